Background: an optimization exercise with open tools, aiming at small area, a short achievable clock period and few clock cycles per item. Do not read the settings as production practice. Only simulation tests tie the RTL to the original design; equivalence was not proved. Order is by start time. A run may have started before the one above it ended, and the first run may already hold edits. Not every run is shown, and edits may drop behaviour that the tests do not exercise. Power figures rest on the tool's default switching activity, not on a simulated workload.

<file path="design/flow/design.v">
module fp32_add (
    input  wire [31:0] a,
    input  wire [31:0] b,
    output reg  [31:0] y
);
    wire a_nan = (a[30:23] == 8'hFF) && (a[22:0] != 0);
    wire b_nan = (b[30:23] == 8'hFF) && (b[22:0] != 0);
    wire a_inf = (a[30:23] == 8'hFF) && (a[22:0] == 0);
    wire b_inf = (b[30:23] == 8'hFF) && (b[22:0] == 0);
    wire        swap = (b[30:0] > a[30:0]);
    wire [31:0] p    = swap ? b : a;
    wire [31:0] q    = swap ? a : b;
    wire [7:0]  ep   = (p[30:23] == 0) ? 8'd1 : p[30:23];
    wire [7:0]  eq   = (q[30:23] == 0) ? 8'd1 : q[30:23];
    wire [23:0] mp   = {p[30:23] != 0, p[22:0]};
    wire [23:0] mq   = {q[30:23] != 0, q[22:0]};
    wire [7:0]  d    = ep - eq;
    wire        sub  = p[31] ^ q[31];
    wire [26:0] qx = {mq, 3'b000};
    reg  [26:0] qa;
    always @* begin
        if (d > 8'd26)
            qa = {26'd0, (mq != 0)};
        else
            qa = (qx >> d) | {26'd0, ((qx & ((27'd1 << d) - 27'd1)) != 0)};
    end
    wire [27:0] px  = {1'b0, mp, 3'b000};
    wire [27:0] sum = sub ? (px - {1'b0, qa}) : (px + {1'b0, qa});
    reg [27:0] n;
    reg [8:0]  e;
    reg [4:0]  lz;
    reg        found;
    integer i;
    always @* begin
        n = sum;
        e = {1'b0, ep};
        lz = 5'd0;
        found = 1'b0;
        if (sum[27]) begin
            n = {1'b0, sum[27:2], sum[1] | sum[0]};
            e = e + 9'd1;
        end else begin
            for (i = 26; i >= 0; i = i - 1)
                if (!found) begin
                    if (sum[i]) found = 1'b1;
                    else lz = lz + 5'd1;
                end
            if ({4'b0, lz} > e - 9'd1) begin
                n = sum << (e - 9'd1);
                e = 9'd1;
            end else begin
                n = sum << lz;
                e = e - {4'b0, lz};
            end
        end
    end
    wire [7:0]  e_field = n[26] ? e[7:0] : 8'd0;
    wire        guard   = n[2];
    wire        sticky  = n[1] | n[0];
    wire        rup     = guard & (sticky | n[3]);
    wire [30:0] packed_r  = {e_field, n[25:3]};
    wire [30:0] rounded = packed_r + {30'd0, rup};
    always @* begin
        if (a_nan || b_nan || (a_inf && b_inf && (a[31] != b[31])))
            y = 32'h7FC00000;
        else if (a_inf)
            y = a;
        else if (b_inf)
            y = b;
        else if (sum == 0)
            y = {a[31] & b[31], 31'd0};
        else if (e > 9'd254)
            y = {p[31], 8'hFF, 23'd0};
        else
            y = {p[31], rounded};
    end
endmodule
module lac_gscale (
    input  wire        clk,
    input  wire        rst_n,
    input  wire        in_valid,
    output wire        in_ready,
    input  wire [31:0] in_r0,
    output reg         out_valid,
    input  wire        out_ready,
    output reg  [31:0] out_s
);
    localparam [31:0] EPS = 32'h3A800000;
    localparam [2:0] S_IDLE = 3'd0,
                     S_ADD  = 3'd1,
                     S_SQRT = 3'd2,
                     S_DINIT = 3'd3,
                     S_DIV  = 3'd4,
                     S_DONE = 3'd5;
    reg  [2:0]  state;
    reg  [31:0] r0;
    wire [31:0] x;       
    fp32_add u_add (.a(r0), .b(EPS), .y(x));
    reg  [31:0] q;       
    reg  [4:0]  cnt;
    reg  [49:0] rad;     
    reg  [26:0] rem;     
    reg  [24:0] root;
    reg  signed [9:0] e_sqrt;
    wire [28:0] rem_sh  = {rem, rad[49:48]};
    wire [28:0] trial   = {2'b00, root, 2'b01};
    wire        sq_ge   = (rem_sh >= trial);
    reg  [25:0] quo;
    reg  [24:0] drem;
    reg  [23:0] dvs;
    wire [24:0] drem_sh = {drem[23:0], 1'b0};
    wire        dv_ge   = (drem_sh >= {1'b0, dvs});
    wire        sq_st   = (rem != 0);
    wire        sq_rup  = root[0] & (sq_st | root[1]);
    wire [24:0] sq_rnd  = {1'b0, root[24:1]} + {24'd0, sq_rup};
    wire [8:0]  sq_ebias = e_sqrt + 10'sd127 + {9'd0, sq_rnd[24]};
    wire [31:0] sq_res  = {1'b0, sq_ebias[7:0], sq_rnd[24] ? sq_rnd[23:1] : sq_rnd[22:0]};
    wire        q_exact = quo[25];
    wire        dv_st   = (drem != 0);
    wire        dv_rup  = quo[0] & (dv_st | quo[1]);
    wire [24:0] dv_rnd  = {1'b0, quo[24:1]} + {24'd0, dv_rup};
    wire signed [9:0] eq = $signed({2'b0, q[30:23]}) - 10'sd127;
    wire signed [9:0] e_div = (q_exact ? -eq : (-eq - 10'sd1)) + 10'sd127 + {9'd0, dv_rnd[24]};
    wire [22:0] dv_frac = q_exact ? 23'd0 : (dv_rnd[24] ? dv_rnd[23:1] : dv_rnd[22:0]);
    wire [31:0] dv_res  = {1'b0, e_div[7:0], dv_frac};
    assign in_ready = (state == S_IDLE);
    always @(posedge clk) begin
        if (!rst_n) begin
            state <= S_IDLE;
            out_valid <= 1'b0;
        end else begin
            case (state)
            S_IDLE: begin
                if (in_valid) begin
                    r0 <= in_r0;
                    state <= S_ADD;
                end
            end
            S_ADD: begin
                if (((x[30:23] == 8'hFF) && (x[22:0] != 0)) || (x[31] && x[30:0] != 0)) begin
                    out_s <= 32'h7FC00000;
                    out_valid <= 1'b1;
                    state <= S_DONE;
                end else if (x[30:0] == 0) begin
                    out_s <= 32'h7F800000;           
                    out_valid <= 1'b1;
                    state <= S_DONE;
                end else if (x[30:23] == 8'hFF) begin
                    out_s <= 32'h00000000;           
                    out_valid <= 1'b1;
                    state <= S_DONE;
                end else begin
                    if (x[23] == 1'b0) begin         
                        rad <= {1'b1, x[22:0], 26'd0};
                        e_sqrt <= ($signed({2'b0, x[30:23]}) - 10'sd128) >>> 1;
                    end else begin
                        rad <= {1'b0, 1'b1, x[22:0], 25'd0};
                        e_sqrt <= ($signed({2'b0, x[30:23]}) - 10'sd127) >>> 1;
                    end
                    rem <= 27'd0;
                    root <= 25'd0;
                    cnt <= 5'd0;
                    state <= S_SQRT;
                end
            end
            S_SQRT: begin
                rad <= {rad[47:0], 2'b00};
                if (sq_ge) begin
                    rem  <= rem_sh[26:0] - trial[26:0];
                    root <= {root[23:0], 1'b1};
                end else begin
                    rem  <= rem_sh[26:0];
                    root <= {root[23:0], 1'b0};
                end
                cnt <= cnt + 5'd1;
                if (cnt == 5'd24)
                    state <= S_DINIT;
            end
            S_DINIT: begin
                q <= sq_res;
                dvs <= {1'b1, sq_res[22:0]};
                drem <= 25'h0400000;
                quo <= 26'd0;
                cnt <= 5'd0;
                state <= S_DIV;
            end
            S_DIV: begin
                if (dv_ge) begin
                    drem <= drem_sh - {1'b0, dvs};
                    quo  <= {quo[24:0], 1'b1};
                end else begin
                    drem <= drem_sh;
                    quo  <= {quo[24:0], 1'b0};
                end
                cnt <= cnt + 5'd1;
                if (cnt == 5'd25)
                    state <= S_DONE;
            end
            S_DONE: begin
                if (!out_valid) begin
                    out_s <= dv_res;
                    out_valid <= 1'b1;
                end else if (out_ready) begin
                    out_valid <= 1'b0;
                    state <= S_IDLE;
                end
            end
            default: state <= S_IDLE;
            endcase
        end
    end
endmodule
</file>
<file path="design/flow/config.mk">
export PLATFORM = sky130hd
export DESIGN_NAME = lac_gscale
export DESIGN_NICKNAME = lac_gscale
export VERILOG_FILES = /design/flow/design.v
export SDC_FILE = /design/flow/constraint.sdc
export NUM_CORES = 4
export LEC_CHECK = 0
export CAP_MARGIN = 20
export CORE_MARGIN = 2
export CORE_UTILIZATION = 40
export SLEW_MARGIN = 20
</file>
<file path="design/flow/constraint.sdc">
create_clock -name core_clock -period 30.0 [get_ports {clk}]
set_input_delay 6.0000 -clock core_clock [delete_from_list [all_inputs] [get_ports {clk}]]
set_output_delay 6.0000 -clock core_clock [all_outputs]
set_load 0.01 [all_outputs]
</file>
<file path="design/flow/run.sh">
#!/bin/bash
# synth_recipe.tcl (not shown) runs the flow's synth.tcl, then flattens the netlist and writes it again
# the make line also repeats each setting of config.mk as NAME=value (left out here)
make -C /OpenROAD-flow-scripts/flow DESIGN_CONFIG=/design/flow/config.mk WORK_HOME=/design/flow/orfs CLKGATE_MAP_FILE= SYNTH_SCRIPT=/design/flow/synth_recipe.tcl finish
</file>
==> reports/results.ini, run 1 <==
[die]
die_w_um = 260
start_util = 0.405
core_mm2 = 0.0646
num_rows = 93
dieArea_mm2 = 0.0674
ios = 70
chipHeight_um = 260

[final_layout]
n_antenna_cell = 0
area_growth_pct = 10.6
drive_gt1_frac = 0.0692
fin_area_mm2 = 0.0289
finalNetCount = 3446

[yosys]
netlist_top_cells_area = edfxtp_1, ha_1, nor2_1
async_flop_share = 0
post_synth_num_cell_types = 117
synth_top_cell_by_area = edfxtp_1
synth_top_area_share = 0.270
postSynth.topFlopCell = edfxtp_1
seq_area_frac_synth = 0.273
ys_seq_elements = 239
syn_inst = 3258
avgSynthCellArea_um2 = 8.03
synth_edf_count = 235
synth_area_mm2 = 0.0261
yosys_warnings = 2

[global_routing]
grtUsageTotal = 0.232
grt_max_degree = 78
grt_overflow = 0
grt_pass1_vias = 23075
grt_pass1_wl_mm = 127
antenna_found_initial = 0

[place]
place_area_mm2 = 0.0277
gp_congestion = 0.981
dp_hpwl_mm = 61.6
portBuffers = 68

[detailed_routing]
drt_iter0_markers = 2151
drc_errors = 0
drtAntennaViolNets = 0
viasPerCell = 5.90
vias = 24415
routed_wl_mm = 80.2
avgRoutedWirePerCell_um = 19.4
dr.pass1.iters = 6

[clock_network]
worstSkewPairLatency_ns = 0.59
cts_buffer_depth = 3
hold_buffers = 0
root_buffer = clkbuf_16
cts_made_buffers = 29
clkSlewWorstSetupHoldPaths_ns = 0.06
cts_tree = built
cts_sinks = 239
h-tree-depth = 1

[setup_path]
crit_start = r0[26]
slowest_stage = or4_1
crit_type = reg2reg
start_kind = flop
worstPathArrival_ns = 28.26
cpPeakStageDelay_ns = 0.58
timing.rr.start = r0[26]
worstPathRequired_ns = 30.25
worst_path_most_repeated_cell = ha_1
crit_fanout = 31
endpoint_kind = flop

[power_and_ir_drop]
max-vdd-ir-drop_mv = 0.0518
seqPwrFrac = 0.202
switchingPower_w = 0.00120
internal_power_w = 0.00126
pwr-share-comb = 0.638
p_clk_frac = 0.160
power.leakage_nw = 11.7
cellPowerDensity_mw_per_mm2 = 85.2
p_sw_frac = 0.487

[sta]
rsz0062_at_grt = no
final-hold-violation-count = 0
timing.final.crit_share = 0.934
drv_slew = 0
max_freq_ghz = 0.0357
fin_tns_setup_ns = 0
tightest_slew_ns = 1.04
fin_crit_ns = 28.01
setup_viol = 0
finClkSkew_ns = 0.0170
slew_headroom = 0.306

[hold_path]
hold_path_class = reg2reg
min_from = rad[27]

[status]
status = finished clean

[job]
maxCapViolations = 0

Yosys cell counts, types with 32 or more instances:
library cell	count
xnor2_1	127
nor3_1	84
nand4_1	51
nor2_1	371
nor4_1	37
ha_1	148
a21oi_1	241
and2_1	72
mux2i_1	114
clkbuf_1	110
nand3_1	90
edfxtp_1	235
xor2_1	85
inv_1	159
and3_1	83
o21ai_0	196
nand2b_1	45
nand2_1	325
a31oi_1	32
a21o_1	79
metal layers:
layer,GRT usage,vias up,part of all wire
li1,-,11925,-
met1,0.305,11494,0.44
met2,0.389,824,0.46
met3,0.0368,172,0.065
met4,0.0744,0,0.033
met5,0,-,0
critical path, delay by kind of cell (launching register included):
kind / cells / cell delay (ns)
adders and majority gates: 26 / 7.88
AOI/OAI and AO/OA: 37 / 8.15
buffers and inverters: 9 / 1.81
and+or+nand+nor: 34 / 6.78
muxes: 12 / 2.45
DFF: 1 / 0.54
stage by stage:
step / instances / hold WS [ns] / total power, W / utilization / setup slack, ns
detailed placement: 4075 / 0.506 / 0.00203 / 0.429 / 1.14
global route: 4136 / 0.539 / 0.00265 / 0.448 / 0.0259
finish: 4136 / 0.528 / 0.00246 / 0.448 / 1.99
global placement: 4075 / 0.504 / 0.00203 / 0.429 / 1.43
floorplan: 3259 / 0.496 / 0.00163 / - / 0.532
CTS: 4129 / 0.526 / 0.00243 / 0.446 / 1.01
cell usage in the layout, fill, tap and decap left out, types with 29 or more instances in the layout:
| cell | count |
|---|---|
| nor2_1 | 368 |
| nand2_1 | 325 |
| a21oi_1 | 238 |
| edfxtp_1 | 235 |
| o21ai_0 | 195 |
| inv_1 | 159 |
| ha_1 | 148 |
| xnor2_1 | 125 |
| mux2i_1 | 114 |
| nand3_1 | 90 |
| xor2_1 | 83 |
| nor3_1 | 83 |
| and3_1 | 82 |
| a21o_1 | 79 |
| and2_1 | 71 |
| clkdlybuf4s50_1 | 68 |
| nand4_1 | 51 |
| buf_4 | 51 |
| nand2b_1 | 45 |
| nor4_1 | 37 |
| a31oi_1 | 30 |
| nor2b_1 | 29 |
| clkbuf_16 | 29 |
kinds of logic (layout without fill, tap and decap cells):
kind of cell             after synthesis  count (layout)  synth area share
multiplexers                         155             155            0.0657
adder cells (fa/ha/maj)              155             155            0.0750
AND/OR/NAND/NOR                     1307            1307             0.245
buffers and inverters                321             343            0.0484
AO/OA/AOI/OAI                        858             858             0.215
flip-flops                           239             239             0.273
XOR/XNOR                             221             221            0.0781
other                                  2               3          0.000287
worst paths after layout:
| check | to | slack [ns] | cells after the start |
|---|---|---|---|
| setup / recovery | out_s[26] | 1.99 | 118 |
| hold / removal | rad[29] | 0.53 | 2 |
| setup reg to reg | out_s[26] | 1.99 | 118 |
| hold reg to reg | rad[29] | 0.53 | 2 |
flip-flops by register name, summed over array words and instances (netlist names):
| name | cells |
|---|---|
| rad | 25 |
| rem | 27 |
| quo | 26 |
| out_valid | 1 |
| drem | 25 |
| out_s | 31 |
| root | 25 |
| q | 31 |
| cnt | 5 |
| r0 | 32 |
| state | 3 |
| e_sqrt | 8 |
power by group through the flow:
stage	combinational, W	clock [W]	sequential [W]
floorplan	0.00114	0	0.000491
global placement	0.00153	0	0.000504
detailed placement	0.00152	0	0.000504
CTS	0.00153	0.000403	0.000498
global route	0.00173	0.000415	0.000504
finish	0.00157	0.000395	0.000498
layout make-up:
type | count | area, µm²
inverters | 166 | 623
clock buffers | 30 | 729
repair buffers | 123 | 1110
fillers | 6550 | 35700
well taps | 855 | 1070
flip-flops and latches | 239 | 7140
clock inverters | 24 | 347
multi-input cells | 2699 | 17900
repair_timing:
item | in CTS | in global routing
setup buffers | 0 | 7
setup endpoints to repair | 0 | 141
resized for setup | 0 | 17
Testbench counts, summed over its fixed seeds: cycles 134,400, items 2,400.
==> inputs of run 2 (changes only) <==
==> design/flow/design.v (replaced) <==
module fp32_add (
    input  wire [31:0] a,
    output wire [22:0] mx,
    output wire [7:0]  ex,
    output wire [1:0]  sp
);
    wire        sa = a[31];
    wire [7:0]  ea = a[30:23];
    wire [22:0] fa = a[22:0];
    wire        fz = (fa == 23'd0);
    wire        a_zero = (ea == 8'd0) && fz;
    wire        neg = sa && !a_zero;
    wire a_max = (ea == 8'hFF);
    wire gt_eps = (ea > 8'd117) || ((ea == 8'd117) && !fz);    
    wire eq_eps = (ea == 8'd117) && fz;
    assign sp = (a_max && !fz)          ? 2'd1 :
                (a_max)                 ? (sa ? 2'd1 : 2'd3) :
                (neg && gt_eps)         ? 2'd1 :
                (neg && eq_eps)         ? 2'd2 : 2'd0;
    wire [23:0] m = {ea != 8'd0, fa};
    wire        big = (ea >= 8'd117);
    wire [7:0]  pb = 8'd140 - ea;
    wire [24:0] addend = (ea <= 8'd140) ? (25'd1 << pb[4:0]) :
                         (ea == 8'd141) ? {24'd0, m[0]} : 25'd0;
    wire [24:0] sumb = {1'b0, m} + addend;
    wire [23:0] big_pre = sumb[24] ? sumb[24:1] : sumb[23:0];
    wire        big_rup = sumb[24] & sumb[0] & sumb[1];
    wire [7:0]  big_e = ea + {7'd0, sumb[24]};
    wire [7:0]  ea1 = (ea == 8'd0) ? 8'd1 : ea;
    wire [7:0]  k = 8'd116 - ea1;                  
    wire [27:0] A = {m, 4'b0000};
    wire        kbig = (k >= 8'd28);
    wire [27:0] ash = kbig ? 28'd0 : (A >> k[4:0]);
    wire [27:0] lmask = (28'd1 << k[4:0]) - 28'd1;
    wire        st = kbig ? (m != 24'd0) : ((A & lmask) != 28'd0);
    wire [28:0] tpos = {1'b1, ash};
    wire [27:0] tneg = 28'd0 - ash - {27'd0, st};
    wire [28:0] ts = neg ? {tneg, 1'b0} : tpos;
    wire [23:0] sm_pre = ts[28:5];
    wire        sm_g = ts[4];
    wire        sm_st = (ts[3:0] != 4'd0) | st;
    wire        sm_rup = sm_g & (sm_st | ts[5]);
    wire [7:0]  sm_e = neg ? 8'd116 : 8'd117;
    wire        cancel = neg && (ea == 8'd116);
    wire [23:0] d = 24'd0 - m;
    reg  [4:0]  lz;
    integer n;
    always @* begin
        lz = 5'd0;
        for (n = 0; n <= 23; n = n + 1)
            if (d[n]) lz = 5'd23 - n[4:0];
    end
    wire [23:0] dn = d << lz;
    wire [23:0] pre = big ? big_pre : sm_pre;
    wire        rup = big ? big_rup : sm_rup;
    wire [7:0]  e0  = big ? big_e : sm_e;
    wire [24:0] rnd = {1'b0, pre} + {24'd0, rup};
    assign mx = cancel ? dn[22:0] : rnd[22:0];      
    assign ex = cancel ? (8'd116 - {3'd0, lz}) : (e0 + {7'd0, rnd[24]});
endmodule
module lac_gscale (
    input  wire        clk,
    input  wire        rst_n,
    input  wire        in_valid,
    output wire        in_ready,
    input  wire [31:0] in_r0,
    output reg         out_valid,
    input  wire        out_ready,
    output reg  [31:0] out_s
);
    localparam [24:0] SQ_REG = 25'b0_0010_0001_0000_1000_0100_0001;
    localparam [24:0] DV_REG = 25'b0_0100_1001_0010_0100_1001_0000;
    localparam [1:0] SP_NUM = 2'd0, SP_NAN = 2'd1, SP_INF = 2'd2, SP_ZERO = 2'd3;
    reg  skid_valid;
    reg  [31:0] skid_s;
    wire adv = !skid_valid;
    assign in_ready = adv;
    reg        v0;
    reg [31:0] r0;
    always @(posedge clk) begin
        if (!rst_n) v0 <= 1'b0;
        else if (adv) v0 <= in_valid;
        if (adv) r0 <= in_r0;
    end
    wire [22:0] x_f;
    wire [7:0]  x_e;
    wire [1:0]  x_sp;
    fp32_add u_add (.a(r0), .mx(x_f), .ex(x_e), .sp(x_sp));
    reg        v1;
    reg [22:0] f1;
    reg [7:0]  e1;
    reg [1:0]  sp1;
    always @(posedge clk) begin
        if (!rst_n) v1 <= 1'b0;
        else if (adv) v1 <= v0;
        if (adv) begin
            f1 <= x_f; e1 <= x_e; sp1 <= x_sp;
        end
    end
    wire signed [9:0] eq1 = ($signed({2'b0, e1}) - 10'sd127) >>> 1;
    wire [9:0] es_w = 10'sd126 - eq1;
    wire odd1 = ~e1[0];    
    wire [1:0]  top2 = odd1 ? {1'b1, f1[22]} : 2'b01;
    wire [23:0] rest = odd1 ? {f1[21:0], 2'b00} : {f1[22:0], 1'b0};   
    wire [24:0] sq_R   [0:24];
    wire [26:0] sq_rem [0:24];
    wire [23:0] sq_rad [0:24];
    wire        sq_v   [0:24];
    wire [1:0]  sq_sp  [0:24];
    wire [7:0]  sq_es  [0:24];
    assign sq_R[0]   = 25'd1;
    assign sq_rem[0] = {25'd0, top2 - 2'd1};
    assign sq_rad[0] = rest;
    assign sq_v[0]   = v1;
    assign sq_sp[0]  = sp1;
    assign sq_es[0]  = es_w[7:0];
    genvar j;
    generate
        for (j = 1; j <= 24; j = j + 1) begin : sq
            wire [1:0]   p      = sq_rad[j-1][23:22];
            wire [j+2:0] rem_sh = {sq_rem[j-1][j:0], p};
            wire [j+1:0] trial  = {sq_R[j-1][j-1:0], 2'b01};
            wire [j+3:0] diff   = {1'b0, rem_sh} - {2'b00, trial};
            wire         b      = ~diff[j+3];
            wire [j+1:0] rem_n  = b ? diff[j+1:0] : rem_sh[j+1:0];
            wire [j:0]   R_n    = {sq_R[j-1][j-1:0], b};
            wire [23:0]  rad_n  = {sq_rad[j-1][21:0], 2'b00};
            if (SQ_REG[j]) begin : r
                reg [j:0]   Rq;
                reg [j+1:0] remq;
                reg [23:0]  radq;
                reg         vq;
                reg [1:0]   spq;
                reg [7:0]   esq;
                always @(posedge clk) begin
                    if (!rst_n) vq <= 1'b0;
                    else if (adv) vq <= sq_v[j-1];
                    if (adv) begin
                        Rq <= R_n; remq <= rem_n; spq <= sq_sp[j-1]; esq <= sq_es[j-1];
                    end
                end
                if (j < 12) begin : rr
                    reg [23-2*j:0] radr;
                    always @(posedge clk) if (adv) radr <= rad_n[23:2*j];
                    assign sq_rad[j] = {radr, {(2*j){1'b0}}};
                end else begin : rz
                    assign sq_rad[j] = 24'd0;
                end
                assign sq_R[j]   = {{(24-j){1'b0}}, Rq};
                assign sq_rem[j] = {{(25-j){1'b0}}, remq};
                assign sq_v[j]   = vq;
                assign sq_sp[j]  = spq;
                assign sq_es[j]  = esq;
            end else begin : w
                assign sq_R[j]   = {{(24-j){1'b0}}, R_n};
                assign sq_rem[j] = {{(25-j){1'b0}}, rem_n};
                assign sq_rad[j] = (j < 12) ? rad_n : 24'd0;
                assign sq_v[j]   = sq_v[j-1];
                assign sq_sp[j]  = sq_sp[j-1];
                assign sq_es[j]  = sq_es[j-1];
            end
        end
    endgenerate
    wire [24:0] R = sq_R[24];
    wire        g = R[0];
    wire        pw_one = (R[23:1] == 23'd0) && !g;     
    wire        pw_two = (R[23:1] == {23{1'b1}}) && g;  
    wire [23:0] M  = R[24:1] + {23'd0, g};              
    wire [23:0] r0d = 24'd0 - M;                        
    wire [23:0] dv_r  [0:24];
    wire [23:0] dv_q  [0:24];    
    wire [22:0] dv_m  [0:24];
    wire        dv_v  [0:24];
    wire [1:0]  dv_sp [0:24];
    wire [7:0]  dv_es [0:24];
    wire        dv_pw [0:24];
    assign dv_r[0]  = r0d;
    assign dv_q[0]  = 24'd0;
    assign dv_m[0]  = M[22:0];
    assign dv_v[0]  = sq_v[24];
    assign dv_sp[0] = sq_sp[24];
    assign dv_es[0] = sq_es[24] + {7'd0, pw_one};
    assign dv_pw[0] = pw_one | pw_two;
    genvar i;
    generate
        for (i = 1; i <= 24; i = i + 1) begin : dv
            wire [25:0] t   = {1'b0, dv_r[i-1], 1'b0} - {2'b01, dv_m[i-1]};
            wire        b   = ~t[25];
            wire [23:0] r_n = b ? t[23:0] : {dv_r[i-1][22:0], 1'b0};
            wire [i-1:0] q_n;
            if (i == 1) begin : q1
                assign q_n = b;
            end else begin : qn
                assign q_n = {dv_q[i-1][i-2:0], b};
            end
            if (DV_REG[i]) begin : r
                reg [23:0]  rq;
                reg [i-1:0] qq;
                reg [22:0]  mq;
                reg         vq;
                reg [1:0]   spq;
                reg [7:0]   esq;
                reg         pwq;
                always @(posedge clk) begin
                    if (!rst_n) vq <= 1'b0;
                    else if (adv) vq <= dv_v[i-1];
                    if (adv) begin
                        rq <= r_n; qq <= q_n; mq <= dv_m[i-1];
                        spq <= dv_sp[i-1]; esq <= dv_es[i-1]; pwq <= dv_pw[i-1];
                    end
                end
                assign dv_r[i]  = rq;
                assign dv_q[i]  = {{(24-i){1'b0}}, qq};
                assign dv_m[i]  = mq;
                assign dv_v[i]  = vq;
                assign dv_sp[i] = spq;
                assign dv_es[i] = esq;
                assign dv_pw[i] = pwq;
            end else begin : w
                assign dv_r[i]  = r_n;
                assign dv_q[i]  = {{(24-i){1'b0}}, q_n};
                assign dv_m[i]  = dv_m[i-1];
                assign dv_v[i]  = dv_v[i-1];
                assign dv_sp[i] = dv_sp[i-1];
                assign dv_es[i] = dv_es[i-1];
                assign dv_pw[i] = dv_pw[i-1];
            end
        end
    endgenerate
    wire [23:0] Q = dv_q[24];                  
    wire [22:0] frac = Q[23:1] + {22'd0, Q[0]};
    reg  [31:0] s_new;
    always @* begin
        case (dv_sp[24])
        SP_NAN:  s_new = 32'h7FC00000;
        SP_INF:  s_new = 32'h7F800000;
        SP_ZERO: s_new = 32'h00000000;
        default: s_new = {1'b0, dv_es[24], dv_pw[24] ? 23'd0 : frac};
        endcase
    end
    wire new_v = adv && dv_v[24];
    always @(posedge clk) begin
        if (!rst_n) begin
            out_valid <= 1'b0;
            skid_valid <= 1'b0;
        end else begin
            if (out_valid && out_ready) begin
                if (skid_valid) begin
                    out_s <= skid_s;
                    skid_valid <= 1'b0;
                end else if (new_v) begin
                    out_s <= s_new;
                end else begin
                    out_valid <= 1'b0;
                end
            end else if (!out_valid) begin
                if (new_v) begin
                    out_s <= s_new;
                    out_valid <= 1'b1;
                end
            end else if (new_v) begin
                skid_s <= s_new;
                skid_valid <= 1'b1;
            end
        end
    end
endmodule
==> reports/results.ini, run 2 <==
[yosys]
post_synth_num_cell_types = 110  ; -6.0%
postSynth.topFlopCell = edfxtp_1
yosysMostFrequentCell = ha_1
yosys_warnings = 2  ; unchanged
seq_area_frac_synth = 0.299  ; +0.0257
synth_commonest_cells = ha_1, nor2_1, edfxtp_1
syn_inst = 9051  ; +180%
synth_top_cell_by_area = edfxtp_1
synth_edf_count = 791  ; +240%
netlist_top_cells_area = edfxtp_1, ha_1, mux2_2
synth_area_mm2 = 0.0806  ; +210%
async_flop_share = 0  ; unchanged
ys_seq_elements = 806  ; +240%
avgSynthCellArea_um2 = 8.90  ; +11%
synth_top_area_share = 0.295  ; +0.0250

[setup_path]
rrSetupSlack_ns = 3.54  ; +1.55 ns
endpoint_kind = flop
slowest_stage = xnor2_1
worstPathArrival_ns = 26.93  ; -1.33 ns
r2r_cells = 107  ; -9.3%
crit_type = reg2reg
timing.rr.start = sq[21].r.Rq[1]
start_kind = flop
cpPeakStageDelay_ns = 0.65  ; +0.07 ns
crit_start = sq[21].r.Rq[1]
crit_fanout = 36  ; +16%
reg2reg_to = dv[4].r.rq[15]
crit_path_end = dv[4].r.rq[15]
worstPathRequired_ns = 30.47  ; +0.22 ns

[place]
dp_hpwl_mm = 172  ; +180%
place_area_mm2 = 0.0843  ; +200%
portBuffers = 69  ; +1.5%
gp_congestion = 0.912  ; -7.1%

[final_layout]
largest_register_ffs = 168  ; +430%
largest-register = dv.r.rq
final_cell_mix = ha_1, nor2_1, edfxtp_1, nand2_1, a21oi_1
top_regs = dv.r.rq (168), dv.r.mq (161), dv.r.qq (91)
final_common_cell = ha_1
area_growth_pct = 9.12
finalNetCount = 9996  ; +190%
fin_area_mm2 = 0.0879  ; +200%
drive_gt1_frac = 0.0909  ; +0.0217
fill_cells = 19262  ; +190%

[clock_network]
worstSkewPairLatency_ns = 0.78  ; +0.19 ns
h-tree-depth = 3  ; +2
cts_resized = 0  ; unchanged
cts_buffer_depth = 3  ; unchanged
cts_sinks = 806  ; +240%
cts_setup_buffers = 0  ; unchanged
cts_tree = built
hold_buffers = 0  ; unchanged
cts_made_buffers = 97  ; +230%
clkSlewWorstSetupHoldPaths_ns = 0.06  ; about the same
root_buffer = clkbuf_16

[sta]
rsz0062_at_grt = no
max_freq_ghz = 0.0378  ; +5.9%
finClkSkew_ns = 0.0759  ; +0.0589 ns
fin_crit_ns = 26.46  ; -1.55 ns
fin_tns_setup_ns = 0  ; unchanged
timing.final.crit_share = 0.882  ; -0.0518
final-hold-violation-count = 0  ; unchanged
drv_slew = 0  ; unchanged
slew_headroom = 0.304  ; -0.00186
setup_viol = 0  ; unchanged
tightest_slew_ns = 1.04  ; +0.00200 ns

[die]
chipHeight_um = 453  ; +74%
start_util = 0.403  ; -0.00185
num_rows = 164  ; +76%
die_w_um = 453  ; +74%
core_mm2 = 0.200  ; +210%
dieArea_mm2 = 0.205  ; +200%
ios = 70  ; unchanged

[hold_path]
hold_path_class = reg2reg
hold_depth = 0  ; -2

[job]
maxCapViolations = 0  ; unchanged

[status]
status = finished clean

[detailed_routing]
vias = 67195  ; +180%
dr.pass1.iters = 6  ; unchanged
routed_wl_mm = 220  ; +170%
drtAntennaViolNets = 0  ; unchanged
avgRoutedWirePerCell_um = 18.7  ; -3.7%
drc_errors = 0  ; unchanged
drt_iter0_markers = 4833  ; +120%
viasPerCell = 5.69  ; -3.5%

[global_routing]
grt_overflow = 0  ; unchanged
grtUsageTotal = 0.208  ; -0.0241
antenna_found_initial = 8  ; +8
grt_max_degree = 168  ; +120%
grt_pass1_wl_mm = 348  ; +170%
grt_pass1_vias = 63772  ; +180%

-- run 2: cell types whose count changed in the layout (fill, tap and decap cells not counted), sizes merged, moves of 170 or more --
cell / change
nor2: +421
mux2: +388
a21oi: +448
xnor2: +398
edfxtp: +556
xor2: +175
nand2: +391
o21ai: +351
ha: +743
nor3: +170
inv: +417
-- run 2: worst max-delay path: cells and delay by family (launching register included) --
family,cells,cell delay [ns]
and+or+nand+nor,24,5.24
adders and majority gates,9,2.55
DFF,1,0.43
muxes,3,1.26
xor gates and xnor gates,2,0.86
AOI/OAI and AO/OA,59,13.51
buffers and inverters,10,2.25
-- run 2: cell type report --
class                      count  area (µm²)  share of cell area
tap                         2656        3320              0.0378
multi-input combinational   7424       53500               0.608
antenna                        3        7.51           0.0000854
clock buffer                 104        2450              0.0279
inverter                     585        2210              0.0251
sequential                   806       24100               0.274
clock inverter                79        1120              0.0127
timing repair buffer         142        1280              0.0145
-- run 2: cell families (layout without fill, tap and decap cells) --
kind of cell | after synthesis | after routing | share of synthesized area
other | 0 | 3 | 0
adders and majority gates | 904 | 904 | 0.142
and+or+nand+nor | 2734 | 2734 | 0.161
buffers and inverters | 821 | 910 | 0.0388
DFF | 806 | 806 | 0.299
muxes | 576 | 576 | 0.0803
AOI/OAI and AO/OA | 2420 | 2420 | 0.194
xor gates and xnor gates | 790 | 790 | 0.0859
-- run 2: worst min-delay path by stage --
stage	from	to	slack, ns
2_1_floorplan	dv[7].r.esq[0]	dv[10].r.esq[0]	0.40
3_3_place_gp	dv[4].r.spq[1]	dv[7].r.spq[1]	0.40
3_5_place_dp	dv[7].r.esq[0]	dv[10].r.esq[0]	0.40
4_1_cts	dv[16].r.qq[10]	dv[19].r.qq[13]	0.37
5_1_grt	dv[16].r.qq[10]	dv[19].r.qq[13]	0.38
6_report	dv[16].r.qq[10]	dv[19].r.qq[13]	0.37
-- run 2: metal layers --
layer	track usage	wire length (µm)	vias up
li1	-	-	33482
met3	0.0282	10700	306
met1	0.281	102000	31874
met4	0.0586	6130	4
met2	0.346	102000	1529
met5	0	27	-
-- run 2: stage by stage --
stage | utilization | setup slack (ns) | hold WS (ns) | cells
2_1_floorplan | - | 8.36 | 0.400 | 9051
4_1_cts | 0.440 | 3.79 | 0.371 | 11796
3_3_place_gp | 0.422 | 4.39 | 0.401 | 11613
3_5_place_dp | 0.422 | 3.98 | 0.405 | 11613
6_report | 0.440 | 3.54 | 0.369 | 11799
5_1_grt | 0.440 | 1.22 | 0.385 | 11797
Testbench counts for the RTL of run 2, summed over its fixed seeds: cycles 2,512, items 2,400.
Power of run 2 is left out: the tool's default activity adds up to more than one toggle a clock period on the data nets, which glitch-free logic cannot reach.
==> inputs of run 3 (changes only) <==
==> design/flow/design.v (replaced) <==
module fp32_add (
    input  wire [31:0] a,
    output wire [23:0] pre,
    output wire        rup,
    output wire [7:0]  e0,
    output wire [1:0]  sp
);
    wire        sa = a[31];
    wire [7:0]  ea = a[30:23];
    wire [22:0] fa = a[22:0];
    wire        fz = (fa == 23'd0);
    wire        a_zero = (ea == 8'd0) && fz;
    wire        neg = sa && !a_zero;
    wire a_max = (ea == 8'hFF);
    wire gt_eps = (ea > 8'd117) || ((ea == 8'd117) && !fz);    
    wire eq_eps = (ea == 8'd117) && fz;
    assign sp = (a_max && !fz)          ? 2'd1 :
                (a_max)                 ? (sa ? 2'd1 : 2'd3) :
                (neg && gt_eps)         ? 2'd1 :
                (neg && eq_eps)         ? 2'd2 : 2'd0;
    wire [23:0] m = {ea != 8'd0, fa};
    wire        big = (ea >= 8'd117);
    wire [7:0]  pb = 8'd140 - ea;
    wire [24:0] addend = (ea <= 8'd140) ? (25'd1 << pb[4:0]) :
                         (ea == 8'd141) ? {24'd0, m[0]} : 25'd0;
    wire [24:0] sumb = {1'b0, m} + addend;
    wire [23:0] big_pre = sumb[24] ? sumb[24:1] : sumb[23:0];
    wire        big_rup = sumb[24] & sumb[0] & sumb[1];
    wire [7:0]  big_e = ea + {7'd0, sumb[24]};
    wire [7:0]  ea1 = (ea == 8'd0) ? 8'd1 : ea;
    wire [7:0]  k = 8'd116 - ea1;                  
    wire [27:0] A = {m, 4'b0000};
    wire        kbig = (k >= 8'd28);
    wire [27:0] ash = kbig ? 28'd0 : (A >> k[4:0]);
    wire [27:0] lmask = (28'd1 << k[4:0]) - 28'd1;
    wire        st = kbig ? (m != 24'd0) : ((A & lmask) != 28'd0);
    wire [4:0]  lo = {1'b0, ~ash[3:0]} + {4'd0, !st};
    wire        n_rup = lo[4] | (lo[3] & ((lo[2:0] != 3'd0) | st | ~ash[4]));
    wire        p_rup = ash[4] & ((ash[3:0] != 4'd0) | st | ash[5]);
    wire [23:0] sm_pre = neg ? ~ash[27:4] : {1'b1, ash[27:5]};
    wire        sm_rup = neg ? n_rup : p_rup;
    wire [7:0]  sm_e = neg ? 8'd116 : 8'd117;
    wire        cancel = neg && (ea == 8'd116);
    wire [23:0] d = 24'd0 - m;
    reg  [4:0]  lz;
    integer n;
    always @* begin
        lz = 5'd0;
        for (n = 0; n <= 23; n = n + 1)
            if (d[n]) lz = 5'd23 - n[4:0];
    end
    wire [23:0] dn = d << lz;
    assign pre = cancel ? dn : (big ? big_pre : sm_pre);
    assign rup = cancel ? 1'b0 : (big ? big_rup : sm_rup);
    assign e0  = cancel ? (8'd116 - {3'd0, lz}) : (big ? big_e : sm_e);
endmodule
module lac_gscale (
    input  wire        clk,
    input  wire        rst_n,
    input  wire        in_valid,
    output wire        in_ready,
    input  wire [31:0] in_r0,
    output reg         out_valid,
    input  wire        out_ready,
    output reg  [31:0] out_s
);
    parameter [24:0] SQ_REG = 25'b0010101010100100010001000;
    parameter [13:0] DV_REG = 14'b10101010101010;
    parameter [13:0] DV_MID = 14'b00000000000000;
    localparam [7:0] ES_NAN = 8'hC0, ES_INF = 8'hD0, ES_ZERO = 8'hE0;
    reg  skid_valid;
    reg  [31:0] skid_s;
    wire adv = !skid_valid;
    assign in_ready = adv;
    reg        v0;
    reg [31:0] r0;
    always @(posedge clk) begin
        if (!rst_n) v0 <= 1'b0;
        else if (adv) v0 <= in_valid;
        if (adv) r0 <= in_r0;
    end
    wire [23:0] a_pre;
    wire        a_rup;
    wire [7:0]  a_e;
    wire [1:0]  a_sp;
    fp32_add u_add (.a(r0), .pre(a_pre), .rup(a_rup), .e0(a_e), .sp(a_sp));
    reg        v1;
    reg [23:0] pre1;
    reg        rup1;
    reg [7:0]  e01;
    reg [1:0]  sp1;
    always @(posedge clk) begin
        if (!rst_n) v1 <= 1'b0;
        else if (adv) v1 <= v0;
        if (adv) begin
            pre1 <= a_pre; rup1 <= a_rup; e01 <= a_e; sp1 <= a_sp;
        end
    end
    wire [24:0] rnd1 = {1'b0, pre1} + {24'd0, rup1};
    wire [22:0] f1 = rnd1[22:0];
    wire [7:0]  e1 = e01 + {7'd0, rnd1[24]};
    wire signed [9:0] eq1 = ($signed({2'b0, e1}) - 10'sd127) >>> 1;
    wire [9:0] es_n = 10'sd126 - eq1;
    wire [7:0] es_w = (sp1 == 2'd1) ? ES_NAN : (sp1 == 2'd2) ? ES_INF :
                      (sp1 == 2'd3) ? ES_ZERO : es_n[7:0];
    wire odd1 = ~e1[0];    
    wire [1:0]  top2 = odd1 ? {1'b1, f1[22]} : 2'b01;
    wire [23:0] rest = odd1 ? {f1[21:0], 2'b00} : {f1[22:0], 1'b0};   
    wire [25:0] sq_R   [0:24];
    wire [26:0] sq_rem [0:24];
    wire [23:0] sq_rad [0:24];
    wire        sq_v   [0:24];
    wire [7:0]  sq_es  [0:24];
    assign sq_R[0]   = 26'd1;
    assign sq_rem[0] = {25'd0, top2 - 2'd1};
    assign sq_rad[0] = rest;
    assign sq_v[0]   = v1;
    assign sq_es[0]  = es_w;
    genvar j;
    generate
        for (j = 1; j <= 24; j = j + 1) begin : sq
            wire [1:0]   p      = sq_rad[j-1][23:22];
            wire [j+2:0] rem_sh = {sq_rem[j-1][j:0], p};
            wire [j+1:0] trial  = {sq_R[j-1][j-1:0], 2'b01};
            wire [j+3:0] diff   = {1'b0, rem_sh} - {2'b00, trial};
            wire         b      = ~diff[j+3];
            wire [j+1:0] rem_n  = b ? diff[j+1:0] : rem_sh[j+1:0];
            wire [j:0]   R_n    = {sq_R[j-1][j-1:0], b};
            wire [23:0]  rad_n  = {sq_rad[j-1][21:0], 2'b00};
            if (SQ_REG[j]) begin : r
                reg [j:0]   Rq;
                reg [j+1:0] remq;
                reg         vq;
                reg [7:0]   esq;
                always @(posedge clk) begin
                    if (!rst_n) vq <= 1'b0;
                    else if (adv) vq <= sq_v[j-1];
                    if (adv) begin
                        Rq <= R_n; remq <= rem_n; esq <= sq_es[j-1];
                    end
                end
                if (j < 12) begin : rr
                    reg [23-2*j:0] radr;
                    always @(posedge clk) if (adv) radr <= rad_n[23:2*j];
                    assign sq_rad[j] = {radr, {(2*j){1'b0}}};
                end else begin : rz
                    assign sq_rad[j] = 24'd0;
                end
                assign sq_R[j]   = {{(25-j){1'b0}}, Rq};
                assign sq_rem[j] = {{(25-j){1'b0}}, remq};
                assign sq_v[j]   = vq;
                assign sq_es[j]  = esq;
            end else begin : w
                assign sq_R[j]   = {{(25-j){1'b0}}, R_n};
                assign sq_rem[j] = {{(25-j){1'b0}}, rem_n};
                assign sq_rad[j] = (j < 12) ? rad_n : 24'd0;
                assign sq_v[j]   = sq_v[j-1];
                assign sq_es[j]  = sq_es[j-1];
            end
        end
    endgenerate
    wire [24:0] R = sq_R[24][24:0];
    wire        g = R[0];
    wire        pw_one = (R[23:1] == 23'd0) && !g;     
    function [2:0] srt_sel;    
        input [6:0] y;
        input [2:0] di;
        reg signed [6:0] t2, t1, t0, tm;
        reg signed [6:0] ys;
        begin
            ys = y;
            case (di)
            3'd0: begin t2 = 7'sd12; t1 = 7'sd4; t0 = -7'sd5; tm = -7'sd13; end
            3'd1: begin t2 = 7'sd14; t1 = 7'sd4; t0 = -7'sd5; tm = -7'sd15; end
            3'd2: begin t2 = 7'sd15; t1 = 7'sd4; t0 = -7'sd5; tm = -7'sd16; end
            3'd3: begin t2 = 7'sd16; t1 = 7'sd4; t0 = -7'sd5; tm = -7'sd18; end
            3'd4: begin t2 = 7'sd18; t1 = 7'sd6; t0 = -7'sd6; tm = -7'sd20; end
            3'd5: begin t2 = 7'sd20; t1 = 7'sd6; t0 = -7'sd6; tm = -7'sd20; end
            3'd6: begin t2 = 7'sd20; t1 = 7'sd6; t0 = -7'sd6; tm = -7'sd22; end
            default: begin t2 = 7'sd24; t1 = 7'sd6; t0 = -7'sd7; tm = -7'sd24; end
            endcase
            if (ys >= t2)      srt_sel = 3'b010;
            else if (ys >= t1) srt_sel = 3'b001;
            else if (ys >= t0) srt_sel = 3'b000;
            else if (ys >= tm) srt_sel = 3'b101;
            else               srt_sel = 3'b110;
        end
    endfunction
    wire [24:0] dv_ws [0:13];
    wire [24:0] dv_wc [0:13];
    wire [39:0] dv_q  [0:13];    
    wire [22:0] dv_m  [0:13];
    wire        dv_v  [0:13];
    wire [7:0]  dv_es [0:13];
    wire        dv_g  [0:13];
    assign dv_ws[0] = 25'h0400000;
    assign dv_wc[0] = 25'd0;
    assign dv_q[0]  = 40'd0;
    assign dv_m[0]  = R[23:1];
    assign dv_g[0]  = g;
    assign dv_v[0]  = sq_v[24];
    assign dv_es[0] = sq_es[24] + {7'd0, pw_one};    
    genvar i;
    generate
        for (i = 1; i <= 13; i = i + 1) begin : dv
            wire [6:0]  y  = dv_ws[i-1][24:18] + dv_wc[i-1][24:18];
            wire [2:0]  qs = srt_sel(y, dv_m[i-1][22:20]);
            wire [24:0] ws, wc;
            wire [22:0] m;
            wire [2:0]  qd;
            wire [3*i-4:0] qo;
            wire        vo, go;
            wire [7:0]  eso;
            if (DV_MID[i]) begin : h
                reg [24:0] wsh, wch;
                reg [22:0] mh;
                reg [2:0]  qh;
                reg [3*i-4:0] qoh;
                reg        vh, gh;
                reg [7:0]  esh;
                always @(posedge clk) begin
                    if (!rst_n) vh <= 1'b0;
                    else if (adv) vh <= dv_v[i-1];
                    if (adv) begin
                        wsh <= dv_ws[i-1]; wch <= dv_wc[i-1]; mh <= dv_m[i-1]; qh <= qs;
                        qoh <= dv_q[i-1][3*i-4:0]; esh <= dv_es[i-1]; gh <= dv_g[i-1];
                    end
                end
                assign ws = wsh; assign wc = wch; assign m = mh; assign qd = qh;
                assign qo = qoh; assign vo = vh; assign eso = esh; assign go = gh;
            end else begin : nh
                assign ws = dv_ws[i-1]; assign wc = dv_wc[i-1]; assign m = dv_m[i-1];
                assign qd = qs; assign qo = dv_q[i-1][3*i-4:0]; assign vo = dv_v[i-1];
                assign eso = dv_es[i-1]; assign go = dv_g[i-1];
            end
            wire [23:0] mf = {1'b1, m};
            wire        pos = !qd[2] && (qd[1:0] != 2'd0);
            wire [24:0] x  = qd[1] ? {mf, 1'b0} : (qd[0] ? {1'b0, mf} : 25'd0);
            wire [24:0] c  = pos ? {~x[24:1], ~x[0] & !(qd[1] & go)} : x;
            wire        c0 = pos ? !go : (qd[2] & qd[0] & go);
            wire        c1 = qd[2] & qd[1] & go;
            wire [24:0] a  = {ws[22:0], 2'b00};
            wire [24:0] bb = {wc[22:0], 2'b00};
            wire [24:0] ws_n = a ^ bb ^ c;
            wire [24:0] mj   = (a & bb) | (a & c) | (bb & c);
            wire [24:0] wc_n = {mj[23:1], c1, c0};    
            wire [3*i-1:0] q_n = {qo, qd};
            if (DV_REG[i]) begin : r
                reg [24:0]    wsq, wcq;
                reg [3*i-1:0] qq;
                reg [22:0]    mq;
                reg           vq, gq;
                reg [7:0]     esq;
                always @(posedge clk) begin
                    if (!rst_n) vq <= 1'b0;
                    else if (adv) vq <= vo;
                    if (adv) begin
                        wsq <= ws_n; wcq <= wc_n; qq <= q_n; mq <= m; esq <= eso; gq <= go;
                    end
                end
                assign dv_ws[i] = wsq;
                assign dv_wc[i] = wcq;
                assign dv_q[i]  = {{(40-3*i){1'b0}}, qq};
                assign dv_m[i]  = mq;
                assign dv_v[i]  = vq;
                assign dv_es[i] = esq;
                assign dv_g[i]  = gq;
            end else begin : w
                assign dv_ws[i] = ws_n;
                assign dv_wc[i] = wc_n;
                assign dv_q[i]  = {{(40-3*i){1'b0}}, q_n};
                assign dv_m[i]  = m;
                assign dv_v[i]  = vo;
                assign dv_es[i] = eso;
                assign dv_g[i]  = go;
            end
        end
    endgenerate
    reg  [25:0] qp, qn;
    integer k;
    always @* begin
        for (k = 0; k < 13; k = k + 1) begin
            qp[2*k +: 2] = dv_q[13][3*k+2] ? 2'd0 : dv_q[13][3*k +: 2];
            qn[2*k +: 2] = dv_q[13][3*k+2] ? dv_q[13][3*k +: 2] : 2'd0;
        end
    end
    wire [24:0] wf = dv_ws[13] + dv_wc[13];
    wire        wneg = wf[24];
    wire [25:0] qd_diff = qp - qn;                       
    wire [25:0] q_inc = qd_diff + {25'd0, !wneg};        
    wire [22:0] frac = q_inc[23:1];
    wire [7:0]  es_f = dv_es[13];
    reg  [31:0] s_new;
    always @* begin
        if (es_f[7:6] == 2'b11)
            s_new = (es_f[5:4] == 2'd0) ? 32'h7FC00000 :
                    (es_f[5:4] == 2'd1) ? 32'h7F800000 : 32'h00000000;
        else
            s_new = {1'b0, es_f, frac};
    end
    wire new_v = adv && dv_v[13];
    always @(posedge clk) begin
        if (!rst_n) begin
            out_valid <= 1'b0;
            skid_valid <= 1'b0;
        end else begin
            if (out_valid && out_ready) begin
                if (skid_valid) begin
                    out_s <= skid_s;
                    skid_valid <= 1'b0;
                end else if (new_v) begin
                    out_s <= s_new;
                end else begin
                    out_valid <= 1'b0;
                end
            end else if (!out_valid) begin
                if (new_v) begin
                    out_s <= s_new;
                    out_valid <= 1'b1;
                end
            end else if (new_v) begin
                skid_s <= s_new;
                skid_valid <= 1'b1;
            end
        end
    end
endmodule
==> reports/results.ini, run 3 <==
[status]
status = finished clean

[final_layout]
largest_register_ffs = 175  ; +4.2%
finalNetCount = 8386  ; -16%
largest-register = dv.r.wsq
area_growth_pct = 9.63
n_antenna_cell = 0  ; -3
drive_gt1_frac = 0.0783  ; -0.0127
final_cells = 10247  ; -13%
final_common_cell = edfxtp_1
top_regs = dv.r.wsq (175), dv.r.wcq (145), dv.r.mq (138)
final_cell_mix = edfxtp_1, ha_1, a21oi_1, inv_1

[die]
ios = 70  ; unchanged
num_rows = 164  ; unchanged
die_w_um = 453  ; +0.11%
dieArea_mm2 = 0.205  ; +0.23%
start_util = 0.403  ; about the same
chipHeight_um = 453  ; +0.11%
core_mm2 = 0.200  ; +0.21%

[yosys]
postSynth.topFlopCell = edfxtp_1
yosysMostFrequentCell = edfxtp_1
seq_area_frac_synth = 0.414  ; +0.115
synth_commonest_cells = edfxtp_1, ha_1, a21oi_1
synth_top_area_share = 0.409  ; +0.114
synth_edf_count = 1100  ; +39%
async_flop_share = 0  ; unchanged
syn_inst = 7618  ; -16%
netlist_top_cells_area = edfxtp_1, ha_1, fa_1
yosys_warnings = 3  ; +1
post_synth_num_cell_types = 110  ; unchanged
ys_seq_elements = 1119  ; +39%
avgSynthCellArea_um2 = 10.6  ; +19%
synth_top_cell_by_area = edfxtp_1
synth_area_mm2 = 0.0807  ; +0.23%

[setup_path]
critPathTopFamily = simple AND/OR/NAND/NOR gates
start_kind = flop
worst_path_most_repeated_cell = inv_1
worstPathArrival_ns = 11.46  ; -15.47 ns
worstPathRequired_ns = 30.69  ; +0.22 ns
timing.rr.start = dv[9].r.mq[21]
crit_buf_inv = 7  ; -3
r2r_cells = 33  ; -69%
slowest_stage = nand2_1
crit_fanout = 27  ; -25%
rrSetupSlack_ns = 19.23  ; +15.69 ns
cpPeakStageDelay_ns = 0.79  ; +0.14 ns
endpoint_kind = flop
reg2reg_to = dv[11].r.wsq[3]
crit_type = reg2reg

[clock_network]
cts_sinks = 1119  ; +39%
clkSlewWorstSetupHoldPaths_ns = 0.06  ; about the same
root_buffer = clkbuf_16
cts_made_buffers = 135  ; +39%
cts_resized = 0  ; unchanged
cts_tree = built
hold_buffers = 0  ; unchanged
worstSkewPairLatency_ns = 0.81  ; +0.03 ns
h-tree-depth = 4  ; +1
cts_setup_buffers = 0  ; unchanged
cts_buffer_depth = 3  ; unchanged

[detailed_routing]
vias = 58811  ; -12%
viasPerCell = 5.74  ; +0.78%
drt_iter0_markers = 5120  ; +5.9%
avgRoutedWirePerCell_um = 20.8  ; +12%
dr.pass1.iters = 6  ; unchanged
routed_wl_mm = 213  ; -3.1%
drtAntennaViolNets = 0  ; unchanged
drc_errors = 0  ; unchanged

[global_routing]
grt_pass1_wl_mm = 334  ; -4.2%
grt_overflow = 0  ; unchanged
grt_pass1_vias = 57270  ; -10%
grt_max_degree = 161  ; -4.2%
grtUsageTotal = 0.204  ; -0.00425
antenna_found_initial = 1  ; -7

[place]
dp_cells = 9999  ; -14%
portBuffers = 69  ; unchanged
dp_hpwl_mm = 158  ; -8.4%
gp_congestion = 0.911  ; about the same

[sta]
tightest_slew_ns = 1.13  ; +0.0901 ns
slew_headroom = 0.247  ; -0.0570
setup_viol = 0  ; unchanged
fin_tns_setup_ns = 0  ; unchanged
holdWs_ns = 0.375  ; +0.00627 ns
finClkSkew_ns = 0.0522  ; -0.0237 ns
max_freq_ghz = 0.0928  ; +150%
drv_slew = 0  ; unchanged
timing.final.crit_share = 0.359  ; -0.523
final-hold-violation-count = 0  ; unchanged
fin_crit_ns = 10.77  ; -15.69 ns
rsz0062_at_grt = no

[hold_path]
hold_path_class = reg2reg
hold_end = dv[13].r.qq[25]
min_from = dv[11].r.qq[19]
hold_depth = 0  ; unchanged

[job]
maxCapViolations = 0  ; unchanged

[run 3: cell types whose count changed after synthesis, moves of 135 or more]
cell,delta
edfxtp_1,+309
a21oi_1,-135
mux2_2,-279
o21ai_0,-175
nand2_1,-249
ha_1,-274
nor2_1,-325
fa_1,+240
xnor2_1,-217
[run 3: area by class of cell]
class,count,area (µm²)
well taps,2656,3320
clock inverters,86,1100
flip-flops and latches,1119,33400
multi-input cells,5524,43700
fillers,18646,112000
clock buffers,162,3530
repair buffers,152,1350
inverters,548,2070
[run 3: stage by stage]
stage / instance area (µm²) / setup WS (ns) / utilization
CTS: 88500 / 19.32 / 0.442
global placement: 83800 / 19.37 / 0.419
global route: 88500 / 18.34 / 0.442
floorplan: 80700 / 3.58 / -
finish: 88500 / 19.23 / 0.442
detailed placement: 83900 / 19.33 / 0.419
[run 3: kinds of logic after synthesis]
logic type / after synthesis / share of synthesized area
adders and majority gates: 879 / 0.159
buffers and inverters: 975 / 0.0465
and+or+nand+nor: 1684 / 0.0997
muxes: 363 / 0.0497
AOI/OAI and AO/OA: 2118 / 0.179
DFF: 1119 / 0.414
xor gates and xnor gates: 480 / 0.0521
[run 3: worst max path at each step]
| stage | from | end | slack (ns) | cells past startpoint |
|---|---|---|---|---|
| after floorplan | skid_valid | in_ready | 3.58 | 1 |
| after detailed placement | dv[9].r.mq[21] | dv[11].r.wsq[3] | 19.33 | 33 |
| after CTS | dv[9].r.mq[21] | dv[11].r.wsq[3] | 19.32 | 33 |
| after global placement | dv[9].r.mq[21] | dv[11].r.wsq[3] | 19.37 | 33 |
| after global routing | dv[9].r.mq[21] | dv[11].r.wsq[3] | 18.34 | 33 |
| final | dv[9].r.mq[21] | dv[11].r.wsq[3] | 19.23 | 33 |
[run 3: per-layer routing]
layer  up-vias  part of all wire  global-route usage
li1      28040                 -                   -
met1     28817              0.45               0.283
met2      1675              0.47               0.332
met3       279             0.057              0.0320
met4         0             0.021              0.0501
met5         -                 0                   0
Testbench counts for the RTL of run 3, summed over its fixed seeds: cycles 2,544, items 2,400.
Power of run 3 is left out for the same reason.
==> inputs of run 4 (changes only) <==
--- a/design/flow/design.v
+++ b/design/flow/design.v
@@ -68,5 +68,6 @@
     parameter [13:0] DV_REG = 14'b10101010101010;
     parameter [13:0] DV_MID = 14'b00000000000000;
-    localparam [7:0] ES_NAN = 8'hC0, ES_INF = 8'hD0, ES_ZERO = 8'hE0;
+    localparam [6:0] ES_NAN = 7'd0, ES_INF = 7'd1, ES_ZERO = 7'd2;
+    localparam integer CONV = 6;    
     reg  skid_valid;
     reg  [31:0] skid_s;
@@ -100,8 +101,7 @@
     wire [22:0] f1 = rnd1[22:0];
     wire [7:0]  e1 = e01 + {7'd0, rnd1[24]};
-    wire signed [9:0] eq1 = ($signed({2'b0, e1}) - 10'sd127) >>> 1;
-    wire [9:0] es_n = 10'sd126 - eq1;
-    wire [7:0] es_w = (sp1 == 2'd1) ? ES_NAN : (sp1 == 2'd2) ? ES_INF :
-                      (sp1 == 2'd3) ? ES_ZERO : es_n[7:0];
+    wire [8:0] t1 = {1'b0, e1} + 9'd1;
+    wire [6:0] es_w = (sp1 == 2'd1) ? ES_NAN : (sp1 == 2'd2) ? ES_INF :
+                      (sp1 == 2'd3) ? ES_ZERO : t1[7:1];
     wire odd1 = ~e1[0];    
     wire [1:0]  top2 = odd1 ? {1'b1, f1[22]} : 2'b01;
@@ -111,5 +111,5 @@
     wire [23:0] sq_rad [0:24];
     wire        sq_v   [0:24];
-    wire [7:0]  sq_es  [0:24];
+    wire [6:0]  sq_es  [0:24];
     assign sq_R[0]   = 26'd1;
     assign sq_rem[0] = {25'd0, top2 - 2'd1};
@@ -132,5 +132,5 @@
                 reg [j+1:0] remq;
                 reg         vq;
-                reg [7:0]   esq;
+                reg [6:0]   esq;
                 always @(posedge clk) begin
                     if (!rst_n) vq <= 1'b0;
@@ -192,5 +192,5 @@
     wire [22:0] dv_m  [0:13];
     wire        dv_v  [0:13];
-    wire [7:0]  dv_es [0:13];
+    wire [6:0]  dv_es [0:13];
     wire        dv_g  [0:13];
     assign dv_ws[0] = 25'h0400000;
@@ -200,8 +200,10 @@
     assign dv_g[0]  = g;
     assign dv_v[0]  = sq_v[24];
-    assign dv_es[0] = sq_es[24] + {7'd0, pw_one};    
+    assign dv_es[0] = sq_es[24] - {6'd0, pw_one & (sq_es[24][6:2] != 5'd0)};
     genvar i;
     generate
         for (i = 1; i <= 13; i = i + 1) begin : dv
+            localparam integer QW  = (i <= CONV) ? 3*i : 2*CONV + 3*(i-CONV);
+            localparam integer QWP = (i-1 <= CONV) ? 3*(i-1) : 2*CONV + 3*(i-1-CONV);
             wire [6:0]  y  = dv_ws[i-1][24:18] + dv_wc[i-1][24:18];
             wire [2:0]  qs = srt_sel(y, dv_m[i-1][22:20]);
@@ -209,14 +211,14 @@
             wire [22:0] m;
             wire [2:0]  qd;
-            wire [3*i-4:0] qo;
+            wire [QWP-1:0] qo;
             wire        vo, go;
-            wire [7:0]  eso;
+            wire [6:0]  eso;
             if (DV_MID[i]) begin : h
                 reg [24:0] wsh, wch;
                 reg [22:0] mh;
                 reg [2:0]  qh;
-                reg [3*i-4:0] qoh;
+                reg [QWP-1:0] qoh;
                 reg        vh, gh;
-                reg [7:0]  esh;
+                reg [6:0]  esh;
                 always @(posedge clk) begin
                     if (!rst_n) vh <= 1'b0;
@@ -224,5 +226,5 @@
                     if (adv) begin
                         wsh <= dv_ws[i-1]; wch <= dv_wc[i-1]; mh <= dv_m[i-1]; qh <= qs;
-                        qoh <= dv_q[i-1][3*i-4:0]; esh <= dv_es[i-1]; gh <= dv_g[i-1];
+                        qoh <= dv_q[i-1][QWP-1:0]; esh <= dv_es[i-1]; gh <= dv_g[i-1];
                     end
                 end
@@ -231,5 +233,5 @@
             end else begin : nh
                 assign ws = dv_ws[i-1]; assign wc = dv_wc[i-1]; assign m = dv_m[i-1];
-                assign qd = qs; assign qo = dv_q[i-1][3*i-4:0]; assign vo = dv_v[i-1];
+                assign qd = qs; assign qo = dv_q[i-1][QWP-1:0]; assign vo = dv_v[i-1];
                 assign eso = dv_es[i-1]; assign go = dv_g[i-1];
             end
@@ -245,11 +247,25 @@
             wire [24:0] mj   = (a & bb) | (a & c) | (bb & c);
             wire [24:0] wc_n = {mj[23:1], c1, c0};    
-            wire [3*i-1:0] q_n = {qo, qd};
+            wire [QW-1:0] q_n;
+            if (i == CONV + 1) begin : cv
+                reg [2*CONV-1:0] cp, cn;
+                integer k;
+                always @* begin
+                    for (k = 0; k < CONV; k = k + 1) begin
+                        cp[2*k +: 2] = qo[3*k+2] ? 2'd0 : qo[3*k +: 2];
+                        cn[2*k +: 2] = qo[3*k+2] ? qo[3*k +: 2] : 2'd0;
+                    end
+                end
+                wire [2*CONV-1:0] bq = cp - cn;    
+                assign q_n = {bq, qd};
+            end else begin : nc
+                assign q_n = {qo, qd};
+            end
             if (DV_REG[i]) begin : r
                 reg [24:0]    wsq, wcq;
-                reg [3*i-1:0] qq;
+                reg [QW-1:0] qq;
                 reg [22:0]    mq;
                 reg           vq, gq;
-                reg [7:0]     esq;
+                reg [6:0]     esq;
                 always @(posedge clk) begin
                     if (!rst_n) vq <= 1'b0;
@@ -261,5 +277,5 @@
                 assign dv_ws[i] = wsq;
                 assign dv_wc[i] = wcq;
-                assign dv_q[i]  = {{(40-3*i){1'b0}}, qq};
+                assign dv_q[i]  = {{(40-QW){1'b0}}, qq};
                 assign dv_m[i]  = mq;
                 assign dv_v[i]  = vq;
@@ -269,5 +285,5 @@
                 assign dv_ws[i] = ws_n;
                 assign dv_wc[i] = wc_n;
-                assign dv_q[i]  = {{(40-3*i){1'b0}}, q_n};
+                assign dv_q[i]  = {{(40-QW){1'b0}}, q_n};
                 assign dv_m[i]  = m;
                 assign dv_v[i]  = vo;
@@ -277,25 +293,29 @@
         end
     endgenerate
-    reg  [25:0] qp, qn;
+    localparam integer ND = 13 - CONV;
+    reg  [2*ND-1:0] qp, qn;
     integer k;
     always @* begin
-        for (k = 0; k < 13; k = k + 1) begin
+        for (k = 0; k < ND; k = k + 1) begin
             qp[2*k +: 2] = dv_q[13][3*k+2] ? 2'd0 : dv_q[13][3*k +: 2];
             qn[2*k +: 2] = dv_q[13][3*k+2] ? dv_q[13][3*k +: 2] : 2'd0;
         end
     end
+    wire [2*CONV-1:0] qb = dv_q[13][3*ND +: 2*CONV];
     wire [24:0] wf = dv_ws[13] + dv_wc[13];
     wire        wneg = wf[24];
-    wire [25:0] qd_diff = qp - qn;                       
+    wire [25:0] qd_diff = {qb, qp} - {{(2*CONV){1'b0}}, qn};    
     wire [25:0] q_inc = qd_diff + {25'd0, !wneg};        
     wire [22:0] frac = q_inc[23:1];
-    wire [7:0]  es_f = dv_es[13];
+    wire [6:0]  es_t = dv_es[13];
+    wire [7:0]  es_f = 8'd190 - {1'b0, es_t};
     reg  [31:0] s_new;
     always @* begin
-        if (es_f[7:6] == 2'b11)
-            s_new = (es_f[5:4] == 2'd0) ? 32'h7FC00000 :
-                    (es_f[5:4] == 2'd1) ? 32'h7F800000 : 32'h00000000;
-        else
-            s_new = {1'b0, es_f, frac};
+        case (es_t)
+        ES_NAN:  s_new = 32'h7FC00000;
+        ES_INF:  s_new = 32'h7F800000;
+        ES_ZERO: s_new = 32'h00000000;
+        default: s_new = {1'b0, es_f, frac};
+        endcase
     end
     wire new_v = adv && dv_v[13];
==> design/flow/flow/run.sh (new file) <==
#!/bin/bash
# Own flow: the standard layout (standard.sh: the standard synthesis,
# floorplan, placement, CTS, routing and finishing, all unchanged), with
# ORFS's timing repair (floorplan, CTS and global-route repair_timing) asked
# to keep SETUP_SLACK_MARGIN ns of setup slack at the design's clock period.
# The constraints (constraint.sdc) are the design's; only how hard the
# resizer works changes.  make's output goes to layout.log; ORFS writes each
# step's own log under orfs/logs.
set -euo pipefail
export SETUP_SLACK_MARGIN=22
bash standard.sh finish > layout.log 2>&1
==> design/flow/standard.sh (new file) <==
#!/bin/bash
# synth_recipe.tcl (not shown) runs the flow's synth.tcl, then flattens the netlist and writes it again
# the make line also repeats each setting of config.mk as NAME=value (left out here)
make -C /OpenROAD-flow-scripts/flow DESIGN_CONFIG=/design/flow/config.mk WORK_HOME=/design/flow/orfs CLKGATE_MAP_FILE= SYNTH_SCRIPT=/design/flow/synth_recipe.tcl "${@:-finish}"
removed: design/flow/run.sh
==> reports/results.ini, run 4 <==
[status]
status = finished clean

[sta]
fin_crit_ns = 7.86  ; -2.91 ns
finClkSkew_ns = 0.0393  ; -0.0129 ns
final-hold-violation-count = 0  ; unchanged
max_freq_ghz = 0.127  ; +37%
drv_slew = 0  ; unchanged
setup_viol = 0  ; unchanged
slew_headroom = 0.222  ; -0.0247
rsz0062_at_grt = yes
fin_tns_setup_ns = 0  ; unchanged
timing.final.crit_share = 0.262  ; -0.0971
tightest_slew_ns = 1.14  ; +0.0100 ns

[hold_path]
hold_depth = 0  ; unchanged
hold_end = sq[11].r.esq[0]
hold_path_class = reg2reg
min_from = sq[7].r.esq[0]

[global_routing]
grtUsageTotal = 0.197  ; -0.00703
antenna_found_initial = 2  ; +1
grt_pass1_vias = 56562  ; -1.2%
grt_pass1_wl_mm = 316  ; -5.2%
grt_overflow = 0  ; unchanged
grt_max_degree = 183  ; +14%

[clock_network]
hold_buffers = 0  ; unchanged
h-tree-depth = 3  ; -1
cts_buffer_depth = 3  ; unchanged
worstSkewPairLatency_ns = 0.79  ; -0.02 ns
cts_tree = built
clkSlewWorstSetupHoldPaths_ns = 0.06  ; about the same
root_buffer = clkbuf_16
cts_made_buffers = 118  ; -13%
cts_sinks = 1084  ; -3.1%

[setup_path]
worstPathArrival_ns = 8.38  ; -3.08 ns
endpoint_kind = flop
rrSetupSlack_ns = 22.14  ; +2.91 ns
worstPathRequired_ns = 30.52  ; -0.17 ns
reg2reg_to = sq[11].r.remq[3]
timing.rr.start = sq[7].r.Rq[3]
crit_type = reg2reg
r2r_cells = 37  ; +12%
crit_fanout = 6  ; -78%
cpPeakStageDelay_ns = 0.42  ; -0.37 ns
slowest_stage = edfxtp_1
worst_path_most_repeated_cell = ha_4
start_kind = flop

[final_layout]
seq_area_mm2 = 0.0324  ; -3.1%
drive_gt1_frac = 0.134  ; +0.0556
area_growth_pct = 13.7
final_common_cell = edfxtp_1
largest_register_ffs = 175  ; unchanged
fill_cells = 17972  ; -3.6%
largest-register = dv.r.wsq
finalNetCount = 8473  ; +1.0%
final_cell_mix = edfxtp_1, ha_1, nor2_1, inv_1, a21oi_1
fin_area_mm2 = 0.0895  ; +1.1%
top_regs = dv.r.wsq (175), dv.r.wcq (145), dv.r.mq (138)
multi_input_area_mm2 = 0.0446  ; +1.9%

[detailed_routing]
routed_wl_mm = 206  ; -3.7%
drc_errors = 0  ; unchanged
vias = 58248  ; -0.96%
avgRoutedWirePerCell_um = 20.0  ; -4.1%
drtAntennaViolNets = 0  ; unchanged
viasPerCell = 5.66  ; -1.3%
dr.pass1.iters = 6  ; unchanged
drt_iter0_markers = 4742  ; -7.4%

[yosys]
avgSynthCellArea_um2 = 10.5  ; -0.90%
yosys_warnings = 3  ; unchanged
synth_top_area_share = 0.406  ; -0.00271
synth_commonest_cells = edfxtp_1, ha_1, nor2_1
synth-simple-area-share = 0.0979  ; -0.00178
synth_top_cell_by_area = edfxtp_1
syn_inst = 7492  ; -1.7%
synth_comb_area_leader = compound AO/OA/AOI/OAI gates
netlist_top_cells_area = edfxtp_1, ha_1, fa_1
seq_area_frac_synth = 0.411  ; -0.00258
ys_seq_elements = 1084  ; -3.1%
synth_area_mm2 = 0.0787  ; -2.5%
synth-compound-area-share = 0.177  ; -0.00218
synthMuxAreaShare = 0.0537  ; +0.00396
synth_edf_count = 1065  ; -3.2%
yosysMostFrequentCell = edfxtp_1
post_synth_num_cell_types = 112  ; +1.8%
synth_fa_ha_area_frac = 0.164  ; +0.00441
synth_xor_area_frac = 0.0495  ; -0.00256
async_flop_share = 0  ; unchanged
postSynth.topFlopCell = edfxtp_1

[die]
num_rows = 162  ; -1.2%
dieArea_mm2 = 0.200  ; -2.5%
core_mm2 = 0.195  ; -2.5%
chipHeight_um = 448  ; -1.3%
start_util = 0.403  ; about the same
ios = 70  ; unchanged
die_w_um = 448  ; -1.3%

[place]
gp_congestion = 0.888  ; -2.5%
portBuffers = 69  ; unchanged
dp_hpwl_mm = 142  ; -10%
place_area_mm2 = 0.0819  ; -2.3%

[job]
maxCapViolations = 0  ; unchanged

-- run 4: cell types whose count changed in the layout (fill, tap and decap cells not counted), sizes merged, moves of 35 or more --
cell,delta
a21boi,+46
o22ai,+66
a221oi,-60
nand2,-52
nor2,+83
a22oi,+80
edfxtp,-35
mux2i,+51
a21o,-41
nand3,-38
buf,+183
-- run 4: repair_timing --
item                                    CTS  global route
setup buffers                            81           105
pin swaps                                36            87
endpoints found under the setup margin  404           397
gates resized for setup                 160           270
gates cloned                             24            17
-- run 4: worst max-delay path by stage --
stage / start / endpoint / slack (ns) / cells past startpoint
floorplan: skid_valid / in_ready / 12.84 / 1
global placement: dv[7].r.mq[21] / dv[9].r.wsq[3] / 19.40 / 34
detailed placement: dv[7].r.mq[21] / dv[9].r.wsq[12] / 19.27 / 33
CTS: sq[18].r.Rq[0] / sq[20].r.remq[7] / 21.99 / 33
global route: sq[7].r.Rq[3] / sq[11].r.remq[3] / 21.89 / 37
finish: sq[7].r.Rq[3] / sq[11].r.remq[3] / 22.14 / 37
-- run 4: critical path, delay by kind of cell (launching register included) --
| family | cells | cell delay [ns] |
|---|---|---|
| flip-flops | 1 | 0.42 |
| multiplexers | 2 | 0.60 |
| AO/OA/AOI/OAI | 18 | 3.56 |
| buffers and inverters | 5 | 0.73 |
| AND/OR/NAND/NOR | 8 | 0.97 |
| adder cells (fa/ha/maj) | 4 | 1.28 |
-- run 4: cell type report --
cell class	instances	share of cell area
antenna	2	0.0000559
clock buffer	138	0.0338
clock inverter	76	0.0102
inverter	547	0.0238
multi-input combinational	5463	0.498
sequential	1084	0.362
tap	2624	0.0367
timing repair buffer	341	0.0349
timing repair inverter	9	0.000559
-- run 4: logic make-up after synthesis --
group,count (synthesis)
AO/OA/AOI/OAI,2077
buffers and inverters,969
flip-flops,1084
AND/OR/NAND/NOR,1634
XOR/XNOR,444
multiplexers,403
adder cells (fa/ha/maj),881
-- run 4: through the flow --
step	setup slack [ns]	hold WS (ns)	util	std cells
floorplan	12.84	0.400	-	7492
global placement	19.40	0.401	0.420	9840
detailed placement	19.27	0.405	0.420	9840
finish	22.14	0.402	0.458	10284
global route	21.89	0.409	0.458	10284
CTS	21.99	0.406	0.447	10159
-- run 4: metal layers --
layer | track usage | wire length (µm)
met2 | 0.333 | 99500
met1 | 0.264 | 90000
met3 | 0.0231 | 10400
met5 | 0 | 0
met4 | 0.0573 | 5640
Testbench counts for the RTL of run 4, summed over its fixed seeds: cycles 2,544, items 2,400.
Power of run 4 is left out for the same reason.
==> inputs of run 5 (changes only) <==
--- a/design/flow/flow/run.sh
+++ b/design/flow/flow/run.sh
@@ -8,4 +8,4 @@
 # step's own log under orfs/logs.
 set -euo pipefail
-export SETUP_SLACK_MARGIN=22
+export SETUP_SLACK_MARGIN=22.7
 bash standard.sh finish > layout.log 2>&1
==> reports/results.ini, run 5 <==
[status]
status = finished clean

[yosys]
synth_fa_ha_area_frac = 0.164  ; unchanged
ys_seq_elements = 1084  ; unchanged
synth_area_mm2 = 0.0787  ; unchanged
syn_inst = 7492  ; unchanged
postSynth.topFlopCell = edfxtp_1
synth-simple-area-share = 0.0979  ; unchanged
seq_area_frac_synth = 0.411  ; unchanged
synth-compound-area-share = 0.177  ; unchanged
synth_top_cell_by_area = edfxtp_1
synth_xor_area_frac = 0.0495  ; unchanged
yosys_warnings = 3  ; unchanged
synthMuxAreaShare = 0.0537  ; unchanged
synth_top_area_share = 0.406  ; unchanged
synth_comb_area_leader = compound AO/OA/AOI/OAI gates
async_flop_share = 0  ; unchanged
synth_edf_count = 1065  ; unchanged
post_synth_num_cell_types = 112  ; unchanged
avgSynthCellArea_um2 = 10.5  ; unchanged
yosysMostFrequentCell = edfxtp_1
netlist_top_cells_area = edfxtp_1, ha_1, fa_1
synth_commonest_cells = edfxtp_1, ha_1, nor2_1

[global_routing]
grtUsageTotal = 0.206  ; +0.00923
grt_overflow = 0  ; unchanged
grt_pass1_vias = 58619  ; +3.6%
grt_max_degree = 178  ; -2.7%
antenna_found_initial = 5  ; +3
grt_pass1_wl_mm = 330  ; +4.2%

[clock_network]
root_buffer = clkbuf_16
cts_tree = built
cts_made_buffers = 119  ; +0.85%
cts_buffer_depth = 3  ; unchanged
worstSkewPairLatency_ns = 0.78  ; about the same
cts_sinks = 1084  ; unchanged
hold_buffers = 0  ; unchanged
h-tree-depth = 3  ; unchanged
clkSlewWorstSetupHoldPaths_ns = 0.06  ; about the same

[die]
die_w_um = 448  ; unchanged
start_util = 0.403  ; unchanged
num_rows = 162  ; unchanged
dieArea_mm2 = 0.200  ; unchanged
chipHeight_um = 448  ; unchanged
core_mm2 = 0.195  ; unchanged
ios = 70  ; unchanged

[detailed_routing]
viasPerCell = 5.73  ; +1.2%
drt_iter0_markers = 5275  ; +11%
drtAntennaViolNets = 0  ; unchanged
dr.pass1.iters = 7  ; +1
avgRoutedWirePerCell_um = 20.8  ; +4.3%
vias = 60921  ; +4.6%
routed_wl_mm = 222  ; +7.8%
drc_errors = 0  ; unchanged

[final_layout]
area_growth_pct = 21.8
largest_register_ffs = 175  ; unchanged
drive_gt1_frac = 0.233  ; +0.0988
fill_cells = 17143  ; -4.6%
finalNetCount = 8812  ; +4.0%
largest-register = dv.r.wsq
fin_area_mm2 = 0.0959  ; +7.2%
top_regs = dv.r.wsq (175), dv.r.wcq (145), dv.r.mq (138)
final_cell_mix = edfxtp_1, ha_1, nor2_1, inv_1, buf_4
final_common_cell = edfxtp_1

[setup_path]
slowest_stage = edfxtp_1
r2r_cells = 39  ; +5.4%
crit_type = reg2reg
endpoint_kind = flop
worstPathArrival_ns = 8.40  ; +0.02 ns
worstPathRequired_ns = 30.62  ; +0.10 ns
reg2reg_to = sq[11].r.remq[8]
crit_fanout = 7  ; +1
start_kind = flop
worst_path_most_repeated_cell = buf_4
timing.rr.start = sq[7].r.Rq[0]
rrSetupSlack_ns = 22.23  ; +0.09 ns
cpPeakStageDelay_ns = 0.39  ; -0.03 ns

[sta]
final-hold-violation-count = 0  ; unchanged
tightest_slew_ns = 1.08  ; -0.0620 ns
drv_slew = 0  ; unchanged
fin_crit_ns = 7.77  ; -0.0858 ns
rsz0062_at_grt = yes
fin_tns_setup_ns = 0  ; unchanged
holdWs_ns = 0.411  ; +0.00943 ns
timing.final.crit_share = 0.259  ; -0.00286
setup_viol = 0  ; unchanged
max_freq_ghz = 0.129  ; +1.1%
slew_headroom = 0.277  ; +0.0554
finClkSkew_ns = 0.0353  ; -0.00403 ns

[hold_path]
hold_path_class = reg2reg
min_from = dv[11].r.qq[1]
hold_depth = 0  ; unchanged
hold_end = dv[13].r.qq[7]

[place]
place_area_mm2 = 0.0822  ; +0.34%
gp_congestion = 0.879  ; -0.92%
portBuffers = 69  ; unchanged
dp_hpwl_mm = 144  ; +1.4%

[job]
maxCapViolations = 0  ; unchanged

[run 5: layout make-up]
| class | instances | area [µm²] | area share |
|---|---|---|---|
| Antenna cell | 1 | 2.50 | 0.0000261 |
| Clock buffer | 141 | 3100 | 0.0324 |
| Clock inverter | 82 | 845 | 0.00881 |
| Inverter | 547 | 2210 | 0.0231 |
| Multi-Input combinational cell | 5475 | 48000 | 0.501 |
| Sequential cell | 1084 | 32400 | 0.338 |
| Tap cell | 2624 | 3280 | 0.0342 |
| Timing Repair Buffer | 666 | 5960 | 0.0622 |
| Timing Repair inverter | 10 | 63.8 | 0.000666 |
[run 5: timing repair]
| item | 4_1_cts | 5_1_grt |
|---|---|---|
| endpoints found under the setup margin | 536 | 450 |
| resized for setup | 585 | 653 |
| setup buffers | 254 | 248 |
| gates cloned | 44 | 26 |
| pin swaps | 163 | 378 |
[run 5: how the worst max path moves through the flow]
| stage | from | endpoint | slack [ns] |
|---|---|---|---|
| after global placement | dv[7].r.mq[22] | dv[9].r.wsq[18] | 20.23 |
| after global routing | sq[7].r.Rq[0] | sq[11].r.remq[1] | 21.92 |
| after CTS | skid_valid | in_ready | 22.29 |
| after detailed placement | dv[11].r.mq[21] | dv[13].r.wsq[12] | 20.09 |
| final | sq[7].r.Rq[0] | sq[11].r.remq[8] | 22.23 |
| after floorplan | skid_valid | in_ready | 12.84 |
[run 5: metal layers]
layer / wire [µm] / GRT usage / vias up
met4: 7020 / 0.0623 / 2
met2: 107000 / 0.348 / 2058
met3: 13200 / 0.0267 / 448
li1: - / - / 28538
met5: 13 / 0 / -
met1: 94600 / 0.275 / 29875
[run 5: critical path: cells and delay by family (launching register included)]
kind | cells | cell delay, ns
compound gates | 20 | 4.10
fa+ha+maj | 4 | 1.21
buf+inv | 8 | 1.07
flops | 1 | 0.39
mux | 1 | 0.21
simple gates | 6 | 0.63
[run 5: per-stage QoR]
stage	util	worst slack, ns	instances
6_report	0.491	22.23	10630
2_1_floorplan	-	12.84	7492
4_1_cts	0.463	22.29	10355
3_3_place_gp	0.421	20.23	9834
5_1_grt	0.491	21.92	10630
3_5_place_dp	0.421	20.09	9834
[run 5: cells by family after synthesis]
kind of cell,Yosys count
compound gates,2077
simple gates,1634
flops,1084
buf+inv,969
fa+ha+maj,881
xor+xnor,444
mux,403
Power of run 5 is left out for the same reason.
==> inputs of run 6 (changes only) <==
--- a/design/flow/flow/run.sh
+++ b/design/flow/flow/run.sh
@@ -8,4 +8,4 @@
 # step's own log under orfs/logs.
 set -euo pipefail
-export SETUP_SLACK_MARGIN=22.7
+export SETUP_SLACK_MARGIN=22
 bash standard.sh finish > layout.log 2>&1
--- a/design/flow/config.mk
+++ b/design/flow/config.mk
@@ -8,4 +8,4 @@
 export CAP_MARGIN = 20
 export CORE_MARGIN = 2
-export CORE_UTILIZATION = 40
+export CORE_UTILIZATION = 55
 export SLEW_MARGIN = 20
==> reports/results.ini, run 6 <==
[clock_network]
hold_buffers = 0  ; unchanged
cts_made_buffers = 118  ; -0.84%
root_buffer = clkbuf_16
cts_buffer_depth = 3  ; unchanged
cts_tree = built
worstSkewPairLatency_ns = 0.76  ; -0.02 ns
cts_sinks = 1084  ; unchanged
clkSlewWorstSetupHoldPaths_ns = 0.06  ; about the same
h-tree-depth = 3  ; unchanged

[setup_path]
rrSetupSlack_ns = 22.14  ; -0.09 ns
path_cells = clkinvlp_4 > buf_12 > clkdlybuf4s50_1
reg2reg_to = sq[11].r.remq[3]
timing.rr.start = sq[7].r.Rq[2]
crit_fanout = 2  ; -5
worstPathArrival_ns = 1.89  ; -6.51 ns
slowest_stage = clkdlybuf4s50_1
crit_type = reg2out
worstPathRequired_ns = 24.00  ; -6.62 ns
cpPeakStageDelay_ns = 0.54  ; +0.15 ns
start_kind = flop
endpoint_kind = output pin
r2r_cells = 35  ; -10%

[final_layout]
top_regs = dv.r.wsq (175), dv.r.wcq (145), dv.r.mq (138)
n_antenna_cell = 0  ; -1
final_common_cell = edfxtp_1
fill_cells = 11526  ; -33%
largest-register = dv.r.wsq
final_cell_mix = edfxtp_1, ha_1, nor2_1, inv_1, a21oi_1
drive_gt1_frac = 0.140  ; -0.0921
largest_register_ffs = 175  ; unchanged
finalNetCount = 8473  ; -3.8%
area_growth_pct = 13.1

[yosys]
synth_commonest_cells = edfxtp_1, ha_1, nor2_1
synth_edf_count = 1065  ; unchanged
post_synth_num_cell_types = 112  ; unchanged
yosysMostFrequentCell = edfxtp_1
ys_seq_elements = 1084  ; unchanged
postSynth.topFlopCell = edfxtp_1
yosys_warnings = 3  ; unchanged
seq_area_frac_synth = 0.411  ; unchanged
netlist_top_cells_area = edfxtp_1, ha_1, fa_1
avgSynthCellArea_um2 = 10.5  ; unchanged
synth_top_cell_by_area = edfxtp_1
synth_area_mm2 = 0.0787  ; unchanged
async_flop_share = 0  ; unchanged
syn_inst = 7492  ; unchanged
synth_top_area_share = 0.406  ; unchanged

[sta]
max_freq_ghz = 0.127  ; -1.5%
timing.final.crit_share = 0.263  ; +0.00401
drv_slew = 0  ; unchanged
rsz0062_at_grt = yes
holdWs_ns = 0.399  ; -0.0124 ns
fin_crit_ns = 7.89  ; +0.120 ns
tightest_slew_ns = 1.23  ; +0.155 ns
fin_tns_setup_ns = 0  ; unchanged
final-hold-violation-count = 0  ; unchanged
slew_headroom = 0.158  ; -0.119
finClkSkew_ns = 0.0754  ; +0.0401 ns
setup_viol = 0  ; unchanged

[global_routing]
grt_overflow = 0  ; unchanged
grtUsageTotal = 0.277  ; +0.0712
grt_max_degree = 185  ; +3.9%
grt_pass1_vias = 56762  ; -3.2%
grt_pass1_wl_mm = 322  ; -2.2%
antenna_found_initial = 3  ; -2

[hold_path]
min_from = sq[3].r.rr.radr[6]
hold_depth = 0  ; unchanged
hold_path_class = reg2reg
hold_end = sq[7].r.rr.radr[6]

[die]
start_util = 0.555  ; +0.152
num_rows = 138  ; -15%
die_w_um = 382  ; -15%
ios = 70  ; unchanged
dieArea_mm2 = 0.146  ; -27%
chipHeight_um = 382  ; -15%
core_mm2 = 0.142  ; -27%

[detailed_routing]
avgRoutedWirePerCell_um = 21.7  ; +4.2%
vias = 58401  ; -4.1%
routed_wl_mm = 208  ; -6.3%
viasPerCell = 6.11  ; +6.6%
drtAntennaViolNets = 0  ; unchanged
drc_errors = 0  ; unchanged
drt_iter0_markers = 5047  ; -4.3%
dr.pass1.iters = 6  ; -1

[place]
gp_congestion = 0.944  ; +7.4%
dp_hpwl_mm = 146  ; +1.2%
portBuffers = 69  ; unchanged

[job]
maxCapViolations = 0  ; unchanged

[status]
status = finished clean

==> run 6: cell count changes in the layout (fill, tap and decap cells not counted), sizes merged, moves of 2 or more <==
cell / before / now
clkdlybuf4s50: 35 / 69
clkinvlp: 26 / 34
bufinv: 12 / 22
clkbuf: 152 / 139
inv: 544 / 536
buf: 619 / 270
nand2: 420 / 413
a21oi: 535 / 533
clkinv: 57 / 52
nand2b: 103 / 101
==> run 6: worst max-delay path, delay by kind of cell (launching register included) <==
family / cells / cell delay, ns
buf+inv: 3 / 0.76
flops: 1 / 0.35
==> run 6: worst max path at each step <==
stage                     from                to  slack (ns)
3_5_place_dp    dv[3].r.mq[21]   dv[5].r.wsq[22]       19.36
4_1_cts          sq[7].r.Rq[0]  sq[11].r.remq[3]       21.98
3_3_place_gp    dv[3].r.mq[21]   dv[5].r.wsq[13]       19.46
2_1_floorplan       skid_valid          in_ready       12.84
5_1_grt        sq[7].r.remq[0]  sq[11].r.remq[3]       21.85
6_report            skid_valid          in_ready       22.11
==> run 6: stage by stage <==
stage | setup WS, ns | area [µm²] | util | instances
final | 22.11 | 89000 | 0.628 | 9556
after global routing | 21.85 | 89000 | 0.628 | 9556
after CTS | 21.98 | 86900 | 0.613 | 9436
after detailed placement | 19.36 | 81000 | 0.571 | 9102
after global placement | 19.46 | 81000 | 0.571 | 9102
after floorplan | 12.84 | 78900 | - | 7492
==> run 6: cells by family (layout without fill, tap and decap cells) <==
kind of cell / after synthesis / in the layout / share of synthesized area
xor+xnor: 444 / 444 / 0.0495
fa+ha+maj: 881 / 881 / 0.164
mux: 403 / 403 / 0.0537
simple gates: 1634 / 1650 / 0.0979
buf+inv: 969 / 1123 / 0.0472
flops: 1084 / 1084 / 0.411
compound gates: 2077 / 2081 / 0.177
==> run 6: area by class of cell <==
| cell class | instances | area [µm²] | share of cell area |
|---|---|---|---|
| Timing Repair inverter | 11 | 60.1 | 0.000675 |
| Clock inverter | 86 | 1190 | 0.0134 |
| Tap cell | 1890 | 2360 | 0.0266 |
| Clock buffer | 136 | 3020 | 0.0339 |
| Inverter | 547 | 2140 | 0.0240 |
| Timing Repair Buffer | 343 | 3120 | 0.0351 |
| Multi-Input combinational cell | 5459 | 44700 | 0.503 |
| Sequential cell | 1084 | 32400 | 0.364 |
==> run 6: timing repair <==
action                     4_1_cts  5_1_grt
setup endpoints to repair      410      405
pin swaps                       28       89
cloned                          27       10
setup buffers                   85      108
resized for setup              177      289
==> run 6: metal layers <==
metal  track usage  wire length (µm)  up-vias
li1              -                 -    27796
met1         0.382             90600    28547
met5             0                 0        -
met2         0.465            100000     1733
met4        0.0802              6190        0
met3        0.0288             10900      325
Power of run 6 is left out for the same reason.
==> inputs of run 7 (changes only) <==
--- a/design/flow/config.mk
+++ b/design/flow/config.mk
@@ -6,6 +6,7 @@
 export NUM_CORES = 4
 export LEC_CHECK = 0
+export ABC_AREA = 1
 export CAP_MARGIN = 20
 export CORE_MARGIN = 2
-export CORE_UTILIZATION = 55
+export CORE_UTILIZATION = 40
 export SLEW_MARGIN = 20
==> reports/results.ini, run 7 <==
[yosys]
synth_edf_count = 1065  ; unchanged
synth_commonest_cells = nand2_1, inv_1, edfxtp_1
yosysMostFrequentCell = nand2_1
async_flop_share = 0  ; unchanged
synth_top_cell_by_area = edfxtp_1
ys_seq_elements = 1084  ; unchanged
yosys_warnings = 3  ; unchanged
synth_top_area_share = 0.407  ; +0.00108
postSynth.topFlopCell = edfxtp_1
synth_area_mm2 = 0.0785  ; -0.26%
post_synth_num_cell_types = 84  ; -25%
seq_area_frac_synth = 0.412  ; +0.00109
avgSynthCellArea_um2 = 8.91  ; -15%
netlist_top_cells_area = edfxtp_1, nand2_1, ha_1
syn_inst = 8806  ; +18%

[die]
ios = 70  ; unchanged
start_util = 0.402  ; -0.153
num_rows = 162  ; +17%
die_w_um = 447  ; +17%
chipHeight_um = 447  ; +17%
dieArea_mm2 = 0.200  ; +37%
core_mm2 = 0.195  ; +38%

[setup_path]
crit_fanout = 64  ; +62
reg2reg_to = dv[7].r.wsq[9]
timing.rr.start = dv[5].r.wsq[18]
rrSetupSlack_ns = 22.35  ; +0.21 ns
endpoint_kind = output pin
r2r_cells = 33  ; -5.7%
start_kind = flop
worstPathArrival_ns = 1.84  ; -0.05 ns
worstPathRequired_ns = 24.00  ; about the same
crit_type = reg2out

[sta]
max_freq_ghz = 0.128  ; +0.68%
finClkSkew_ns = 0.0404  ; -0.0350 ns
fin_crit_ns = 7.84  ; -0.0532 ns
timing.final.crit_share = 0.261  ; -0.00177
holdWs_ns = 0.410  ; +0.0108 ns
final-hold-violation-count = 0  ; unchanged
drv_slew = 0  ; unchanged
setup_viol = 0  ; unchanged
rsz0062_at_grt = no
fin_tns_setup_ns = 0  ; unchanged
tightest_slew_ns = 1.13  ; -0.103 ns
slew_headroom = 0.248  ; +0.0899

[clock_network]
worstSkewPairLatency_ns = 0.78  ; +0.02 ns
cts_sinks = 1084  ; unchanged
clkSlewWorstSetupHoldPaths_ns = 0.06  ; about the same
h-tree-depth = 4  ; +1
cts_tree = built
root_buffer = clkbuf_16
cts_buffer_depth = 3  ; unchanged
hold_buffers = 0  ; unchanged
cts_made_buffers = 130  ; +10%

[detailed_routing]
dr.pass1.iters = 6  ; unchanged
viasPerCell = 5.18  ; -15%
drt_iter0_markers = 4694  ; -7.0%
drc_errors = 0  ; unchanged
avgRoutedWirePerCell_um = 17.8  ; -18%
vias = 60325  ; +3.3%
routed_wl_mm = 208  ; about the same
drtAntennaViolNets = 0  ; unchanged

[status]
status = finished clean

[final_layout]
largest_register_ffs = 175  ; unchanged
top_regs = dv.r.wsq (175), dv.r.wcq (145), dv.r.mq (138)
largest-register = dv.r.wsq
fill_cells = 18737  ; +63%
final_cell_mix = nand2_1, inv_1, edfxtp_1, ha_1, o21ai_0
finalNetCount = 9838  ; +16%
drive_gt1_frac = 0.0719  ; -0.0686
final_common_cell = nand2_1
area_growth_pct = 11.8

[place]
gp_congestion = 0.930  ; -1.5%
dp_hpwl_mm = 155  ; +6.4%
portBuffers = 69  ; unchanged

[global_routing]
grt_max_degree = 179  ; -3.2%
grt_overflow = 0  ; unchanged
antenna_found_initial = 4  ; +1
grt_pass1_vias = 58885  ; +3.7%
grtUsageTotal = 0.204  ; -0.0729
grt_pass1_wl_mm = 324  ; +0.54%

[job]
maxCapViolations = 0  ; unchanged

[hold_path]
hold_end = dv[5].r.qq[7]
hold_depth = 0  ; unchanged
min_from = dv[3].r.qq[1]
hold_path_class = reg2reg

run 7: layout make-up:
class / count / area (µm²) / area share
Antenna cell: 1 / 2.50 / 0.0000285
Inverter: 1226 / 4700 / 0.0536
Timing Repair inverter: 6 / 41.3 / 0.000471
Clock inverter: 82 / 947 / 0.0108
Tap cell: 2624 / 3280 / 0.0374
Sequential cell: 1084 / 32400 / 0.369
Timing Repair Buffer: 191 / 1890 / 0.0216
Clock buffer: 153 / 3400 / 0.0388
Multi-Input combinational cell: 6290 / 41100 / 0.468
run 7: per-stage QoR:
stage	utilization	setup WS, ns	instances	instance area [µm²]
2_1_floorplan	-	20.96	8806	78500
3_3_place_gp	0.419	19.81	11316	81700
3_5_place_dp	0.419	19.71	11316	81700
4_1_cts	0.444	22.00	11579	86600
5_1_grt	0.450	21.97	11657	87700
6_report	0.450	22.16	11657	87700
run 7: worst max-delay path by stage:
| stage | startpoint | end | depth (start not counted) |
|---|---|---|---|
| finish | skid_valid | in_ready | 2 |
| global placement | dv[7].r.mq[20] | dv[9].r.wsq[3] | 39 |
| floorplan | skid_valid | in_ready | 4 |
| detailed placement | dv[7].r.mq[20] | dv[9].r.wsq[16] | 38 |
| CTS | dv[7].r.wsq[18] | dv[9].r.wsq[16] | 36 |
| global route | dv[11].r.wcq[18] | dv[13].r.wsq[21] | 35 |
run 7: worst max-delay path, stage by stage, from the launching register on:
cell and delay, ns:
dfxtp_4 0.43, inv_16 0.20, buf_2 0.30
run 7: routing by layer:
metal / vias to the layer above / GRT usage / wire [µm]
met5: - / 0 / 13
met2: 1559 / 0.347 / 99300
met3: 316 / 0.0255 / 10300
met4: 2 / 0.0626 / 6080
li1: 29819 / - / -
met1: 28629 / 0.271 / 91900
run 7: what timing repair did:
item / 4_1_cts / 5_1_grt
gates cloned: 15 / 9
resized for setup: 68 / 107
pin swaps: 14 / 26
setup buffers: 13 / 67
setup endpoints to repair: 291 / 338
run 7: logic make-up after synthesis:
| family | share of synthesized area |
|---|---|
| AND/OR/NAND/NOR | 0.179 |
| AO/OA/AOI/OAI | 0.110 |
| adder cells (fa/ha/maj) | 0.163 |
| buffers and inverters | 0.0727 |
| multiplexers | 0.00102 |
| XOR/XNOR | 0.0613 |
| flip-flops | 0.412 |
Power of run 7 is left out for the same reason.
==> inputs of run 8 (changes only) <==
--- a/design/flow/config.mk
+++ b/design/flow/config.mk
@@ -6,7 +6,8 @@
 export NUM_CORES = 4
 export LEC_CHECK = 0
-export ABC_AREA = 1
 export CAP_MARGIN = 20
 export CORE_MARGIN = 2
 export CORE_UTILIZATION = 40
+export CTS_BUF_LIST = sky130_fd_sc_hd__clkbuf_8
+export CTS_CLUSTER_SIZE = 30
 export SLEW_MARGIN = 20
==> reports/results.ini, run 8 <==
[status]
status = finished clean

[clock_network]
worstSkewPairLatency_ns = 0.96  ; +0.18 ns
cts_made_buffers = 190  ; +46%
cts_sinks = 1084  ; unchanged
clkSlewWorstSetupHoldPaths_ns = 0.06  ; about the same
hold_buffers = 0  ; unchanged
h-tree-depth = 4  ; unchanged
cts_buffer_depth = 3  ; unchanged
cts_tree = built
root_buffer = clkbuf_8

[global_routing]
grt_max_degree = 183  ; +2.2%
grtUsageTotal = 0.198  ; -0.00630
grt_overflow = 0  ; unchanged
antenna_found_initial = 3  ; -1
grt_pass1_wl_mm = 318  ; -2.0%
grt_pass1_vias = 57168  ; -2.9%

[setup_path]
endpoint_kind = output pin
crit_buf_inv = 1  ; -1
cpPeakStageDelay_ns = 0.61  ; +0.18 ns
reg2reg_to = dv[7].r.wsq[7]
critPathTopFamily = buffers and inverters
slowest_stage = clkdlybuf4s50_1
timing.rr.start = dv[5].r.wsq[18]
worstPathArrival_ns = 1.89  ; +0.05 ns
r2r_cells = 26  ; -21%
crit_start = out_s[5]
crit_fanout = 2  ; -97%
start_kind = flop
path_cells = clkdlybuf4s50_1
rrSetupSlack_ns = 22.21  ; -0.14 ns
worstPathRequired_ns = 24.00  ; about the same
crit_type = reg2out

[die]
ios = 70  ; unchanged
dieArea_mm2 = 0.200  ; +0.26%
chipHeight_um = 448  ; +0.13%
core_mm2 = 0.195  ; +0.10%
start_util = 0.403  ; +0.000646
num_rows = 162  ; unchanged
die_w_um = 448  ; +0.13%

[detailed_routing]
drc_errors = 0  ; unchanged
viasPerCell = 5.64  ; +9.0%
avgRoutedWirePerCell_um = 19.8  ; +11%
drtAntennaViolNets = 0  ; unchanged
vias = 58710  ; -2.7%
routed_wl_mm = 206  ; -0.66%
drt_iter0_markers = 4814  ; +2.6%
dr.pass1.iters = 6  ; unchanged

[final_layout]
largest_register_ffs = 175  ; unchanged
drive_gt1_frac = 0.141  ; +0.0695
final_common_cell = edfxtp_1
area_growth_pct = 13.3
final_cell_mix = edfxtp_1, ha_1, inv_1, nor2_1, a21oi_1
finalNetCount = 8539  ; -13%
top_regs = dv.r.wsq (175), dv.r.wcq (145), dv.r.mq (138)
largest-register = dv.r.wsq
final_cells = 10409  ; -11%

[sta]
tightest_slew_ns = 1.15  ; +0.0220 ns
finClkSkew_ns = 0.0669  ; +0.0265 ns
slew_headroom = 0.214  ; -0.0345
fin_crit_ns = 7.89  ; +0.0490 ns
rsz0062_at_grt = yes
fin_tns_setup_ns = 0  ; unchanged
drv_slew = 0  ; unchanged
max_freq_ghz = 0.127  ; -0.62%
final-hold-violation-count = 0  ; unchanged
setup_viol = 0  ; unchanged
timing.final.crit_share = 0.263  ; +0.00163
setup_slack_ns = 22.11  ; -0.0490 ns

[yosys]
yosys_warnings = 3  ; unchanged
synth_edf_count = 1065  ; unchanged
netlist_top_cells_area = edfxtp_1, ha_1, fa_1
async_flop_share = 0  ; unchanged
seq_area_frac_synth = 0.411  ; -0.00109
postSynth.topFlopCell = edfxtp_1
yosysMostFrequentCell = edfxtp_1
synth_area_mm2 = 0.0787  ; +0.26%
avgSynthCellArea_um2 = 10.5  ; +18%
synth_top_cell_by_area = edfxtp_1
synth_top_area_share = 0.406  ; -0.00108
synth_commonest_cells = edfxtp_1, ha_1, nor2_1
post_synth_num_cell_types = 112  ; +33%
ys_seq_elements = 1084  ; unchanged
syn_inst = 7492  ; -15%

[job]
maxCapViolations = 0  ; unchanged

[hold_path]
min_from = dv[5].r.esq[5]
hold_depth = 0  ; unchanged
hold_end = dv[7].r.esq[5]
hold_path_class = reg2reg

[place]
gp_congestion = 0.888  ; -4.5%
dp_hpwl_mm = 142  ; -8.4%
dp_slack_ns = 19.27  ; -0.443 ns
dp_cells = 9840  ; -13%
portBuffers = 69  ; unchanged

run 8: cell types whose count changed after synthesis, moves of 238 or more:
cell      change
clkbuf_1    +238
nand3_1     -279
inv_1       -619
mux2i_1     +246
nand2_1    -1753
run 8: per-stage QoR:
step,util,area [µm²],hold WS [ns]
after CTS,0.446,87100,0.372
after floorplan,-,78900,0.400
after global placement,0.420,81900,0.401
final,0.457,89200,0.383
after detailed placement,0.420,81900,0.405
after global routing,0.457,89200,0.399
run 8: area by class of cell:
type / count / area (µm²)
antenna: 5 / 12.5
timing repair inverter: 9 / 50.0
timing repair buffer: 338 / 3110
tap: 2624 / 3280
fill: 18059 / 106000
inverter: 547 / 2120
sequential: 1084 / 32400
clock buffer: 191 / 2630
multi-input combinational: 5460 / 44600
clock inverter: 151 / 1000
run 8: logic make-up (layout without fill, tap and decap cells):
logic type,after synthesis,after routing,synth area share
compound gates,2077,2085,0.177
xor+xnor,444,444,0.0495
fa+ha+maj,881,881,0.164
buf+inv,969,1236,0.0472
flops,1084,1084,0.411
mux,403,403,0.0537
other cells,0,5,0
simple gates,1634,1647,0.0979
run 8: worst max-delay path by stage:
stage	end	cells past startpoint	slack [ns]
global placement	dv[9].r.wsq[3]	34	19.40
global route	sq[11].r.remq[3]	34	21.89
finish	out_s[5]	1	22.11
CTS	dv[9].r.wsq[12]	32	21.99
detailed placement	dv[9].r.wsq[12]	33	19.27
floorplan	in_ready	1	12.84
run 8: per-layer routing:
| metal | vias up | GRT usage | wire, µm |
|---|---|---|---|
| met5 | - | 0 | 0 |
| met4 | 0 | 0.0587 | 5590 |
| met3 | 371 | 0.0276 | 11000 |
| met2 | 1706 | 0.333 | 99600 |
| met1 | 28673 | 0.264 | 90000 |
| li1 | 27960 | - | - |
run 8: timing repair:
| action | 4_1_cts | 5_1_grt |
|---|---|---|
| hold endpoints to repair | 0 | 0 |
| setup endpoints to repair | 406 | 397 |
| gates cloned | 24 | 15 |
| pin swaps | 31 | 70 |
| resized for setup | 165 | 283 |
| setup buffers | 83 | 99 |
Power of run 8 is left out for the same reason.
==> inputs of run 9 (changes only) <==
--- a/design/flow/flow/run.sh
+++ b/design/flow/flow/run.sh
@@ -8,4 +8,4 @@
 # step's own log under orfs/logs.
 set -euo pipefail
-export SETUP_SLACK_MARGIN=22
+export SETUP_SLACK_MARGIN=22.4
 bash standard.sh finish > layout.log 2>&1
--- a/design/flow/config.mk
+++ b/design/flow/config.mk
@@ -6,8 +6,8 @@
 export NUM_CORES = 4
 export LEC_CHECK = 0
+export ABC_AREA = 1
 export CAP_MARGIN = 20
 export CORE_MARGIN = 2
 export CORE_UTILIZATION = 40
 export CTS_BUF_LIST = sky130_fd_sc_hd__clkbuf_8
-export CTS_CLUSTER_SIZE = 30
 export SLEW_MARGIN = 20
==> reports/results.ini, run 9 <==
[yosys]
synth_edf_count = 1065  ; unchanged
synth_commonest_cells = nand2_1, inv_1, edfxtp_1
avgSynthCellArea_um2 = 8.91  ; -15%
post_synth_num_cell_types = 84  ; -25%
ys_seq_elements = 1084  ; unchanged
yosys_warnings = 3  ; unchanged
synth_top_area_share = 0.407  ; +0.00108
netlist_top_cells_area = edfxtp_1, nand2_1, ha_1
seq_area_frac_synth = 0.412  ; +0.00109
yosysMostFrequentCell = nand2_1
syn_inst = 8806  ; +18%
synth_area_mm2 = 0.0785  ; -0.26%
async_flop_share = 0  ; unchanged
synth_top_cell_by_area = edfxtp_1
postSynth.topFlopCell = edfxtp_1

[global_routing]
grt_pass1_vias = 60054  ; +5.0%
use_met1 = 0.276  ; +0.0122
grtUsageMet2 = 0.355  ; +0.0222
grtUsageTotal = 0.209  ; +0.0106
grt_pass1_wl_mm = 330  ; +4.0%
grt_max_degree = 179  ; -2.2%
grt_overflow = 0  ; unchanged
use_met3 = 0.0267  ; -0.000882
antenna_found_initial = 4  ; +1
busiest_layer = met2

[setup_path]
timing.rr.start = dv[5].r.wsq[18]
crit_type = reg2out
crit_buf_inv = 1  ; unchanged
start_kind = flop
path_cells = buf_2
reg2reg_to = dv[7].r.wsq[2]
r2r_cells = 36  ; +38%
slowest_stage = edfxtp_1
rrSetupSlack_ns = 22.70  ; +0.49 ns
worstPathRequired_ns = 24.00  ; about the same
cpPeakStageDelay_ns = 0.47  ; -0.14 ns
worstPathArrival_ns = 1.59  ; -0.30 ns
crit_fanout = 2  ; unchanged
critPathTopFamily = flip-flops
endpoint_kind = output pin

[detailed_routing]
drtAntennaViolNets = 0  ; unchanged
avgRoutedWirePerCell_um = 18.0  ; -9.1%
routed_wl_mm = 214  ; +3.8%
drt_iter0_markers = 4859  ; +0.93%
drc_errors = 0  ; unchanged
dr.pass1.iters = 6  ; unchanged
vias = 61390  ; +4.6%
viasPerCell = 5.16  ; -8.4%

[final_layout]
area_growth_pct = 13.0
final_cell_mix = nand2_1, inv_1, edfxtp_1, ha_1, o21ai_0
drive_gt1_frac = 0.102  ; -0.0395
finalNetCount = 10017  ; +17%
multi_input_area_mm2 = 0.0416  ; -6.6%
top_regs = dv.r.wsq (175), dv.r.wcq (145), dv.r.mq (138)
largest_register_ffs = 175  ; unchanged
seq_area_mm2 = 0.0324  ; about the same
largest-register = dv.r.wsq
fill_cells = 18753  ; +3.8%
final_common_cell = nand2_1

[sta]
drv_slew = 0  ; unchanged
fin_tns_setup_ns = 0  ; unchanged
slew_headroom = 0.244  ; +0.0299
max_freq_ghz = 0.132  ; +3.9%
final-hold-violation-count = 0  ; unchanged
tightest_slew_ns = 1.13  ; -0.0152 ns
finClkSkew_ns = 0.0734  ; +0.00650 ns
fin_crit_ns = 7.59  ; -0.296 ns
timing.final.crit_share = 0.253  ; -0.00988
rsz0062_at_grt = yes
setup_viol = 0  ; unchanged

[die]
num_rows = 162  ; unchanged
die_w_um = 447  ; -0.13%
core_mm2 = 0.195  ; -0.10%
dieArea_mm2 = 0.200  ; -0.26%
start_util = 0.402  ; -0.000646
ios = 70  ; unchanged
chipHeight_um = 447  ; -0.13%

[clock_network]
hold_buffers = 0  ; unchanged
cts_buffer_depth = 3  ; unchanged
h-tree-depth = 4  ; unchanged
root_buffer = clkbuf_8
worstSkewPairLatency_ns = 0.94  ; -0.02 ns
cts_tree = built
cts_made_buffers = 189  ; -0.53%
clkSlewWorstSetupHoldPaths_ns = 0.06  ; about the same
cts_sinks = 1084  ; unchanged

[job]
maxCapViolations = 0  ; unchanged

[status]
status = finished clean

[place]
dp_hpwl_mm = 155  ; +9.1%
gp_congestion = 0.930  ; +4.7%
portBuffers = 69  ; unchanged

[hold_path]
hold_end = sq[22].r.esq[2]
min_from = sq[20].r.esq[2]
hold_path_class = reg2reg
hold_depth = 0  ; unchanged

==> run 9: cell count changes in the layout (fill, tap and decap cells not counted), moves of 104 or more <==
cell / delta
nand3_1: +273
mux2i_1: -244
inv_1: +604
mux2_2: -146
o21ai_0: +197
a22oi_1: -132
a21o_1: -104
nand2_1: +1746
xor2_1: +195
==> run 9: cells by family (layout without fill, tap and decap cells) <==
family                   Yosys count  after routing  synth area share
XOR/XNOR                         541            541            0.0613
multiplexers                       8              8           0.00102
AND/OR/NAND/NOR                 3340           3359             0.179
flip-flops                      1084           1084             0.412
other                              0              3                 0
AO/OA/AOI/OAI                   1512           1516             0.110
buffers and inverters           1448           1880            0.0727
adder cells (fa/ha/maj)          873            873             0.163
==> run 9: metrics by stage <==
stage	hold WS, ns	utilization	std cells	setup WS, ns	area, µm²
4_1_cts	0.389	0.445	11768	22.24	86900
2_1_floorplan	0.400	-	8806	20.96	78500
3_5_place_dp	0.405	0.419	11316	19.71	81700
5_1_grt	0.382	0.455	11888	22.29	88700
6_report	0.388	0.455	11888	22.41	88700
3_3_place_gp	0.401	0.419	11316	19.81	81700
==> run 9: final cells by class <==
| class | count | share of cell area |
|---|---|---|
| Clock inverter | 148 | 0.0117 |
| Clock buffer | 196 | 0.0304 |
| Inverter | 1226 | 0.0534 |
| Sequential cell | 1084 | 0.365 |
| Antenna cell | 3 | 0.0000846 |
| Timing Repair Buffer | 297 | 0.0320 |
| Multi-Input combinational cell | 6297 | 0.469 |
| Timing Repair inverter | 13 | 0.00111 |
| Tap cell | 2624 | 0.0370 |
==> run 9: worst max-delay path by stage <==
stage / from / endpoint / cells after the start
global route: dv[3].r.wcq[18] / dv[5].r.wsq[9] / 35
global placement: dv[7].r.mq[20] / dv[9].r.wsq[3] / 39
finish: out_s[29] / out_s[29] / 1
CTS: out_s[29] / out_s[29] / 1
detailed placement: dv[7].r.mq[20] / dv[9].r.wsq[16] / 38
floorplan: skid_valid / in_ready / 4
==> run 9: metal layers <==
layer  share of wire  vias to the layer above
li1                -                    30219
met1            0.44                    29180
met2            0.48                     1645
met3           0.052                      346
met4           0.027                        0
met5               0                        -
==> run 9: timing repair <==
action	CTS	global route
pin swaps	39	53
setup buffers	81	98
gates resized for setup	291	199
setup endpoints to repair	345	379
gates cloned	27	18
Power of run 9 is left out for the same reason.
==> inputs of run 10 (changes only) <==
--- a/design/flow/flow/run.sh
+++ b/design/flow/flow/run.sh
@@ -8,4 +8,4 @@
 # step's own log under orfs/logs.
 set -euo pipefail
-export SETUP_SLACK_MARGIN=22.4
+export SETUP_SLACK_MARGIN=22.8
 bash standard.sh finish > layout.log 2>&1
--- a/design/flow/config.mk
+++ b/design/flow/config.mk
@@ -10,4 +10,3 @@
 export CORE_MARGIN = 2
 export CORE_UTILIZATION = 40
-export CTS_BUF_LIST = sky130_fd_sc_hd__clkbuf_8
 export SLEW_MARGIN = 20
==> reports/results.ini, run 10 <==
[sta]
holdWs_ns = 0.403  ; +0.0151 ns
rsz0062_at_grt = yes
drv_slew = 0  ; unchanged
fin_crit_ns = 7.40  ; -0.198 ns
setup_viol = 0  ; unchanged
tightest_slew_ns = 1.09  ; -0.0453 ns
fin_tns_setup_ns = 0  ; unchanged
timing.final.crit_share = 0.247  ; -0.00661
final-hold-violation-count = 0  ; unchanged
max_freq_ghz = 0.135  ; +2.7%
slew_headroom = 0.274  ; +0.0302
finClkSkew_ns = 0.0679  ; -0.00549 ns

[die]
chipHeight_um = 447  ; unchanged
start_util = 0.402  ; unchanged
die_w_um = 447  ; unchanged
num_rows = 162  ; unchanged
ios = 70  ; unchanged
core_mm2 = 0.195  ; unchanged
dieArea_mm2 = 0.200  ; unchanged

[global_routing]
grt_overflow = 0  ; unchanged
antenna_found_initial = 2  ; -2
grt_pass1_wl_mm = 335  ; +1.4%
grtUsageTotal = 0.211  ; +0.00290
grt_max_degree = 169  ; -5.6%
grt_pass1_vias = 59837  ; -0.36%

[detailed_routing]
dr.pass1.iters = 6  ; unchanged
vias = 62717  ; +2.2%
routed_wl_mm = 221  ; +3.2%
drt_iter0_markers = 5300  ; +9.1%
drtAntennaViolNets = 0  ; unchanged
drc_errors = 0  ; unchanged
viasPerCell = 5.26  ; +1.9%
avgRoutedWirePerCell_um = 18.6  ; +3.0%

[setup_path]
worstPathRequired_ns = 24.00  ; about the same
start_kind = flop
endpoint_kind = output pin
crit_fanout = 2  ; unchanged
crit_type = reg2out
worstPathArrival_ns = 1.40  ; -0.19 ns

[yosys]
post_synth_num_cell_types = 84  ; unchanged
seq_area_frac_synth = 0.412  ; unchanged
ys_seq_elements = 1084  ; unchanged
yosysMostFrequentCell = nand2_1
synth_top_cell_by_area = edfxtp_1
avgSynthCellArea_um2 = 8.91  ; unchanged
synth_area_mm2 = 0.0785  ; unchanged
netlist_top_cells_area = edfxtp_1, nand2_1, ha_1
syn_inst = 8806  ; unchanged
async_flop_share = 0  ; unchanged
synth_edf_count = 1065  ; unchanged
yosys_warnings = 3  ; unchanged
postSynth.topFlopCell = edfxtp_1
synth_top_area_share = 0.407  ; unchanged
synth_commonest_cells = nand2_1, inv_1, edfxtp_1

[final_layout]
area_growth_pct = 17.4
fill_cells = 18240  ; -2.7%
top_regs = dv.r.wsq (175), dv.r.wcq (145), dv.r.mq (138)
drive_gt1_frac = 0.137  ; +0.0352
final_common_cell = nand2_1
final_cell_mix = nand2_1, inv_1, edfxtp_1, ha_1, o21ai_0
utilization = 0.472  ; +0.0174
largest_register_ffs = 175  ; unchanged
largest-register = dv.r.wsq
finalNetCount = 10101  ; +0.84%

[status]
status = finished clean

[job]
maxCapViolations = 0  ; unchanged

[clock_network]
worstSkewPairLatency_ns = 0.79  ; -0.15 ns
cts_made_buffers = 120  ; -37%
root_buffer = clkbuf_16
cts_tree = built
h-tree-depth = 3  ; -1
cts_sinks = 1084  ; unchanged
cts_buffer_depth = 3  ; unchanged
clkSlewWorstSetupHoldPaths_ns = 0.06  ; about the same
hold_buffers = 0  ; unchanged

[place]
portBuffers = 69  ; unchanged
gp_congestion = 0.925  ; -0.55%
dp_hpwl_mm = 155  ; -0.10%

[hold_path]
hold_path_class = reg2reg

-- run 10: critical path: stages (launching register included) --
cell and delay [ns]:
dfxtp_4 0.42, inv_16 0.05, buf_12 0.13
-- run 10: logic make-up (layout without fill, tap and decap cells) --
group / Yosys count / after routing / synth area share
other cells: 0 / 1 / 0
fa+ha+maj: 873 / 873 / 0.163
mux: 8 / 8 / 0.00102
simple gates: 3340 / 3364 / 0.179
xor+xnor: 541 / 541 / 0.0613
flops: 1084 / 1084 / 0.412
compound gates: 1512 / 1516 / 0.110
buf+inv: 1448 / 1906 / 0.0727
-- run 10: repair_timing --
action / CTS / global route
cloned: 46 / 18
pin swaps: 65 / 231
resized for setup: 413 / 521
setup endpoints to repair: 497 / 488
setup buffers: 143 / 176
-- run 10: per-layer routing --
metal  wire (µm)  track usage
met5           0            0
met4        7480       0.0662
met3       11600       0.0243
met2      107000        0.362
met1       95300        0.279
-- run 10: worst paths after layout --
check / start / end / slack [ns] / cells past startpoint
worst max register to register: dv[11].r.wcq[18] / dv[13].r.wsq[3] / 22.94 / 37
worst max-delay path: skid_valid / in_ready / 22.60 / 2
worst min-delay path: sq[20].r.esq[3] / sq[22].r.esq[3] / 0.40 / 0
worst min register to register: sq[20].r.esq[3] / sq[22].r.esq[3] / 0.40 / 0
-- run 10: cell type report --
type	count	area [µm²]	area share
multi-input combinational	6302	43100	0.468
sequential	1084	32400	0.351
timing repair buffer	440	4420	0.0480
tap	2624	3280	0.0356
timing repair inverter	18	129	0.00140
antenna	1	2.50	0.0000272
clock inverter	86	835	0.00906
clock buffer	136	3110	0.0337
inverter	1226	4820	0.0524
-- run 10: stage by stage --
stage	worst slack, ns	cell area (µm²)	instances
global route	22.53	92100	11917
floorplan	20.96	78500	8806
global placement	19.96	81700	11311
CTS	22.51	88400	11722
finish	22.60	92100	11917
detailed placement	19.87	81700	11311
Power of run 10 is left out for the same reason.
==> inputs of run 11 (changes only) <==
--- a/design/flow/flow/run.sh
+++ b/design/flow/flow/run.sh
@@ -8,4 +8,4 @@
 # step's own log under orfs/logs.
 set -euo pipefail
-export SETUP_SLACK_MARGIN=22.8
+export SETUP_SLACK_MARGIN=22.4
 bash standard.sh finish > layout.log 2>&1
==> reports/results.ini, run 11 <==
[detailed_routing]
drt_iter0_markers = 4903  ; -7.5%
dr.pass1.iters = 8  ; +2
drc_errors = 0  ; unchanged
vias = 61151  ; -2.5%
viasPerCell = 5.20  ; -1.1%
drtAntennaViolNets = 0  ; unchanged
routed_wl_mm = 214  ; -3.3%
avgRoutedWirePerCell_um = 18.2  ; -1.9%

[yosys]
netlist_top_cells_area = edfxtp_1, nand2_1, ha_1
avgSynthCellArea_um2 = 8.91  ; unchanged
synth_area_mm2 = 0.0785  ; unchanged
postSynth.topFlopCell = edfxtp_1
synth_commonest_cells = nand2_1, inv_1, edfxtp_1
post_synth_num_cell_types = 84  ; unchanged
synth_edf_count = 1065  ; unchanged
yosysMostFrequentCell = nand2_1
synth_top_cell_by_area = edfxtp_1
syn_inst = 8806  ; unchanged
ys_seq_elements = 1084  ; unchanged
yosys_warnings = 3  ; unchanged
async_flop_share = 0  ; unchanged
seq_area_frac_synth = 0.412  ; unchanged
synth_top_area_share = 0.407  ; unchanged

[sta]
rsz0062_at_grt = yes
slew_headroom = 0.261  ; -0.0130
max_freq_ghz = 0.133  ; -1.8%
finClkSkew_ns = 0.0407  ; -0.0271 ns
fin_crit_ns = 7.53  ; +0.135 ns
setup_viol = 0  ; unchanged
final-hold-violation-count = 0  ; unchanged
timing.final.crit_share = 0.251  ; +0.00450
fin_tns_setup_ns = 0  ; unchanged
tightest_slew_ns = 1.11  ; +0.0195 ns
drv_slew = 0  ; unchanged

[die]
chipHeight_um = 447  ; unchanged
ios = 70  ; unchanged
num_rows = 162  ; unchanged
dieArea_mm2 = 0.200  ; unchanged
die_w_um = 447  ; unchanged
core_mm2 = 0.195  ; unchanged
start_util = 0.402  ; unchanged

[clock_network]
cts_sinks = 1084  ; unchanged
cts_buffer_depth = 3  ; unchanged
h-tree-depth = 4  ; +1
root_buffer = clkbuf_16
worstSkewPairLatency_ns = 0.79  ; about the same
cts_made_buffers = 130  ; +8.3%
clkSlewWorstSetupHoldPaths_ns = 0.06  ; about the same
cts_tree = built

[setup_path]
crit_buf_inv = 1  ; -1
crit_fanout = 2  ; unchanged
path_cells = clkdlybuf4s15_1
slowest_stage = edfxtp_1
worstPathRequired_ns = 24.00  ; about the same
start_kind = flop
cpPeakStageDelay_ns = 0.41  ; about the same
critPathTopFamily = flip-flops
crit_type = reg2out
worstPathArrival_ns = 1.53  ; +0.13 ns
endpoint_kind = output pin

[global_routing]
grt_max_degree = 179  ; +5.9%
antenna_found_initial = 3  ; +1
grt_pass1_vias = 59497  ; -0.57%
grt_pass1_wl_mm = 330  ; -1.4%
grt_overflow = 0  ; unchanged
grtUsageTotal = 0.209  ; -0.00288

[final_layout]
final_cell_mix = nand2_1, inv_1, edfxtp_1, ha_1, o21ai_0
largest_register_ffs = 175  ; unchanged
top_regs = dv.r.wsq (175), dv.r.wcq (145), dv.r.mq (138)
largest-register = dv.r.wsq
fin_area_mm2 = 0.0892  ; -3.2%
final_common_cell = nand2_1
drive_gt1_frac = 0.0898  ; -0.0473
utilization = 0.457  ; -0.0150
finalNetCount = 9934  ; -1.7%
area_growth_pct = 13.6
final_cells = 11753  ; -1.4%

[hold_path]
hold_path_class = reg2reg

[place]
place_area_mm2 = 0.0817  ; about the same
dp_hpwl_mm = 155  ; +0.10%
portBuffers = 69  ; unchanged
dp_cells = 11316  ; +0.044%
gp_congestion = 0.930  ; +0.55%

[job]
maxCapViolations = 0  ; unchanged

[status]
status = finished clean

-- run 11: repair_timing --
item                                    CTS  global route
setup buffers                            58            99
gates resized for setup                 191           192
hold buffers                              0             0
endpoints found under the setup margin  352           387
gates cloned                             30            14
pin swaps                                40            55
-- run 11: logic make-up (layout without fill, tap and decap cells) --
| family | after synthesis | in the layout | synth area share |
|---|---|---|---|
| simple gates | 3340 | 3359 | 0.179 |
| compound gates | 1512 | 1516 | 0.110 |
| buf+inv | 1448 | 1747 | 0.0727 |
| flops | 1084 | 1084 | 0.412 |
| fa+ha+maj | 873 | 873 | 0.163 |
| xor+xnor | 541 | 541 | 0.0613 |
| mux | 8 | 8 | 0.00102 |
| other cells | 0 | 1 | 0 |
-- run 11: final cells by class --
class                   count  area [µm²]
clock inverters            82         947
clock buffers             153        3400
repair inverters           15         111
multi-input cells        6297       41600
well taps                2624        3280
flip-flops and latches   1084       32400
fillers                 18612      106000
repair buffers            271        2690
inverters                1226        4740
diodes                      1        2.50
-- run 11: through the flow --
step                worst slack [ns]  hold slack [ns]
detailed placement             19.71            0.405
floorplan                      20.96            0.400
global placement               19.81            0.401
global route                   22.27            0.420
finish                         22.47            0.411
CTS                            22.39            0.406
-- run 11: path summary, 6_finish.rpt --
| check | end | startpoint | slack (ns) | cells past startpoint |
|---|---|---|---|---|
| max | out_s[18] | out_s[18] | 22.47 | 1 |
| min | dv[5].r.qq[7] | dv[3].r.qq[1] | 0.41 | 0 |
| max reg2reg | dv[7].r.wsq[2] | dv[5].r.wcq[18] | 22.69 | 37 |
| min reg2reg | dv[5].r.qq[7] | dv[3].r.qq[1] | 0.41 | 0 |
-- run 11: metal layers --
| metal | track usage | vias up | share of wire |
|---|---|---|---|
| met5 | 0 | - | 0 |
| met4 | 0.0615 | 0 | 0.027 |
| met3 | 0.0256 | 309 | 0.050 |
| met2 | 0.356 | 1647 | 0.48 |
| met1 | 0.277 | 29162 | 0.44 |
| li1 | - | 30033 | - |
Power of run 11 is left out for the same reason.
==> inputs of run 12 (changes only) <==
==> design/flow/flow/run.sh (replaced) <==
#!/bin/bash
# Own flow: the standard layout (standard.sh: the standard synthesis,
# floorplan, placement, CTS, routing and finishing, all unchanged), with
#  - ORFS's timing repair (floorplan, CTS and global-route repair_timing)
#    asked to keep SETUP_SLACK_MARGIN ns of setup slack at the design's
#    clock period;
#  - the port buffers that placement inserts on every input and output made
#    buf_4 cells rather than the default delay-buffer cells.
# The constraints (constraint.sdc) are the design's; only how the resizer
# and the port buffering work changes.  make's output goes to layout.log;
# ORFS writes each step's own log under orfs/logs.
set -euo pipefail
export SETUP_SLACK_MARGIN=22.4
export BUFFER_PORTS_ARGS="-buffer_cell sky130_fd_sc_hd__buf_4"
bash standard.sh finish > layout.log 2>&1
==> reports/results.ini, run 12 <==
[final_layout]
multi_input_area_mm2 = 0.0416  ; about the same
drive_gt1_frac = 0.0947  ; +0.00491
final_cells = 11744  ; -0.077%
fill_cells = 18595  ; -0.091%
largest_register_ffs = 175  ; unchanged
utilization = 0.456  ; -0.00162
finalNetCount = 9926  ; -0.081%
top_regs = dv.r.wsq (175), dv.r.wcq (145), dv.r.mq (138)
final_common_cell = nand2_1
largest-register = dv.r.wsq
final_cell_mix = nand2_1, inv_1, edfxtp_1, ha_1, o21ai_0
seq_area_mm2 = 0.0324  ; unchanged
area_growth_pct = 13.2

[yosys]
seq_area_frac_synth = 0.412  ; unchanged
ys_seq_elements = 1084  ; unchanged
async_flop_share = 0  ; unchanged
synth_commonest_cells = nand2_1, inv_1, edfxtp_1
synth_area_mm2 = 0.0785  ; unchanged
postSynth.topFlopCell = edfxtp_1
synth_top_area_share = 0.407  ; unchanged
yosysMostFrequentCell = nand2_1
netlist_top_cells_area = edfxtp_1, nand2_1, ha_1
post_synth_num_cell_types = 84  ; unchanged
yosys_warnings = 3  ; unchanged
synth_edf_count = 1065  ; unchanged
avgSynthCellArea_um2 = 8.91  ; unchanged
syn_inst = 8806  ; unchanged
synth_top_cell_by_area = edfxtp_1

[setup_path]
worstPathArrival_ns = 1.49  ; -0.04 ns
worstPathRequired_ns = 24.00  ; about the same
start_kind = flop
rrSetupSlack_ns = 22.69  ; about the same
crit_type = reg2out
crit_fanout = 12  ; +10
endpoint_kind = output pin

[sta]
finClkSkew_ns = 0.0415  ; +0.000735 ns
fin_crit_ns = 7.49  ; -0.0443 ns
tightest_slew_ns = 1.04  ; -0.0715 ns
setup_viol = 0  ; unchanged
setup_slack_ns = 22.51  ; +0.0443 ns
rsz0062_at_grt = yes
max_freq_ghz = 0.134  ; +0.59%
drv_slew = 0  ; unchanged
timing.final.crit_share = 0.250  ; -0.00148
final-hold-violation-count = 0  ; unchanged
fin_tns_setup_ns = 0  ; unchanged
slew_headroom = 0.302  ; +0.0413

[global_routing]
grt_overflow = 0  ; unchanged
grt_pass1_vias = 59231  ; -0.45%
grtUsageTotal = 0.208  ; -0.000537
grt_max_degree = 86  ; -52%
grt_pass1_wl_mm = 330  ; about the same
antenna_found_initial = 3  ; unchanged

[die]
dieArea_mm2 = 0.200  ; unchanged
start_util = 0.402  ; unchanged
num_rows = 162  ; unchanged
chipHeight_um = 447  ; unchanged
ios = 70  ; unchanged
die_w_um = 447  ; unchanged
core_mm2 = 0.195  ; unchanged

[detailed_routing]
drc_errors = 0  ; unchanged
avgRoutedWirePerCell_um = 18.2  ; +0.21%
vias = 61196  ; +0.074%
dr.pass1.iters = 6  ; -2
routed_wl_mm = 214  ; +0.13%
drt_iter0_markers = 4838  ; -1.3%
drtAntennaViolNets = 0  ; unchanged
viasPerCell = 5.21  ; +0.15%

[clock_network]
cts_tree = built
root_buffer = clkbuf_16
clkSlewWorstSetupHoldPaths_ns = 0.06  ; about the same
cts_buffer_depth = 3  ; unchanged
h-tree-depth = 4  ; unchanged
cts_sinks = 1084  ; unchanged
cts_made_buffers = 132  ; +1.5%
worstSkewPairLatency_ns = 0.78  ; about the same

[place]
gp_congestion = 0.927  ; -0.30%
dp_hpwl_mm = 156  ; +0.72%
dp_slack_ns = 19.77  ; +0.0626 ns
dp_cells = 11318  ; +0.018%
portBuffers = 69  ; unchanged

[hold_path]
hold_path_class = reg2reg

[job]
maxCapViolations = 0  ; unchanged

[status]
status = finished clean

## run 12: cell counts after synthesis
Identical to the previous run, type by type.
## run 12: final timing paths
path                      end             start  cells after the start
max                  in_ready        skid_valid                      2
min           sq[20].r.esq[2]   sq[18].r.esq[2]                      0
max reg2reg  dv[13].r.wsq[20]  dv[11].r.wsq[18]                     33
min reg2reg   sq[20].r.esq[2]   sq[18].r.esq[2]                      0
## run 12: cell families (layout without fill, tap and decap cells)
family | count (synthesis) | count (layout) | synth area share
other | 0 | 1 | 0
DFF | 1084 | 1084 | 0.412
muxes | 8 | 8 | 0.00102
buffers and inverters | 1448 | 1740 | 0.0727
xor gates and xnor gates | 541 | 541 | 0.0613
and+or+nand+nor | 3340 | 3357 | 0.179
adders and majority gates | 873 | 873 | 0.163
AOI/OAI and AO/OA | 1512 | 1516 | 0.110
## run 12: per-layer routing
metal / part of all wire / vias to the layer above / track usage / routed length [µm]
met3: 0.049 / 321 / 0.0269 / 10500
met1: 0.44 / 29333 / 0.275 / 93500
li1: - / 30004 / - / -
met4: 0.026 / 0 / 0.0578 / 5630
met2: 0.49 / 1538 / 0.357 / 104000
met5: 0 / - / 0 / 0
## run 12: area by class of cell
cell class | count | share of cell area
sequential | 1084 | 0.364
inverter | 1226 | 0.0534
timing repair inverter | 16 | 0.00131
multi-input combinational | 6295 | 0.468
antenna | 1 | 0.0000282
clock buffer | 162 | 0.0389
clock inverter | 74 | 0.00900
timing repair buffer | 262 | 0.0281
tap | 2624 | 0.0369
## run 12: critical path, stage by stage, from the launching register on
cell and delay [ns]:
dfxtp_4 0.39, inv_16 0.13, buf_4 0.18
## run 12: per-stage QoR
stage          hold slack (ns)  cell area, µm²
6_report                 0.391           88900
3_3_place_gp             0.400           81500
5_1_grt                  0.389           88900
2_1_floorplan            0.400           78500
3_5_place_dp             0.405           81500
4_1_cts                  0.376           87100
## run 12: timing repair
| item | CTS | global route |
|---|---|---|
| setup buffers | 66 | 77 |
| cloned | 23 | 23 |
| gates resized for setup | 117 | 215 |
| pin swaps | 29 | 54 |
| hold buffers | 0 | 0 |
| setup endpoints to repair | 307 | 387 |
Power of run 12 is left out for the same reason.
==> inputs of run 13 (changes only) <==
--- a/design/flow/design.v
+++ b/design/flow/design.v
@@ -71,7 +71,8 @@
     localparam integer CONV = 6;    
     reg  skid_valid;
+    reg  skid_free;           
     reg  [31:0] skid_s;
     wire adv = !skid_valid;
-    assign in_ready = adv;
+    assign in_ready = skid_free;
     reg        v0;
     reg [31:0] r0;
@@ -320,13 +321,17 @@
     end
     wire new_v = adv && dv_v[13];
+    wire skid_n = skid_valid ? !(out_valid && out_ready)
+                             : (new_v && out_valid && !out_ready);
     always @(posedge clk) begin
         if (!rst_n) begin
             out_valid <= 1'b0;
             skid_valid <= 1'b0;
+            skid_free <= 1'b1;
         end else begin
+            skid_valid <= skid_n;
+            skid_free <= !skid_n;
             if (out_valid && out_ready) begin
                 if (skid_valid) begin
                     out_s <= skid_s;
-                    skid_valid <= 1'b0;
                 end else if (new_v) begin
                     out_s <= s_new;
@@ -341,5 +346,4 @@
             end else if (new_v) begin
                 skid_s <= s_new;
-                skid_valid <= 1'b1;
             end
         end
==> reports/results.ini, run 13 <==
[setup_path]
cpPeakStageDelay_ns = 0.48  ; +0.09 ns
slowest_stage = edfxtp_1
worstPathRequired_ns = 24.00  ; about the same
endpoint_kind = output pin
crit_fanout = 2  ; -10
r2r_cells = 34  ; +3.0%
timing.rr.start = dv[11].r.wcq[18]
critPathTopFamily = flip-flops
path_cells = buf_4
crit_type = reg2out
reg2reg_to = dv[13].r.wsq[19]
worstPathArrival_ns = 1.46  ; -0.03 ns
start_kind = flop
crit_buf_inv = 1  ; -1
rrSetupSlack_ns = 22.68  ; about the same

[sta]
finClkSkew_ns = 0.0504  ; +0.00891 ns
rsz0062_at_grt = yes
drv_slew = 0  ; unchanged
fin_tns_setup_ns = 0  ; unchanged
setup_viol = 0  ; unchanged
final-hold-violation-count = 0  ; unchanged
fin_crit_ns = 7.46  ; -0.0297 ns
timing.final.crit_share = 0.249  ; -0.000990
tightest_slew_ns = 1.24  ; +0.207 ns
setup_slack_ns = 22.54  ; +0.0297 ns
slew_headroom = 0.171  ; -0.131
max_freq_ghz = 0.134  ; +0.40%

[yosys]
synth_commonest_cells = nand2_1, inv_1, edfxtp_1
postSynth.topFlopCell = edfxtp_1
netlist_top_cells_area = edfxtp_1, nand2_1, ha_1
async_flop_share = 0  ; unchanged
synth_edf_count = 1065  ; unchanged
yosys_warnings = 3  ; unchanged
synth_area_mm2 = 0.0776  ; -1.2%
yosysMostFrequentCell = nand2_1
synth_top_cell_by_area = edfxtp_1
post_synth_num_cell_types = 76  ; -9.5%
seq_area_frac_synth = 0.418  ; +0.00521
ys_seq_elements = 1085  ; +0.092%
synth_top_area_share = 0.412  ; +0.00490
avgSynthCellArea_um2 = 8.98  ; +0.73%
syn_inst = 8638  ; -1.9%

[clock_network]
cts_made_buffers = 121  ; -8.3%
h-tree-depth = 3  ; -1
worstSkewPairLatency_ns = 0.77  ; about the same
cts_sinks = 1085  ; +0.092%
cts_buffer_depth = 3  ; unchanged
clkSlewWorstSetupHoldPaths_ns = 0.06  ; about the same
root_buffer = clkbuf_16
cts_tree = built

[final_layout]
area_growth_pct = 13.2  ; about the same
final_common_cell = nand2_1
utilization = 0.456  ; about the same
seq_area_mm2 = 0.0324  ; about the same
multi_input_area_mm2 = 0.0411  ; -1.3%
largest-register = dv.r.wsq
top_regs = dv.r.wsq (175), dv.r.wcq (145), dv.r.mq (138)
largest_register_ffs = 175  ; unchanged
finalNetCount = 9757  ; -1.7%
drive_gt1_frac = 0.0912  ; -0.00350
fill_cells = 18107  ; -2.6%
final_cell_mix = nand2_1, inv_1, edfxtp_1, ha_1, o21ai_0

[place]
dp_hpwl_mm = 155  ; -0.73%
dp_slack_ns = 20.56  ; +0.788 ns
portBuffers = 69  ; unchanged
gp_congestion = 0.915  ; -1.3%

[die]
num_rows = 161  ; -0.62%
dieArea_mm2 = 0.197  ; -1.2%
core_mm2 = 0.193  ; -1.2%
ios = 70  ; unchanged
chipHeight_um = 444  ; -0.59%
die_w_um = 444  ; -0.59%
start_util = 0.403  ; about the same

[global_routing]
antenna_found_initial = 3  ; unchanged
grt_max_degree = 169  ; +97%
grt_overflow = 0  ; unchanged
grtUsageTotal = 0.205  ; -0.00301
grt_pass1_wl_mm = 323  ; -2.1%
grt_pass1_vias = 58047  ; -2.0%

[detailed_routing]
vias = 60304  ; -1.5%
drc_errors = 0  ; unchanged
drtAntennaViolNets = 0  ; unchanged
drt_iter0_markers = 4710  ; -2.6%
viasPerCell = 5.25  ; +0.80%
dr.pass1.iters = 7  ; +1
avgRoutedWirePerCell_um = 18.3  ; +0.31%
routed_wl_mm = 210  ; -1.9%

[hold_path]
hold_end = dv[3].r.esq[6]
hold_depth = 0  ; unchanged
hold_path_class = reg2reg
min_from = dv[1].r.esq[6]

[job]
maxCapViolations = 0  ; unchanged

[status]
status = finished clean

[run 13: cell types whose count changed after synthesis, moves of 12 or more]
cell      previous run  this run
xnor2_1            164       184
o21ai_1             84        37
inv_1             1158      1125
nand2_2             47        32
inv_2               54        40
nor3_1              78        91
o21ai_0            548       592
clkbuf_1           104       121
buf_4               28        16
o21a_1              30        13
nand2_1           2164      2075
[run 13: logic make-up after synthesis]
logic type / synth area share
AND/OR/NAND/NOR: 0.173
AO/OA/AOI/OAI: 0.110
buffers and inverters: 0.0699
flip-flops: 0.418
adder cells (fa/ha/maj): 0.165
XOR/XNOR: 0.0642
multiplexers: 0.00103
[run 13: cell type report]
type | count | share of cell area
antenna | 1 | 0.0000285
clock buffer | 141 | 0.0356
clock inverter | 88 | 0.0114
inverter | 1177 | 0.0518
multi-input combinational | 6174 | 0.468
sequential | 1085 | 0.369
tap | 2526 | 0.0360
timing repair buffer | 277 | 0.0275
timing repair inverter | 12 | 0.000841
[run 13: per-stage QoR]
step	std cells	cell area, µm²	hold slack (ns)
floorplan	8638	77600	0.400
global placement	11058	80600	0.400
detailed placement	11058	80600	0.405
CTS	11367	86000	0.382
global route	11481	87800	0.389
finish	11481	87800	0.380
[run 13: metal layers]
metal | GRT usage | vias to the layer above | part of all wire
li1 | - | 29585 | -
met1 | 0.272 | 28876 | 0.44
met2 | 0.356 | 1548 | 0.49
met3 | 0.0250 | 295 | 0.051
met4 | 0.0494 | 0 | 0.024
met5 | 0 | - | 0
[run 13: worst max-delay path by stage]
| stage | startpoint | end | slack, ns | cells after the start |
|---|---|---|---|---|
| final | out_s[12] | out_s[12] | 22.54 | 1 |
| after global routing | dv[5].r.wcq[18] | dv[7].r.wsq[22] | 22.32 | 38 |
| after CTS | dv[7].r.wsq[18] | dv[9].r.wsq[3] | 22.40 | 36 |
| after detailed placement | dv[7].r.mq[20] | dv[9].r.wsq[6] | 20.56 | 38 |
| after global placement | dv[9].r.mq[20] | dv[11].r.wsq[3] | 20.75 | 38 |
| after floorplan | rst_n | out_s[0] | 22.40 | 3 |
[run 13: repair_timing]
action	in CTS	in global routing
gates cloned	20	15
setup buffers	60	98
hold buffers	0	0
pin swaps	20	60
gates resized for setup	131	212
setup endpoints to repair	350	395
Testbench counts for the RTL of run 13, summed over its fixed seeds: cycles 2,544, items 2,400.
Power of run 13 is left out for the same reason.

[port drivers added, routing unchanged]
How much do the figures lean on ideal ports? The routed layouts below were timed once more, with nothing changed but the port constraints.
Step 1 (the two cells are an assumption about what drives the block):
set clk [get_ports {clk}]
set_driving_cell -lib_cell sky130_fd_sc_hd__clkbuf_16 $clk
set_driving_cell -lib_cell sky130_fd_sc_hd__buf_2 [delete_from_list [all_inputs] $clk]
Step 2 moves the port delays by t, midway between the first and last clock arrival at a register: inputs arrive t later, outputs are due t later. That takes back most of the time a late clock gives input paths.
Three values: ideal ports, drivers, drivers and shift; two values: the first two.
run | t, ns | slack for setup (ns) | latest minus earliest clock arrival (ns) | worst register clock-pin slew, ns | worst slew at a driven data input, ns
run 1 | 0.646 | 1.989 / 1.989 / 1.989 | 0.017 / 0.018 | 0.07 / 0.07 | 0.05
run 2 | 0.832 | 3.543 / 3.543 / 3.543 | 0.089 / 0.090 | 0.07 / 0.07 | 0.11
run 3 | 0.867 | 19.229 / 19.229 / 19.229 | 0.054 / 0.055 | 0.07 / 0.07 | 0.08
run 4 | 0.848 | 22.141 / 22.084 / 21.558 | 0.049 / 0.050 | 0.07 / 0.07 | 0.05
run 5 | 0.843 | 22.226 / 22.226 / 21.994 | 0.037 / 0.037 | 0.07 / 0.07 | 0.06
run 6 | 0.804 | 22.106 / 22.029 / 21.636 | 0.084 / 0.084 | 0.07 / 0.07 | 0.05
run 7 | 0.843 | 22.159 / 22.075 / 21.728 | 0.045 / 0.044 | 0.06 / 0.06 | 0.04
run 8 | 1.010 | 22.110 / 22.030 / 21.525 | 0.069 / 0.069 | 0.07 / 0.07 | 0.05
run 9 | 0.985 | 22.406 / 22.327 / 21.741 | 0.087 / 0.087 | 0.07 / 0.07 | 0.04
run 10 | 0.843 | 22.605 / 22.522 / 22.075 | 0.072 / 0.072 | 0.07 / 0.07 | 0.04
run 11 | 0.847 | 22.470 / 22.385 / 21.917 | 0.045 / 0.045 | 0.07 / 0.07 | 0.04
run 12 | 0.842 | 22.514 / 22.433 / 22.362 | 0.046 / 0.046 | 0.06 / 0.06 | 0.04
run 13 | 0.840 | 22.544 / 22.460 / 22.290 | 0.080 / 0.081 | 0.07 / 0.07 | 0.04
After both steps every run listed still meets setup and hold. The setup slack of run 9, which loses most, moves by -0.079 ns with the drivers and by -0.665 ns with both steps.
